From an optimization exercise on the open Yosys and OpenROAD flow, aimed at small area, a short achievable clock period and few clock cycles per item; shortcuts taken in it are not production practice.
RTL that was checked went through simulation tests only; none was proved equivalent to the original.
The runs stand in the order in which they began. Some may have run side by side, so a run need not build on the results above it, and the first need not be the original design.
The series may have gaps, and a smaller design here may also do less where the tests do not look.
Function not checked in run 1: the RTL went through the layout flow alone.

## flow/design.v

```verilog
module fp64_round #(
    parameter W = 106
) (
    input  wire               sign,
    input  wire [W-1:0]       m,
    input  wire signed [15:0] e,
    output wire [63:0]        y
);
    reg [7:0] lz;
    integer i;
    always @* begin
        lz = W[7:0];
        for (i = 0; i < W; i = i + 1)
            if (m[i])
                lz = W - 1 - i;
    end
    wire [W-1:0] mn = m << lz;
    wire signed [15:0] be = e + (W - 1) + 1023 - $signed({8'd0, lz});
    wire        sub = (be < 16'sd1);
    wire [15:0] rsh_raw = 16'd1 - be;
    wire [7:0]  rsh = !sub ? 8'd0 : (rsh_raw > W) ? W[7:0] : rsh_raw[7:0];
    wire [2*W-1:0] ext  = {mn, {W{1'b0}}} >> rsh;
    wire [W-1:0]   mn2  = ext[2*W-1:W];
    wire           lost = |ext[W-1:0];
    wire [52:0] kept   = mn2[W-1 -: 53];
    wire        rbit   = mn2[W-54];
    wire        sticky = (|mn2[W-55:0]) | lost;
    wire        inc    = rbit & (sticky | kept[0]);
    wire [10:0] ef     = sub ? 11'd0 : be[10:0];
    wire [62:0] pk = {ef, kept[51:0]} + {62'd0, inc};
    wire ovf = (be >= 16'sd2047);
    assign y = (m == {W{1'b0}}) ? {sign, 63'd0} :
               ovf              ? {sign, 11'h7FF, 52'd0} :
                                  {sign, pk};
endmodule
module fp64_mul (
    input  wire [63:0] a,
    input  wire [63:0] b,
    output wire [63:0] y
);
    wire        sa = a[63];
    wire        sb = b[63];
    wire [10:0] ea = a[62:52];
    wire [10:0] eb = b[62:52];
    wire [51:0] fa = a[51:0];
    wire [51:0] fb = b[51:0];
    wire a_nan  = (ea == 11'h7FF) && (fa != 52'd0);
    wire b_nan  = (eb == 11'h7FF) && (fb != 52'd0);
    wire a_inf  = (ea == 11'h7FF) && (fa == 52'd0);
    wire b_inf  = (eb == 11'h7FF) && (fb == 52'd0);
    wire a_zero = (ea == 11'd0) && (fa == 52'd0);
    wire b_zero = (eb == 11'd0) && (fb == 52'd0);
    wire [52:0] ma  = {ea != 11'd0, fa};
    wire [52:0] mb  = {eb != 11'd0, fb};
    wire [10:0] eea = (ea == 11'd0) ? 11'd1 : ea;
    wire [10:0] eeb = (eb == 11'd0) ? 11'd1 : eb;
    wire         s = sa ^ sb;
    wire [105:0] p = ma * mb;
    wire signed [15:0] e = $signed({5'd0, eea}) + $signed({5'd0, eeb}) - 16'sd2150;
    wire [63:0] r;
    fp64_round #(.W(106)) u_round (.sign(s), .m(p), .e(e), .y(r));
    wire is_nan = a_nan | b_nan | (a_inf & b_zero) | (b_inf & a_zero);
    wire is_inf = a_inf | b_inf;
    assign y = is_nan ? 64'h7FF8000000000000 :
               is_inf ? {s, 11'h7FF, 52'd0} :
                        r;
endmodule
module fp64_add (
    input  wire [63:0] a,
    input  wire [63:0] b,
    output wire [63:0] y
);
    wire        sa = a[63];
    wire        sb = b[63];
    wire [10:0] ea = a[62:52];
    wire [10:0] eb = b[62:52];
    wire [51:0] fa = a[51:0];
    wire [51:0] fb = b[51:0];
    wire a_nan = (ea == 11'h7FF) && (fa != 52'd0);
    wire b_nan = (eb == 11'h7FF) && (fb != 52'd0);
    wire a_inf = (ea == 11'h7FF) && (fa == 52'd0);
    wire b_inf = (eb == 11'h7FF) && (fb == 52'd0);
    wire        swap = (b[62:0] > a[62:0]);
    wire        sg   = swap ? sb : sa;
    wire [10:0] eg   = swap ? eb : ea;
    wire [51:0] fg   = swap ? fb : fa;
    wire [10:0] es   = swap ? ea : eb;
    wire [51:0] fs   = swap ? fa : fb;
    wire [52:0] mg  = {eg != 11'd0, fg};
    wire [52:0] ms  = {es != 11'd0, fs};
    wire [10:0] eeg = (eg == 11'd0) ? 11'd1 : eg;
    wire [10:0] ees = (es == 11'd0) ? 11'd1 : es;
    wire        sub = sa ^ sb;
    wire [10:0] d  = eeg - ees;
    wire [5:0]  dc = (d > 11'd63) ? 6'd63 : d[5:0];
    wire [55:0]  big = {mg, 3'b000};
    wire [118:0] ext = {ms, 3'b000, 63'd0} >> dc;
    wire [55:0]  sml = ext[118:63] | {55'd0, |ext[62:0]};
    wire [56:0] s = sub ? ({1'b0, big} - {1'b0, sml})
                        : ({1'b0, big} + {1'b0, sml});
    wire signed [15:0] e = $signed({5'd0, eeg}) - 16'sd1078;
    wire [63:0] r;
    fp64_round #(.W(57)) u_round (.sign(sg), .m(s), .e(e), .y(r));
    wire is_nan = a_nan | b_nan | (a_inf & b_inf & sub);
    assign y = is_nan                ? 64'h7FF8000000000000 :
               a_inf                 ? a :
               b_inf                 ? b :
               (s == 57'd0)          ? {sa & sb, 63'd0} :
                                       r;
endmodule
module iq_mac64 (
    input  wire        clk,
    input  wire        rst,
    input  wire        in_valid,
    output wire        in_ready,
    input  wire [63:0] in_acc,
    input  wire [63:0] in_x,
    input  wire [63:0] in_h,
    output reg         out_valid,
    input  wire        out_ready,
    output reg  [63:0] out_res
);
    wire [63:0] prod;
    wire [63:0] sum;
    fp64_mul u_mul (.a(in_x),   .b(in_h), .y(prod));
    fp64_add u_add (.a(in_acc), .b(prod), .y(sum));
    assign in_ready = !out_valid || out_ready;
    always @(posedge clk) begin
        if (rst) begin
            out_valid <= 1'b0;
            out_res   <= 64'd0;
        end else if (in_ready) begin
            out_valid <= in_valid;
            if (in_valid)
                out_res <= sum;
        end
    end
endmodule
```

## flow/run.sh

```bash
#!/bin/bash
# synth_recipe.tcl (not shown) runs the flow's synth.tcl, then flattens the netlist and writes it again
# the make line also repeats each setting of config.mk as NAME=value (left out here)
make -C /OpenROAD-flow-scripts/flow DESIGN_CONFIG=/design/flow/config.mk WORK_HOME=/design/flow/orfs CLKGATE_MAP_FILE= SYNTH_SCRIPT=/design/flow/synth_recipe.tcl finish
```

## flow/config.mk

```make
export PLATFORM = sky130hd
export DESIGN_NAME = iq_mac64
export DESIGN_NICKNAME = iq_mac64
export VERILOG_FILES = /design/flow/design.v
export SDC_FILE = /design/flow/constraint.sdc
export NUM_CORES = 8
export LEC_CHECK = 0
export CAP_MARGIN = 40
export CORE_MARGIN = 2
export CORE_UTILIZATION = 40
export PLACE_DENSITY = 0.45
export SLEW_MARGIN = 20
```

## flow/constraint.sdc

```tcl
create_clock -name core_clock -period 65.0 [get_ports {clk}]
set_input_delay 13.0000 -clock core_clock [delete_from_list [all_inputs] [get_ports {clk}]]
set_output_delay 13.0000 -clock core_clock [all_outputs]
set_load 0.01 [all_outputs]
```

==> flow_summary.yaml, run 1 <==
synth:
  synth_edf_count: 0
  yosysUniqueCellTypes: 149
  yosysMostFrequentCell: "fa_1"
  ys_seq_elements: 65
  yosys_warnings: 3
  seq_area_frac_synth: 0.00817
  synth_fp_nets: 24100
  syn_inst: 20600
  yosys-top-cells-area: "fa_1 33%, and2_1 8.9%, inv_1 6.1%, ha_1 5.6%, nand2_1 4.5%"
  yosysTopAreaCell: "fa_1"
  synthArstFlopShare: 0
  synthTopCellsByCount: "2607 x fa_1, 2572 x inv_1, 2268 x and2_1, 1924 x nand2_1, 1144 x clkbuf_1"
  synth_top_cell_area_share: 0.328
  synth_ff_type: "dfxtp_1"
  synth_area_um2: 159000
  syn_area_per_cell_um2: 7.72
timing:
  finalHoldViolCount: 0
  whs_ps: 446
  max_freq_mhz: 16.1
  finalMaxSlewViolations: 0
  finalCriticalPeriod_ps: 62070
  rsz0062_at_grt: "false"
  tns_ps: 0
  fin_skew_ps: 5.46
  tightest_slew_ps: 1200
  min_period_over_period: 0.955
  relSlewSlack: 0.202
  setup_viol: 0
grt:
  grt_pass1_vias: 168000
  antenna_found_initial: 66
  grt_pass1_wl_um: 1280000
  overflow: 0
  grt_max_degree: 113
  grtUsageTotal: 0.436
clock_tree:
  clk_latency_ps: 360
  cts_tree: "built"
  cts_max_path_buffers: 2
  cts_buffers: 9
  cts_root_buf: "clkbuf_16"
  post_cts_buffers: 0
  cts_sinks: 65
  ctsResizeCount: 0
  clk_pin_slew_ps: 60
  ctsHoldBuffers: 0
  htree_levels: 3
floorplanning:
  ios: 262
  die_area_um2: 403000
  rows: 231
  core_um2: 396000
  die_w_um: 635
  start_util: 0.402
  dieHeight_um: 635
place:
  hpwl_um: 716000
  port_buffers: 261
  place_congestion: 1.11
  dp_cells: 25500
setup_path:
  cp.required_ps: 65210
  worst_r2r_path_depth: 9
  crit_top_cell: "a21oi_1"
  r2r_slack_ps: 61900
  worst_path_largest_cell_delay_ps: 730
  r2r_end: "out_res[31]"
  rr_startpoint: "out_valid"
  crit_path_max_fanout: 47
  cp_data_arrival_time_ps: 62280
  crit_type: "input port to flop"
  cp-start-kind: "input port"
  endpoint_kind: "flop"
  cp_slowest_cell: "a222oi_1"
job:
  drv_cap: 0
cells_and_area:
  seq_area_um2: 1300
  fin_cells: 25600
  layout-drive-gt1-share: 0.0811
  multi_input_area_um2: 143000
  areaGrowthSynthToFinish_pct: 6.75
  finalNetCount: 23800
  fill_cells: 41400
drt:
  num_vias: 171000
  drt_wl_total_um: 904000
  ant_nets: 0
  viasPerCell: 6.69
  drtIter0Drc: 23300
  post_drt_wl_per_cell_um: 35.3
  first_pass_iters: 10
  drcViolationCount: 0
worst_hold_path:
  hold_path_depth: 2
  hold_path_end: "out_res[18]"
  min_from: "out_res[18]"
  hp-class: "flop to flop"
outcome:
  outcome: "no timing/DRC/antenna violations"
-- cells in the final DEF, fill, tap and decap left out, types with 121 or more instances in the layout --
master and count:
a211oi_1 297, a21o_1 189, a21oi_1 888, a22oi_1 130
a31oi_1 185, and2_1 2260, buf_2 202, buf_4 765
clkdlybuf4s50_1 157, fa_1 2606, ha_1 706, inv_1 2572
mux2i_1 159, nand2_1 1916, nand3_1 570, nand4_1 264
nor2_1 1115, nor3_1 467, nor4_1 197, o2111ai_1 121
o211ai_1 277, o21ai_0 739, o221ai_1 151, o22ai_1 161
xnor2_1 191
-- flip-flops by register name (all words and copies together) (netlist names) --
signal / flops
out_res: 64
out_valid: 1
-- metrics by stage --
step	setup slack (ps)	util	instance area, um2
after global placement	3850	0.423	168000
after CTS	4400	0.427	169000
after global routing	483	0.429	170000
after floorplan	9710	-	159000
after detailed placement	4190	0.426	169000
final	2930	0.429	170000
-- logic make-up (layout without fill, tap and decap cells) --
kind of cell,after synthesis,count (layout),synth area share
flip-flops,65,65,0.00817
other,0,45,0
adder cells (fa/ha/maj),3314,3314,0.383
XOR/XNOR,296,296,0.0163
AND/OR/NAND/NOR,7646,7646,0.250
multiplexers,244,244,0.0175
buffers and inverters,4110,3812,0.101
AO/OA/AOI/OAI,4959,4959,0.224
-- layer usage --
metal / vias to the layer above / wire, um / track usage
met5: - / 181 / 0.00260
met4: 10 / 62800 / 0.241
met3: 2736 / 103000 / 0.124
met2: 11600 / 373000 / 0.632
met1: 86900 / 364000 / 0.581
li1: 70300 / - / -
-- worst max path at each step --
stage / startpoint / to / slack (ps)
3_3_place_gp: in_x[58] / out_res[0] / 3850
3_5_place_dp: in_h[58] / out_res[59] / 4190
4_1_cts: in_h[58] / out_res[59] / 4400
5_1_grt: in_x[58] / out_res[51] / 480
2_1_floorplan: in_x[29] / out_res[48] / 9710
6_report: in_h[58] / out_res[0] / 2930
-- worst max-delay path, delay by kind of cell --
family / cells / cell delay (ps)
fa+ha+maj: 20 / 8060
simple gates: 53 / 15910
xor+xnor: 6 / 1370
compound gates: 83 / 19930
buf+inv: 15 / 3310
mux: 2 / 440
-- area by class of cell --
type,count,area share
flip-flops and latches,65,0.00765
repair buffers,1208,0.0556
diodes,45,0.000662
inverters,2588,0.0572
clock buffers,10,0.00140
multi-input cells,16500,0.838
well taps,5242,0.0386
clock inverters,6,0.000530
Power of run 1 is left out: the tool's default activity adds up to more than one toggle a clock period on the data nets, which glitch-free logic cannot reach.
## Run 2: large edit since run 1, in outline
flow/design.v: 138 -> 6624 lines; modules unchanged: 0
  fp64_round: edited, 35 -> 32 lines
  add_sk106: new, 694 lines, not shown
  add_sk63: new, 388 lines, not shown
  add_sk64: new, 400 lines, not shown
  add_sk57: new, 334 lines
  lzc57: new, 134 lines
  fp64_mul: edited, 32 -> 42 lines
  mul53: new, 4411 lines, shown in part
  fp64_add: edited, 43 -> 62 lines
  iq_mac64: edited, 28 -> 127 lines
==> module fp64_round as of run 2 <==
module fp64_round (
    input  wire [56:0] s,        
    input  wire [10:0] eeg,
    input  wire        sg,
    input  wire        zs,
    input  wire        is_nan,
    input  wire        is_inf,
    output wire [63:0] y
);
    wire [56:0] mk  = (eeg > 11'd56) ? 57'd0 : (57'd1 << (6'd56 - eeg[5:0]));
    wire [56:0] sm  = s | mk;
    wire [6:0] lzw;
    lzc57 u_lzc (.v(sm), .z(lzw));
    wire [5:0] lz = lzw[5:0];
    wire [10:0] shl = {5'd0, lz};
    wire [56:0] sn  = s << lz;
    wire [52:0] w   = sn[56:4];
    wire        rb  = sn[3];
    wire        stk = |sn[2:0];
    wire        inc = rb & (stk | w[0]);
    wire [10:0] ex  = eeg - shl;
    wire [63:0] pk;
    wire        pco;
    add_sk64 u_pk (.a({1'b0, ex, w[51:0]}), .b({11'd0, w[52], 52'd0}), .ci(inc),
                   .s(pk), .co(pco));
    wire        ovf = pk[63] | (&pk[62:52]);
    assign y = is_nan         ? 64'h7FF8000000000000 :
               is_inf         ? {sg, 11'h7FF, 52'd0} :
               (s == 57'd0)   ? {zs, 63'd0} :
               ovf            ? {sg, 11'h7FF, 52'd0} :
                                {sg, pk[62:0]};
endmodule
==> module add_sk57 as of run 2 <==
module add_sk57 (
    input  wire [56:0] a,
    input  wire [56:0] b,
    input  wire        ci,
    output wire [56:0] s,
    output wire        co
);
    wire [56:0] p0 = a ^ b;
    wire [56:0] g0 = a & b;
    wire gci = g0[0] | (p0[0] & ci);
    wire gg1 = g0[1] | (p0[1] & gci);
    wire gg2 = g0[3] | (p0[3] & g0[2]);
    wire pp2 = p0[3] & p0[2];
    wire gg3 = g0[5] | (p0[5] & g0[4]);
    wire pp3 = p0[5] & p0[4];
    wire gg4 = g0[7] | (p0[7] & g0[6]);
    wire pp4 = p0[7] & p0[6];
    wire gg5 = g0[9] | (p0[9] & g0[8]);
    wire pp5 = p0[9] & p0[8];
    wire gg6 = g0[11] | (p0[11] & g0[10]);
    wire pp6 = p0[11] & p0[10];
    wire gg7 = g0[13] | (p0[13] & g0[12]);
    wire pp7 = p0[13] & p0[12];
    wire gg8 = g0[15] | (p0[15] & g0[14]);
    wire pp8 = p0[15] & p0[14];
    wire gg9 = g0[17] | (p0[17] & g0[16]);
    wire pp9 = p0[17] & p0[16];
    wire gg10 = g0[19] | (p0[19] & g0[18]);
    wire pp10 = p0[19] & p0[18];
    wire gg11 = g0[21] | (p0[21] & g0[20]);
    wire pp11 = p0[21] & p0[20];
    wire gg12 = g0[23] | (p0[23] & g0[22]);
    wire pp12 = p0[23] & p0[22];
    wire gg13 = g0[25] | (p0[25] & g0[24]);
    wire pp13 = p0[25] & p0[24];
    wire gg14 = g0[27] | (p0[27] & g0[26]);
    wire pp14 = p0[27] & p0[26];
    wire gg15 = g0[29] | (p0[29] & g0[28]);
    wire pp15 = p0[29] & p0[28];
    wire gg16 = g0[31] | (p0[31] & g0[30]);
    wire pp16 = p0[31] & p0[30];
    wire gg17 = g0[33] | (p0[33] & g0[32]);
    wire pp17 = p0[33] & p0[32];
    wire gg18 = g0[35] | (p0[35] & g0[34]);
    wire pp18 = p0[35] & p0[34];
    wire gg19 = g0[37] | (p0[37] & g0[36]);
    wire pp19 = p0[37] & p0[36];
    wire gg20 = g0[39] | (p0[39] & g0[38]);
    wire pp20 = p0[39] & p0[38];
    wire gg21 = g0[41] | (p0[41] & g0[40]);
    wire pp21 = p0[41] & p0[40];
    wire gg22 = g0[43] | (p0[43] & g0[42]);
    wire pp22 = p0[43] & p0[42];
    wire gg23 = g0[45] | (p0[45] & g0[44]);
    wire pp23 = p0[45] & p0[44];
    wire gg24 = g0[47] | (p0[47] & g0[46]);
    wire pp24 = p0[47] & p0[46];
    wire gg25 = g0[49] | (p0[49] & g0[48]);
    wire pp25 = p0[49] & p0[48];
    wire gg26 = g0[51] | (p0[51] & g0[50]);
    wire pp26 = p0[51] & p0[50];
    wire gg27 = g0[53] | (p0[53] & g0[52]);
    wire pp27 = p0[53] & p0[52];
    wire gg28 = g0[55] | (p0[55] & g0[54]);
    wire pp28 = p0[55] & p0[54];
    wire gg29 = g0[2] | (p0[2] & gg1);
    wire gg30 = gg2 | (pp2 & gg1);
    wire gg31 = g0[6] | (p0[6] & gg3);
    wire pp31 = p0[6] & pp3;
    wire gg32 = gg4 | (pp4 & gg3);
    wire pp32 = pp4 & pp3;
    wire gg33 = g0[10] | (p0[10] & gg5);
    wire pp33 = p0[10] & pp5;
    wire gg34 = gg6 | (pp6 & gg5);
    wire pp34 = pp6 & pp5;
    wire gg35 = g0[14] | (p0[14] & gg7);
    wire pp35 = p0[14] & pp7;
    wire gg36 = gg8 | (pp8 & gg7);
    wire pp36 = pp8 & pp7;
    wire gg37 = g0[18] | (p0[18] & gg9);
    wire pp37 = p0[18] & pp9;
    wire gg38 = gg10 | (pp10 & gg9);
    wire pp38 = pp10 & pp9;
    wire gg39 = g0[22] | (p0[22] & gg11);
    wire pp39 = p0[22] & pp11;
    wire gg40 = gg12 | (pp12 & gg11);
    wire pp40 = pp12 & pp11;
    wire gg41 = g0[26] | (p0[26] & gg13);
    wire pp41 = p0[26] & pp13;
    wire gg42 = gg14 | (pp14 & gg13);
    wire pp42 = pp14 & pp13;
    wire gg43 = g0[30] | (p0[30] & gg15);
    wire pp43 = p0[30] & pp15;
    wire gg44 = gg16 | (pp16 & gg15);
    wire pp44 = pp16 & pp15;
    wire gg45 = g0[34] | (p0[34] & gg17);
    wire pp45 = p0[34] & pp17;
    wire gg46 = gg18 | (pp18 & gg17);
    wire pp46 = pp18 & pp17;
    wire gg47 = g0[38] | (p0[38] & gg19);
    wire pp47 = p0[38] & pp19;
    wire gg48 = gg20 | (pp20 & gg19);
    wire pp48 = pp20 & pp19;
    wire gg49 = g0[42] | (p0[42] & gg21);
    wire pp49 = p0[42] & pp21;
    wire gg50 = gg22 | (pp22 & gg21);
    wire pp50 = pp22 & pp21;
    wire gg51 = g0[46] | (p0[46] & gg23);
    wire pp51 = p0[46] & pp23;
    wire gg52 = gg24 | (pp24 & gg23);
    wire pp52 = pp24 & pp23;
    wire gg53 = g0[50] | (p0[50] & gg25);
    wire pp53 = p0[50] & pp25;
    wire gg54 = gg26 | (pp26 & gg25);
    wire pp54 = pp26 & pp25;
    wire gg55 = g0[54] | (p0[54] & gg27);
    wire pp55 = p0[54] & pp27;
    wire gg56 = gg28 | (pp28 & gg27);
    wire pp56 = pp28 & pp27;
    wire gg57 = g0[4] | (p0[4] & gg30);
    wire gg58 = gg3 | (pp3 & gg30);
    wire gg59 = gg31 | (pp31 & gg30);
    wire gg60 = gg32 | (pp32 & gg30);
    wire gg61 = g0[12] | (p0[12] & gg34);
    wire pp61 = p0[12] & pp34;
    wire gg62 = gg7 | (pp7 & gg34);
    wire pp62 = pp7 & pp34;
    wire gg63 = gg35 | (pp35 & gg34);
    wire pp63 = pp35 & pp34;
    wire gg64 = gg36 | (pp36 & gg34);
    wire pp64 = pp36 & pp34;
    wire gg65 = g0[20] | (p0[20] & gg38);
    wire pp65 = p0[20] & pp38;
    wire gg66 = gg11 | (pp11 & gg38);
    wire pp66 = pp11 & pp38;
    wire gg67 = gg39 | (pp39 & gg38);
    wire pp67 = pp39 & pp38;
    wire gg68 = gg40 | (pp40 & gg38);
    wire pp68 = pp40 & pp38;
    wire gg69 = g0[28] | (p0[28] & gg42);
    wire pp69 = p0[28] & pp42;
    wire gg70 = gg15 | (pp15 & gg42);
    wire pp70 = pp15 & pp42;
    wire gg71 = gg43 | (pp43 & gg42);
    wire pp71 = pp43 & pp42;
    wire gg72 = gg44 | (pp44 & gg42);
    wire pp72 = pp44 & pp42;
    wire gg73 = g0[36] | (p0[36] & gg46);
    wire pp73 = p0[36] & pp46;
    wire gg74 = gg19 | (pp19 & gg46);
    wire pp74 = pp19 & pp46;
    wire gg75 = gg47 | (pp47 & gg46);
    wire pp75 = pp47 & pp46;
    wire gg76 = gg48 | (pp48 & gg46);
    wire pp76 = pp48 & pp46;
    wire gg77 = g0[44] | (p0[44] & gg50);
    wire pp77 = p0[44] & pp50;
    wire gg78 = gg23 | (pp23 & gg50);
    wire pp78 = pp23 & pp50;
    wire gg79 = gg51 | (pp51 & gg50);
    wire pp79 = pp51 & pp50;
    wire gg80 = gg52 | (pp52 & gg50);
    wire pp80 = pp52 & pp50;
    wire gg81 = g0[52] | (p0[52] & gg54);
    wire pp81 = p0[52] & pp54;
    wire gg82 = gg27 | (pp27 & gg54);
    wire pp82 = pp27 & pp54;
    wire gg83 = gg55 | (pp55 & gg54);
    wire pp83 = pp55 & pp54;
    wire gg84 = gg56 | (pp56 & gg54);
    wire pp84 = pp56 & pp54;
    wire gg85 = g0[8] | (p0[8] & gg60);
    wire gg86 = gg5 | (pp5 & gg60);
    wire gg87 = gg33 | (pp33 & gg60);
    wire gg88 = gg34 | (pp34 & gg60);
    wire gg89 = gg61 | (pp61 & gg60);
    wire gg90 = gg62 | (pp62 & gg60);
    wire gg91 = gg63 | (pp63 & gg60);
    wire gg92 = gg64 | (pp64 & gg60);
    wire gg93 = g0[24] | (p0[24] & gg68);
    wire pp93 = p0[24] & pp68;
    wire gg94 = gg13 | (pp13 & gg68);
    wire pp94 = pp13 & pp68;
    wire gg95 = gg41 | (pp41 & gg68);
    wire pp95 = pp41 & pp68;
    wire gg96 = gg42 | (pp42 & gg68);
    wire pp96 = pp42 & pp68;
    wire gg97 = gg69 | (pp69 & gg68);
    wire pp97 = pp69 & pp68;
    wire gg98 = gg70 | (pp70 & gg68);
    wire pp98 = pp70 & pp68;
    wire gg99 = gg71 | (pp71 & gg68);
    wire pp99 = pp71 & pp68;
    wire gg100 = gg72 | (pp72 & gg68);
    wire pp100 = pp72 & pp68;
    wire gg101 = g0[40] | (p0[40] & gg76);
    wire pp101 = p0[40] & pp76;
    wire gg102 = gg21 | (pp21 & gg76);
    wire pp102 = pp21 & pp76;
    wire gg103 = gg49 | (pp49 & gg76);
    wire pp103 = pp49 & pp76;
    wire gg104 = gg50 | (pp50 & gg76);
    wire pp104 = pp50 & pp76;
    wire gg105 = gg77 | (pp77 & gg76);
    wire pp105 = pp77 & pp76;
    wire gg106 = gg78 | (pp78 & gg76);
    wire pp106 = pp78 & pp76;
    wire gg107 = gg79 | (pp79 & gg76);
    wire pp107 = pp79 & pp76;
    wire gg108 = gg80 | (pp80 & gg76);
    wire pp108 = pp80 & pp76;
    wire gg109 = g0[56] | (p0[56] & gg84);
    wire pp109 = p0[56] & pp84;
    wire gg110 = g0[16] | (p0[16] & gg92);
    wire gg111 = gg9 | (pp9 & gg92);
    wire gg112 = gg37 | (pp37 & gg92);
    wire gg113 = gg38 | (pp38 & gg92);
    wire gg114 = gg65 | (pp65 & gg92);
    wire gg115 = gg66 | (pp66 & gg92);
    wire gg116 = gg67 | (pp67 & gg92);
    wire gg117 = gg68 | (pp68 & gg92);
    wire gg118 = gg93 | (pp93 & gg92);
    wire gg119 = gg94 | (pp94 & gg92);
    wire gg120 = gg95 | (pp95 & gg92);
    wire gg121 = gg96 | (pp96 & gg92);
    wire gg122 = gg97 | (pp97 & gg92);
    wire gg123 = gg98 | (pp98 & gg92);
    wire gg124 = gg99 | (pp99 & gg92);
    wire gg125 = gg100 | (pp100 & gg92);
    wire gg126 = g0[48] | (p0[48] & gg108);
    wire pp126 = p0[48] & pp108;
    wire gg127 = gg25 | (pp25 & gg108);
    wire pp127 = pp25 & pp108;
    wire gg128 = gg53 | (pp53 & gg108);
    wire pp128 = pp53 & pp108;
    wire gg129 = gg54 | (pp54 & gg108);
    wire pp129 = pp54 & pp108;
    wire gg130 = gg81 | (pp81 & gg108);
    wire pp130 = pp81 & pp108;
    wire gg131 = gg82 | (pp82 & gg108);
    wire pp131 = pp82 & pp108;
    wire gg132 = gg83 | (pp83 & gg108);
    wire pp132 = pp83 & pp108;
    wire gg133 = gg84 | (pp84 & gg108);
    wire pp133 = pp84 & pp108;
    wire gg134 = gg109 | (pp109 & gg108);
    wire pp134 = pp109 & pp108;
    wire gg135 = g0[32] | (p0[32] & gg125);
    wire gg136 = gg17 | (pp17 & gg125);
    wire gg137 = gg45 | (pp45 & gg125);
    wire gg138 = gg46 | (pp46 & gg125);
    wire gg139 = gg73 | (pp73 & gg125);
    wire gg140 = gg74 | (pp74 & gg125);
    wire gg141 = gg75 | (pp75 & gg125);
    wire gg142 = gg76 | (pp76 & gg125);
    wire gg143 = gg101 | (pp101 & gg125);
    wire gg144 = gg102 | (pp102 & gg125);
    wire gg145 = gg103 | (pp103 & gg125);
    wire gg146 = gg104 | (pp104 & gg125);
    wire gg147 = gg105 | (pp105 & gg125);
    wire gg148 = gg106 | (pp106 & gg125);
    wire gg149 = gg107 | (pp107 & gg125);
    wire gg150 = gg108 | (pp108 & gg125);
    wire gg151 = gg126 | (pp126 & gg125);
    wire gg152 = gg127 | (pp127 & gg125);
    wire gg153 = gg128 | (pp128 & gg125);
    wire gg154 = gg129 | (pp129 & gg125);
    wire gg155 = gg130 | (pp130 & gg125);
    wire gg156 = gg131 | (pp131 & gg125);
    wire gg157 = gg132 | (pp132 & gg125);
    wire gg158 = gg133 | (pp133 & gg125);
    wire gg159 = gg134 | (pp134 & gg125);
    wire [57:0] c;
    assign c[0] = ci;
    assign c[1] = gci;
    assign c[2] = gg1;
    assign c[3] = gg29;
    assign c[4] = gg30;
    assign c[5] = gg57;
    assign c[6] = gg58;
    assign c[7] = gg59;
    assign c[8] = gg60;
    assign c[9] = gg85;
    assign c[10] = gg86;
    assign c[11] = gg87;
    assign c[12] = gg88;
    assign c[13] = gg89;
    assign c[14] = gg90;
    assign c[15] = gg91;
    assign c[16] = gg92;
    assign c[17] = gg110;
    assign c[18] = gg111;
    assign c[19] = gg112;
    assign c[20] = gg113;
    assign c[21] = gg114;
    assign c[22] = gg115;
    assign c[23] = gg116;
    assign c[24] = gg117;
    assign c[25] = gg118;
    assign c[26] = gg119;
    assign c[27] = gg120;
    assign c[28] = gg121;
    assign c[29] = gg122;
    assign c[30] = gg123;
    assign c[31] = gg124;
    assign c[32] = gg125;
    assign c[33] = gg135;
    assign c[34] = gg136;
    assign c[35] = gg137;
    assign c[36] = gg138;
    assign c[37] = gg139;
    assign c[38] = gg140;
    assign c[39] = gg141;
    assign c[40] = gg142;
    assign c[41] = gg143;
    assign c[42] = gg144;
    assign c[43] = gg145;
    assign c[44] = gg146;
    assign c[45] = gg147;
    assign c[46] = gg148;
    assign c[47] = gg149;
    assign c[48] = gg150;
    assign c[49] = gg151;
    assign c[50] = gg152;
    assign c[51] = gg153;
    assign c[52] = gg154;
    assign c[53] = gg155;
    assign c[54] = gg156;
    assign c[55] = gg157;
    assign c[56] = gg158;
    assign c[57] = gg159;
    assign s = p0 ^ c[56:0];
    assign co = c[57];
endmodule
==> module lzc57 as of run 2 <==
module lzc57 (
    input  wire [56:0] v,
    output wire [6:0] z
);
    wire [63:0] x = {v, 7'd0};
    wire nz1_0 = x[63] | x[62];
    wire [0:0] c1_0 = ~x[63];
    wire nz1_1 = x[61] | x[60];
    wire [0:0] c1_1 = ~x[61];
    wire nz1_2 = x[59] | x[58];
    wire [0:0] c1_2 = ~x[59];
    wire nz1_3 = x[57] | x[56];
    wire [0:0] c1_3 = ~x[57];
    wire nz1_4 = x[55] | x[54];
    wire [0:0] c1_4 = ~x[55];
    wire nz1_5 = x[53] | x[52];
    wire [0:0] c1_5 = ~x[53];
    wire nz1_6 = x[51] | x[50];
    wire [0:0] c1_6 = ~x[51];
    wire nz1_7 = x[49] | x[48];
    wire [0:0] c1_7 = ~x[49];
    wire nz1_8 = x[47] | x[46];
    wire [0:0] c1_8 = ~x[47];
    wire nz1_9 = x[45] | x[44];
    wire [0:0] c1_9 = ~x[45];
    wire nz1_10 = x[43] | x[42];
    wire [0:0] c1_10 = ~x[43];
    wire nz1_11 = x[41] | x[40];
    wire [0:0] c1_11 = ~x[41];
    wire nz1_12 = x[39] | x[38];
    wire [0:0] c1_12 = ~x[39];
    wire nz1_13 = x[37] | x[36];
    wire [0:0] c1_13 = ~x[37];
    wire nz1_14 = x[35] | x[34];
    wire [0:0] c1_14 = ~x[35];
    wire nz1_15 = x[33] | x[32];
    wire [0:0] c1_15 = ~x[33];
    wire nz1_16 = x[31] | x[30];
    wire [0:0] c1_16 = ~x[31];
    wire nz1_17 = x[29] | x[28];
    wire [0:0] c1_17 = ~x[29];
    wire nz1_18 = x[27] | x[26];
    wire [0:0] c1_18 = ~x[27];
    wire nz1_19 = x[25] | x[24];
    wire [0:0] c1_19 = ~x[25];
    wire nz1_20 = x[23] | x[22];
    wire [0:0] c1_20 = ~x[23];
    wire nz1_21 = x[21] | x[20];
    wire [0:0] c1_21 = ~x[21];
    wire nz1_22 = x[19] | x[18];
    wire [0:0] c1_22 = ~x[19];
    wire nz1_23 = x[17] | x[16];
    wire [0:0] c1_23 = ~x[17];
    wire nz1_24 = x[15] | x[14];
    wire [0:0] c1_24 = ~x[15];
    wire nz1_25 = x[13] | x[12];
    wire [0:0] c1_25 = ~x[13];
    wire nz1_26 = x[11] | x[10];
    wire [0:0] c1_26 = ~x[11];
    wire nz1_27 = x[9] | x[8];
    wire [0:0] c1_27 = ~x[9];
    wire nz1_28 = x[7] | x[6];
    wire [0:0] c1_28 = ~x[7];
    wire nz1_29 = x[5] | x[4];
    wire [0:0] c1_29 = ~x[5];
    wire nz1_30 = x[3] | x[2];
    wire [0:0] c1_30 = ~x[3];
    wire nz1_31 = x[1] | x[0];
    wire [0:0] c1_31 = ~x[1];
    wire nz2_0 = nz1_0 | nz1_1;
    wire [1:0] c2_0 = nz1_0 ? {1'b0, c1_0} : {1'b1, c1_1};
    wire nz2_1 = nz1_2 | nz1_3;
    wire [1:0] c2_1 = nz1_2 ? {1'b0, c1_2} : {1'b1, c1_3};
    wire nz2_2 = nz1_4 | nz1_5;
    wire [1:0] c2_2 = nz1_4 ? {1'b0, c1_4} : {1'b1, c1_5};
    wire nz2_3 = nz1_6 | nz1_7;
    wire [1:0] c2_3 = nz1_6 ? {1'b0, c1_6} : {1'b1, c1_7};
    wire nz2_4 = nz1_8 | nz1_9;
    wire [1:0] c2_4 = nz1_8 ? {1'b0, c1_8} : {1'b1, c1_9};
    wire nz2_5 = nz1_10 | nz1_11;
    wire [1:0] c2_5 = nz1_10 ? {1'b0, c1_10} : {1'b1, c1_11};
    wire nz2_6 = nz1_12 | nz1_13;
    wire [1:0] c2_6 = nz1_12 ? {1'b0, c1_12} : {1'b1, c1_13};
    wire nz2_7 = nz1_14 | nz1_15;
    wire [1:0] c2_7 = nz1_14 ? {1'b0, c1_14} : {1'b1, c1_15};
    wire nz2_8 = nz1_16 | nz1_17;
    wire [1:0] c2_8 = nz1_16 ? {1'b0, c1_16} : {1'b1, c1_17};
    wire nz2_9 = nz1_18 | nz1_19;
    wire [1:0] c2_9 = nz1_18 ? {1'b0, c1_18} : {1'b1, c1_19};
    wire nz2_10 = nz1_20 | nz1_21;
    wire [1:0] c2_10 = nz1_20 ? {1'b0, c1_20} : {1'b1, c1_21};
    wire nz2_11 = nz1_22 | nz1_23;
    wire [1:0] c2_11 = nz1_22 ? {1'b0, c1_22} : {1'b1, c1_23};
    wire nz2_12 = nz1_24 | nz1_25;
    wire [1:0] c2_12 = nz1_24 ? {1'b0, c1_24} : {1'b1, c1_25};
    wire nz2_13 = nz1_26 | nz1_27;
    wire [1:0] c2_13 = nz1_26 ? {1'b0, c1_26} : {1'b1, c1_27};
    wire nz2_14 = nz1_28 | nz1_29;
    wire [1:0] c2_14 = nz1_28 ? {1'b0, c1_28} : {1'b1, c1_29};
    wire nz2_15 = nz1_30 | nz1_31;
    wire [1:0] c2_15 = nz1_30 ? {1'b0, c1_30} : {1'b1, c1_31};
    wire nz3_0 = nz2_0 | nz2_1;
    wire [2:0] c3_0 = nz2_0 ? {1'b0, c2_0} : {1'b1, c2_1};
    wire nz3_1 = nz2_2 | nz2_3;
    wire [2:0] c3_1 = nz2_2 ? {1'b0, c2_2} : {1'b1, c2_3};
    wire nz3_2 = nz2_4 | nz2_5;
    wire [2:0] c3_2 = nz2_4 ? {1'b0, c2_4} : {1'b1, c2_5};
    wire nz3_3 = nz2_6 | nz2_7;
    wire [2:0] c3_3 = nz2_6 ? {1'b0, c2_6} : {1'b1, c2_7};
    wire nz3_4 = nz2_8 | nz2_9;
    wire [2:0] c3_4 = nz2_8 ? {1'b0, c2_8} : {1'b1, c2_9};
    wire nz3_5 = nz2_10 | nz2_11;
    wire [2:0] c3_5 = nz2_10 ? {1'b0, c2_10} : {1'b1, c2_11};
    wire nz3_6 = nz2_12 | nz2_13;
    wire [2:0] c3_6 = nz2_12 ? {1'b0, c2_12} : {1'b1, c2_13};
    wire nz3_7 = nz2_14 | nz2_15;
    wire [2:0] c3_7 = nz2_14 ? {1'b0, c2_14} : {1'b1, c2_15};
    wire nz4_0 = nz3_0 | nz3_1;
    wire [3:0] c4_0 = nz3_0 ? {1'b0, c3_0} : {1'b1, c3_1};
    wire nz4_1 = nz3_2 | nz3_3;
    wire [3:0] c4_1 = nz3_2 ? {1'b0, c3_2} : {1'b1, c3_3};
    wire nz4_2 = nz3_4 | nz3_5;
    wire [3:0] c4_2 = nz3_4 ? {1'b0, c3_4} : {1'b1, c3_5};
    wire nz4_3 = nz3_6 | nz3_7;
    wire [3:0] c4_3 = nz3_6 ? {1'b0, c3_6} : {1'b1, c3_7};
    wire nz5_0 = nz4_0 | nz4_1;
    wire [4:0] c5_0 = nz4_0 ? {1'b0, c4_0} : {1'b1, c4_1};
    wire nz5_1 = nz4_2 | nz4_3;
    wire [4:0] c5_1 = nz4_2 ? {1'b0, c4_2} : {1'b1, c4_3};
    wire nz6_0 = nz5_0 | nz5_1;
    wire [5:0] c6_0 = nz5_0 ? {1'b0, c5_0} : {1'b1, c5_1};
    wire [6:0] zc = nz6_0 ? {1'b0, c6_0} : 7'd64;
    assign z = (zc > 7'd57) ? 7'd57 : zc;
endmodule
==> module fp64_mul as of run 2 <==
module fp64_mul (
    input  wire [63:0]        x,
    input  wire [63:0]        h,
    output wire               s,
    output wire [105:0]       p,
    output wire signed [12:0] t,
    output wire               is_nan,
    output wire               is_inf
);
    wire [10:0] ex = x[62:52];
    wire [10:0] eh = h[62:52];
    wire x_enz  = |ex;
    wire h_enz  = |eh;
    wire x_spc  = &ex;
    wire h_spc  = &eh;
    wire x_frac = |x[51:0];
    wire h_frac = |h[51:0];
    wire x_inf  = x_spc & ~x_frac;
    wire h_inf  = h_spc & ~h_frac;
    wire x_zero = ~x_enz & ~x_frac;
    wire h_zero = ~h_enz & ~h_frac;
    assign s = x[63] ^ h[63];
    wire [52:0] xm = {x_enz, x[51:0]};
    wire [52:0] hm = {h_enz, h[51:0]};
    wire [10:0] xe = {ex[10:1], ex[0] | ~x_enz};
    wire [10:0] he = {eh[10:1], eh[0] | ~h_enz};
    wire [105:0] pr;
    mul53 u_m (.a(xm), .b(hm), .p(pr));
    wire signed [12:0] t0  = $signed({2'b0, xe}) + $signed({2'b0, he}) - 13'sd1023;
    wire signed [12:0] t0m = t0 - 13'sd1;
    wire t_pos = ~t0[12] & (t0 != 13'd0);             
    wire sh1   = t_pos & ~pr[105] & pr[104];
    assign p = sh1 ? {pr[104:0], 1'b0} : pr;
    wire spc  = x_spc | h_spc | x_zero | h_zero;
    wire tlow = t0 < -13'sd64;
    assign t  = spc  ? 13'sd0 :
                tlow ? -13'sd64 :
                sh1  ? t0m : t0;
    wire ovf = ~t0[12] & (t0 > 13'sd2046);
    assign is_nan = (x_spc & x_frac) | (h_spc & h_frac) | (x_inf & h_zero) | (h_inf & x_zero);
    assign is_inf = x_inf | h_inf | (ovf & ~x_zero & ~h_zero);
endmodule
==> module mul53 as of run 2, first 34 of 4411 lines <==
module mul53 (
    input  wire [52:0] a,
    input  wire [52:0] b,
    output wire [105:0] p
);
    wire one0  = b[0] ^ 1'b0;
    wire two0  = (b[1] & ~b[0] & ~1'b0) | (~b[1] & b[0] & 1'b0);
    wire neg0  = b[1];
    wire nneg0 = ~b[1];
    wire [53:0] pp0;
    assign pp0[0] = ((one0 & a[0]) | (two0 & 1'b0)) ^ neg0;
    assign pp0[1] = ((one0 & a[1]) | (two0 & a[0])) ^ neg0;
    assign pp0[2] = ((one0 & a[2]) | (two0 & a[1])) ^ neg0;
    assign pp0[3] = ((one0 & a[3]) | (two0 & a[2])) ^ neg0;
    assign pp0[4] = ((one0 & a[4]) | (two0 & a[3])) ^ neg0;
    assign pp0[5] = ((one0 & a[5]) | (two0 & a[4])) ^ neg0;
    assign pp0[6] = ((one0 & a[6]) | (two0 & a[5])) ^ neg0;
    assign pp0[7] = ((one0 & a[7]) | (two0 & a[6])) ^ neg0;
    assign pp0[8] = ((one0 & a[8]) | (two0 & a[7])) ^ neg0;
    assign pp0[9] = ((one0 & a[9]) | (two0 & a[8])) ^ neg0;
    assign pp0[10] = ((one0 & a[10]) | (two0 & a[9])) ^ neg0;
    assign pp0[11] = ((one0 & a[11]) | (two0 & a[10])) ^ neg0;
    assign pp0[12] = ((one0 & a[12]) | (two0 & a[11])) ^ neg0;
    assign pp0[13] = ((one0 & a[13]) | (two0 & a[12])) ^ neg0;
    assign pp0[14] = ((one0 & a[14]) | (two0 & a[13])) ^ neg0;
    assign pp0[15] = ((one0 & a[15]) | (two0 & a[14])) ^ neg0;
    assign pp0[16] = ((one0 & a[16]) | (two0 & a[15])) ^ neg0;
    assign pp0[17] = ((one0 & a[17]) | (two0 & a[16])) ^ neg0;
    assign pp0[18] = ((one0 & a[18]) | (two0 & a[17])) ^ neg0;
    assign pp0[19] = ((one0 & a[19]) | (two0 & a[18])) ^ neg0;
    assign pp0[20] = ((one0 & a[20]) | (two0 & a[19])) ^ neg0;
    assign pp0[21] = ((one0 & a[21]) | (two0 & a[20])) ^ neg0;
    assign pp0[22] = ((one0 & a[22]) | (two0 & a[21])) ^ neg0;
    assign pp0[23] = ((one0 & a[23]) | (two0 & a[22])) ^ neg0;
==> module fp64_add as of run 2 <==
module fp64_add (
    input  wire [63:0] a,
    input  wire        ps,
    input  wire [105:0] pp,      
    input  wire        pst,      
    input  wire signed [12:0] pt,   
    input  wire        p_nan,
    input  wire        p_inf,
    output wire [56:0] s,        
    output wire [10:0] eeg,      
    output wire        sg,       
    output wire        zs,       
    output wire        is_nan,
    output wire        is_inf
);
    wire [53:0] pz = pp[105:52];
    wire        pstk = pst | (|pp[51:0]);
    wire [10:0] pe = pt[10:0];
    wire        pinc = pz[0] & (pstk | pz[1]);
    wire [62:0] pk;
    wire        pco;
    add_sk63 u_pk (.a({pe, pz[52:1]}), .b({10'd0, pz[53], 52'd0}), .ci(pinc),
                   .s(pk), .co(pco));
    wire [63:0] b = {ps, pk};
    wire        sa = a[63];
    wire        sb = ps;
    wire a_spc  = &a[62:52];
    wire a_frac = |a[51:0];
    wire a_inf  = a_spc & ~a_frac;
    wire b_inf  = p_inf | (&pk[62:52]);
    wire sub    = sa ^ sb;
    assign is_nan = (a_spc & a_frac) | p_nan | (a_inf & b_inf & sub);
    assign is_inf = a_inf | b_inf;
    wire [62:0] u = {pe + {10'd0, pz[53]}, pz[52:1]};
    wire ge;
    wire [62:0] cmp_s;
    add_sk63 u_cmp (.a(a[62:0]), .b(~u), .ci(~pinc), .s(cmp_s), .co(ge));
    wire        swap = ~ge;
    wire [62:0] g    = swap ? b[62:0] : a[62:0];
    wire [62:0] l    = swap ? a[62:0] : b[62:0];
    assign sg = is_inf ? (a_inf ? sa : sb) : (swap ? sb : sa);
    assign zs = sa & sb;
    wire        gnz = |g[62:52];
    wire        lnz = |l[62:52];
    assign eeg = {g[62:53], g[52] | ~gnz};
    wire [52:0] mg  = {gnz, g[51:0]};
    wire [52:0] ms  = {lnz, l[51:0]};
    wire [10:0] eea = {a[62:53], a[52] | ~(|a[62:52])};
    wire [10:0] eeb = {pk[62:53], pk[52] | ~(|pk[62:52])};
    wire [10:0] dab = eea - eeb;
    wire [10:0] dba = eeb - eea;
    wire [10:0] d  = swap ? dba : dab;
    wire [5:0]  dc = (d > 11'd63) ? 6'd63 : d[5:0];
    wire [55:0] big  = {mg, 3'b000};
    wire [55:0] sx   = {ms, 3'b000};
    wire [55:0] sh   = sx >> dc;
    wire [55:0] lmk  = ~({56{1'b1}} << dc);
    wire        jam  = |(sx & lmk);
    wire [55:0] sml  = {sh[55:1], sh[0] | jam};
    wire sco;
    add_sk57 u_sum (.a({1'b0, big}), .b({1'b0, sml} ^ {57{sub}}), .ci(sub), .s(s), .co(sco));
endmodule
==> module iq_mac64 as of run 2 <==
module iq_mac64 (
    input  wire        clk,
    input  wire        rst,
    input  wire        in_valid,
    output wire        in_ready,
    input  wire [63:0] in_acc,
    input  wire [63:0] in_x,
    input  wire [63:0] in_h,
    output wire        out_valid,
    input  wire        out_ready,
    output reg  [63:0] out_res
);
    reg         v1;
    reg  [63:0] a1, x1, h1;
    reg                v2;
    reg  [63:0]        a2;
    reg                ps2;
    reg  [105:0]       pp2;
    reg                pst2;
    reg  signed [12:0] pt2;
    reg                pnan2, pinf2;
    reg         v3;
    reg  [56:0] s3;
    reg  [10:0] e3;
    reg         sg3, zs3, nan3, inf3;
    reg         sv;
    reg  [63:0] sres;
    reg         rdy_o, nrdy;
    reg         ovld_o, novld;
    wire        rdy  = ~nrdy;
    wire        ovld = ~novld;
    assign in_ready  = rdy_o;
    assign out_valid = ovld_o;
    wire take = in_valid & rdy;
    wire adv  = ~sv;
    wire lft = v2 & ~pt2[12] & (pt2 != 13'sd0) & ~pp2[105];
    wire rgt = v2 & pt2[12];
    wire lb  = lft | rgt;
    wire x_zero = ~(|x1[62:0]);
    wire h_zero = ~(|h1[62:0]);
    wire lp1 = ((x1[62:61] == 2'd0) | (h1[62:61] == 2'd0)) & ~x_zero & ~h_zero;
    wire m2  = adv & ~lb;        
    wire         ps;
    wire [105:0] pp;
    wire [12:0]  pt;
    wire         pnan, pinf;
    fp64_mul u_mul (
        .x(x1), .h(h1),
        .s(ps), .p(pp), .t(pt), .is_nan(pnan), .is_inf(pinf)
    );
    wire [56:0] s;
    wire [10:0] eeg;
    wire        sg, zs, is_nan, is_inf;
    fp64_add u_add (
        .a(a2), .ps(ps2), .pp(pp2), .pst(pst2), .pt(pt2),
        .p_nan(pnan2), .p_inf(pinf2),
        .s(s), .eeg(eeg), .sg(sg), .zs(zs), .is_nan(is_nan), .is_inf(is_inf)
    );
    wire [63:0] sum;
    fp64_round u_rnd (
        .s(s3), .eeg(e3), .sg(sg3), .zs(zs3), .is_nan(nan3), .is_inf(inf3),
        .y(sum)
    );
    wire out_free = ~ovld | out_ready;
    wire sv_n     = sv ? ~out_ready : (v3 & ~out_free);
    wire v1_n   = take | (v1 & ~m2);
    wire lb_n   = lb | (m2 & v1 & lp1);
    wire rdy_n  = ~v1_n | (~sv_n & ~lb_n);
    wire ovld_n = out_free ? (sv | v3) : 1'b1;
    always @(posedge clk) begin
        if (rdy) begin
            a1 <= in_acc;
            x1 <= in_x;
            h1 <= in_h;
        end
        if (lft) begin
            pp2 <= {pp2[104:0], 1'b0};
            pt2 <= pt2 - 13'sd1;
        end else if (rgt) begin
            pp2[105:52] <= {1'b0, pp2[105:53]};
            pst2        <= pst2 | pp2[52];
            pt2         <= pt2 + 13'sd1;
        end else if (m2) begin
            a2    <= a1;
            ps2   <= ps;
            pp2   <= pp;
            pst2  <= 1'b0;
            pt2   <= pt;
            pnan2 <= pnan;
            pinf2 <= pinf;
        end
        if (adv) begin
            s3   <= s;
            e3   <= eeg;
            sg3  <= sg;
            zs3  <= zs;
            nan3 <= is_nan;
            inf3 <= is_inf;
            sres <= sum;
        end
        if (out_free)
            out_res <= sv ? sres : sum;
    end
    always @(posedge clk) begin
        if (rst) begin
            v1     <= 1'b0;
            v2     <= 1'b0;
            v3     <= 1'b0;
            ovld_o <= 1'b0;
            novld  <= 1'b1;
            sv     <= 1'b0;
            rdy_o  <= 1'b1;
            nrdy   <= 1'b0;
        end else begin
            v1 <= v1_n;
            if (m2)
                v2 <= v1;
            if (adv)
                v3 <= v2 & ~lb;
            ovld_o <= ovld_n;
            novld  <= ~ovld_n;
            sv     <= sv_n;
            rdy_o  <= rdy_n;
            nrdy   <= ~rdy_n;
        end
    end
endmodule
--- a/flow/config.mk
+++ b/flow/config.mk
@@ -5,8 +5,9 @@
 export SDC_FILE = /design/flow/constraint.sdc
 export NUM_CORES = 8
 export LEC_CHECK = 0
-export CAP_MARGIN = 40
+export ABC_AREA = 1
+export CAP_MARGIN = 20
 export CORE_MARGIN = 2
 export CORE_UTILIZATION = 40
-export PLACE_DENSITY = 0.45
+export PLACE_DENSITY = 0.5
 export SLEW_MARGIN = 20
==> flow_summary.yaml, run 2 <==
setup_path:
  cp_slowest_cell: "clkdlybuf4s50_1"
  rr_startpoint: "pp2[52]"
  crit_buf_inv: 1
  cp.required_ps: 52000
  worst_r2r_path_depth: 69
  crit_path_max_fanout: 1
  cp-start-kind: "flop"
  crit_type: "flop to primary output"
  crit_chain: "clkdlybuf4s50_1"
  worst_path_largest_cell_delay_ps: 560
  endpoint_kind: "primary output"
  cp_data_arrival_time_ps: 1680
  path_delay_family: "buffers and inverters"
  r2r_end: "s3[56]"
  r2r_slack_ps: 51820
cells_and_area:
  final_common_cell: "nand2_1"
  layout-drive-gt1-share: 0.0517
  fill_cells: 24800
  regMostFlops: "pp2"
  final_cell_mix: "1694 x nand2_1, 1606 x xor2_1, 1426 x o22ai_1"
  largest_reg_flops: 106
  finalNetCount: 13500
  utilization: 0.434
  areaGrowthSynthToFinish_pct: 7.83
grt:
  gr-max-usage-layer: "met2"
  grt_pass1_vias: 94600
  grt_max_degree: 76
  grtUsageMet3: 0.102
  grt_pass1_wl_um: 676000
  overflow: 0
  grtUsageTotal: 0.363
  antenna_found_initial: 17
  grt_util_met2: 0.558
  grtUsageMet1: 0.454
synth:
  synth_top_cell_area_share: 0.261
  synthTopCellsByCount: "1699 x nand2_1, 1606 x xor2_1, 1426 x o22ai_1, 1308 x fa_1, 1231 x inv_1"
  synthArstFlopShare: 0
  synth_ff_type: "edfxtp_1"
  yosysUniqueCellTypes: 78
  yosys_warnings: 1
  synth_fp_nets: 13800
  synth_edf_count: 514
  yosysTopAreaCell: "fa_1"
  yosysMostFrequentCell: "nand2_1"
  syn_inst: 11900
  seq_area_frac_synth: 0.168
  ys_seq_elements: 587
  synth_area_um2: 100000
  syn_area_per_cell_um2: 8.41
  yosys-top-cells-area: "fa_1 26%, edfxtp_1 15%, xor2_1 14%, o22ai_1 8.9%, nand2_1 6.4%"
floorplanning:
  die_w_um: 505
  die_area_um2: 255000
  rows: 183
  dieHeight_um: 505
  core_um2: 249000
  ios: 262
  start_util: 0.403
timing:
  whs_ps: 420
  setup_viol: 0
  tightest_slew_ps: 1300
  max_freq_mhz: 68.1
  min_period_over_period: 0.226
  fin_skew_ps: 50.8
  finalCriticalPeriod_ps: 14680
  rsz0062_at_grt: "false"
  finalHoldViolCount: 0
  finalMaxSlewViolations: 0
  tns_ps: 0
  relSlewSlack: 0.134
place:
  place_congestion: 0.971
  port_buffers: 261
  hpwl_um: 338000
clock_tree:
  htree_levels: 3
  ctsResizeCount: 0
  ctsHoldBuffers: 0
  post_cts_buffers: 0
  clk_latency_ps: 760
  cts_max_path_buffers: 3
  cts_buffers: 74
  cts_tree: "built"
  cts_sinks: 587
  cts_root_buf: "clkbuf_16"
  clk_pin_slew_ps: 70
drt:
  num_vias: 94600
  drtIter0Drc: 12000
  first_pass_iters: 9
  ant_nets: 0
  drcViolationCount: 0
  viasPerCell: 6.30
  drt_wl_total_um: 476000
  post_drt_wl_per_cell_um: 31.7
worst_hold_path:
  hold_path_end: "a2[31]"
  min_from: "a1[31]"
  hp-class: "flop to flop"
  hold_path_depth: 0
outcome:
  outcome: "no timing/DRC/antenna violations"
job:
  drv_cap: 0
==> run 2: cell count changes after synthesis, moves of 374 or more <==
cell	change
o22ai_1	+1264
inv_1	-1341
a21oi_1	-544
fa_1	-1299
o21ai_0	-374
and2_1	-2261
edfxtp_1	+514
nor2_1	-626
clkbuf_1	-423
nor3_1	-399
xor2_1	+1504
==> run 2: logic make-up after synthesis <==
| group | count (synthesis) | synth area share |
|---|---|---|
| mux | 6 | 0.000599 |
| fa+ha+maj | 1692 | 0.309 |
| xor+xnor | 1658 | 0.145 |
| compound gates | 2522 | 0.153 |
| simple gates | 3180 | 0.136 |
| buf+inv | 2284 | 0.0882 |
| flops | 587 | 0.168 |
==> run 2: metal layers <==
layer / vias up / wire length [um]
met1: 46800 / 180000
li1: 39500 / -
met5: - / 74
met2: 6610 / 208000
met3: 1777 / 54100
met4: 8 / 34200
==> run 2: through the flow <==
step                      cells  area, um2  setup slack, ps
after detailed placement  14900     106000            50130
after global routing      15000     108000            50270
after CTS                 15000     108000            50280
after floorplan           11900     100000            50760
final                     15000     108000            50320
after global placement    14900     106000            50150
==> run 2: worst max-delay path by stage <==
stage                      from     endpoint  slack [ps]  depth (start not counted)
finish              out_res[18]  out_res[18]       50320                          1
CTS                 out_res[18]  out_res[18]       50280                          1
floorplan             out_ready       ovld_o       50760                          2
detailed placement    out_ready  out_res[40]       50130                          3
global placement      out_ready  out_res[10]       50150                          3
global route        out_res[18]  out_res[18]       50270                          1
==> run 2: final cells by class <==
cell class | instances | area (um2) | share of cell area
multi-input combinational | 9058 | 74900 | 0.693
sequential | 587 | 16900 | 0.156
inverter | 1355 | 5130 | 0.0475
timing repair buffer | 526 | 4630 | 0.0428
tap | 3330 | 4170 | 0.0385
clock buffer | 92 | 1940 | 0.0179
clock inverter | 46 | 423 | 0.00391
antenna | 15 | 37.5 | 0.000347
Testbench counts for the RTL of run 2, summed over its fixed seeds: cycles 3,136, items 3,072.
Power of run 2 is left out for the same reason.
==> run 3, diff against run 2 <==
--- a/flow/design.v
+++ b/flow/design.v
@@ -21,7 +21,7 @@
     wire [10:0] ex  = eeg - shl;
     wire [63:0] pk;
     wire        pco;
-    add_sk64 u_pk (.a({1'b0, ex, w[51:0]}), .b({11'd0, w[52], 52'd0}), .ci(inc),
+    add_bk64 u_pk (.a({1'b0, ex, w[51:0]}), .b({11'd0, w[52], 52'd0}), .ci(inc),
                    .s(pk), .co(pco));
     wire        ovf = pk[63] | (&pk[62:52]);
     assign y = is_nan         ? 64'h7FF8000000000000 :
@@ -1112,7 +1112,7 @@
     assign s = p0 ^ c[62:0];
     assign co = c[63];
 endmodule
-module add_sk64 (
+module add_bk64 (
     input  wire [63:0] a,
     input  wire [63:0] b,
     input  wire        ci,
@@ -1185,330 +1185,186 @@
     wire pp31 = p0[61] & p0[60];
     wire gg32 = g0[63] | (p0[63] & g0[62]);
     wire pp32 = p0[63] & p0[62];
-    wire gg33 = g0[2] | (p0[2] & gg1);
-    wire gg34 = gg2 | (pp2 & gg1);
-    wire gg35 = g0[6] | (p0[6] & gg3);
-    wire pp35 = p0[6] & pp3;
-    wire gg36 = gg4 | (pp4 & gg3);
-    wire pp36 = pp4 & pp3;
-    wire gg37 = g0[10] | (p0[10] & gg5);
-    wire pp37 = p0[10] & pp5;
-    wire gg38 = gg6 | (pp6 & gg5);
-    wire pp38 = pp6 & pp5;
-    wire gg39 = g0[14] | (p0[14] & gg7);
-    wire pp39 = p0[14] & pp7;
-    wire gg40 = gg8 | (pp8 & gg7);
-    wire pp40 = pp8 & pp7;
-    wire gg41 = g0[18] | (p0[18] & gg9);
-    wire pp41 = p0[18] & pp9;
-    wire gg42 = gg10 | (pp10 & gg9);
-    wire pp42 = pp10 & pp9;
-    wire gg43 = g0[22] | (p0[22] & gg11);
-    wire pp43 = p0[22] & pp11;
-    wire gg44 = gg12 | (pp12 & gg11);
-    wire pp44 = pp12 & pp11;
-    wire gg45 = g0[26] | (p0[26] & gg13);
-    wire pp45 = p0[26] & pp13;
-    wire gg46 = gg14 | (pp14 & gg13);
-    wire pp46 = pp14 & pp13;
-    wire gg47 = g0[30] | (p0[30] & gg15);
-    wire pp47 = p0[30] & pp15;
-    wire gg48 = gg16 | (pp16 & gg15);
-    wire pp48 = pp16 & pp15;
-    wire gg49 = g0[34] | (p0[34] & gg17);
-    wire pp49 = p0[34] & pp17;
-    wire gg50 = gg18 | (pp18 & gg17);
-    wire pp50 = pp18 & pp17;
-    wire gg51 = g0[38] | (p0[38] & gg19);
-    wire pp51 = p0[38] & pp19;
-    wire gg52 = gg20 | (pp20 & gg19);
-    wire pp52 = pp20 & pp19;
-    wire gg53 = g0[42] | (p0[42] & gg21);
-    wire pp53 = p0[42] & pp21;
-    wire gg54 = gg22 | (pp22 & gg21);
-    wire pp54 = pp22 & pp21;
-    wire gg55 = g0[46] | (p0[46] & gg23);
-    wire pp55 = p0[46] & pp23;
-    wire gg56 = gg24 | (pp24 & gg23);
-    wire pp56 = pp24 & pp23;
-    wire gg57 = g0[50] | (p0[50] & gg25);
-    wire pp57 = p0[50] & pp25;
-    wire gg58 = gg26 | (pp26 & gg25);
-    wire pp58 = pp26 & pp25;
-    wire gg59 = g0[54] | (p0[54] & gg27);
-    wire pp59 = p0[54] & pp27;
-    wire gg60 = gg28 | (pp28 & gg27);
-    wire pp60 = pp28 & pp27;
-    wire gg61 = g0[58] | (p0[58] & gg29);
-    wire pp61 = p0[58] & pp29;
-    wire gg62 = gg30 | (pp30 & gg29);
-    wire pp62 = pp30 & pp29;
-    wire gg63 = g0[62] | (p0[62] & gg31);
-    wire pp63 = p0[62] & pp31;
-    wire gg64 = gg32 | (pp32 & gg31);
-    wire pp64 = pp32 & pp31;
-    wire gg65 = g0[4] | (p0[4] & gg34);
-    wire gg66 = gg3 | (pp3 & gg34);
-    wire gg67 = gg35 | (pp35 & gg34);
-    wire gg68 = gg36 | (pp36 & gg34);
-    wire gg69 = g0[12] | (p0[12] & gg38);
-    wire pp69 = p0[12] & pp38;
-    wire gg70 = gg7 | (pp7 & gg38);
-    wire pp70 = pp7 & pp38;
-    wire gg71 = gg39 | (pp39 & gg38);
-    wire pp71 = pp39 & pp38;
-    wire gg72 = gg40 | (pp40 & gg38);
-    wire pp72 = pp40 & pp38;
-    wire gg73 = g0[20] | (p0[20] & gg42);
-    wire pp73 = p0[20] & pp42;
-    wire gg74 = gg11 | (pp11 & gg42);
-    wire pp74 = pp11 & pp42;
-    wire gg75 = gg43 | (pp43 & gg42);
-    wire pp75 = pp43 & pp42;
-    wire gg76 = gg44 | (pp44 & gg42);
-    wire pp76 = pp44 & pp42;
-    wire gg77 = g0[28] | (p0[28] & gg46);
-    wire pp77 = p0[28] & pp46;
-    wire gg78 = gg15 | (pp15 & gg46);
-    wire pp78 = pp15 & pp46;
-    wire gg79 = gg47 | (pp47 & gg46);
-    wire pp79 = pp47 & pp46;
-    wire gg80 = gg48 | (pp48 & gg46);
-    wire pp80 = pp48 & pp46;
-    wire gg81 = g0[36] | (p0[36] & gg50);
-    wire pp81 = p0[36] & pp50;
-    wire gg82 = gg19 | (pp19 & gg50);
-    wire pp82 = pp19 & pp50;
-    wire gg83 = gg51 | (pp51 & gg50);
-    wire pp83 = pp51 & pp50;
-    wire gg84 = gg52 | (pp52 & gg50);
-    wire pp84 = pp52 & pp50;
-    wire gg85 = g0[44] | (p0[44] & gg54);
-    wire pp85 = p0[44] & pp54;
-    wire gg86 = gg23 | (pp23 & gg54);
-    wire pp86 = pp23 & pp54;
-    wire gg87 = gg55 | (pp55 & gg54);
-    wire pp87 = pp55 & pp54;
-    wire gg88 = gg56 | (pp56 & gg54);
-    wire pp88 = pp56 & pp54;
-    wire gg89 = g0[52] | (p0[52] & gg58);
-    wire pp89 = p0[52] & pp58;
-    wire gg90 = gg27 | (pp27 & gg58);
-    wire pp90 = pp27 & pp58;
-    wire gg91 = gg59 | (pp59 & gg58);
-    wire pp91 = pp59 & pp58;
-    wire gg92 = gg60 | (pp60 & gg58);
-    wire pp92 = pp60 & pp58;
-    wire gg93 = g0[60] | (p0[60] & gg62);
-    wire pp93 = p0[60] & pp62;
-    wire gg94 = gg31 | (pp31 & gg62);
-    wire pp94 = pp31 & pp62;
-    wire gg95 = gg63 | (pp63 & gg62);
-    wire pp95 = pp63 & pp62;
-    wire gg96 = gg64 | (pp64 & gg62);
-    wire pp96 = pp64 & pp62;
-    wire gg97 = g0[8] | (p0[8] & gg68);
-    wire gg98 = gg5 | (pp5 & gg68);
-    wire gg99 = gg37 | (pp37 & gg68);
-    wire gg100 = gg38 | (pp38 & gg68);
-    wire gg101 = gg69 | (pp69 & gg68);
-    wire gg102 = gg70 | (pp70 & gg68);
-    wire gg103 = gg71 | (pp71 & gg68);
-    wire gg104 = gg72 | (pp72 & gg68);
-    wire gg105 = g0[24] | (p0[24] & gg76);
-    wire pp105 = p0[24] & pp76;
-    wire gg106 = gg13 | (pp13 & gg76);
-    wire pp106 = pp13 & pp76;
-    wire gg107 = gg45 | (pp45 & gg76);
-    wire pp107 = pp45 & pp76;
-    wire gg108 = gg46 | (pp46 & gg76);
-    wire pp108 = pp46 & pp76;
-    wire gg109 = gg77 | (pp77 & gg76);
-    wire pp109 = pp77 & pp76;
-    wire gg110 = gg78 | (pp78 & gg76);
-    wire pp110 = pp78 & pp76;
-    wire gg111 = gg79 | (pp79 & gg76);
-    wire pp111 = pp79 & pp76;
-    wire gg112 = gg80 | (pp80 & gg76);
-    wire pp112 = pp80 & pp76;
-    wire gg113 = g0[40] | (p0[40] & gg84);
-    wire pp113 = p0[40] & pp84;
-    wire gg114 = gg21 | (pp21 & gg84);
-    wire pp114 = pp21 & pp84;
-    wire gg115 = gg53 | (pp53 & gg84);
-    wire pp115 = pp53 & pp84;
-    wire gg116 = gg54 | (pp54 & gg84);
-    wire pp116 = pp54 & pp84;
-    wire gg117 = gg85 | (pp85 & gg84);
-    wire pp117 = pp85 & pp84;
-    wire gg118 = gg86 | (pp86 & gg84);
-    wire pp118 = pp86 & pp84;
-    wire gg119 = gg87 | (pp87 & gg84);
-    wire pp119 = pp87 & pp84;
-    wire gg120 = gg88 | (pp88 & gg84);
-    wire pp120 = pp88 & pp84;
-    wire gg121 = g0[56] | (p0[56] & gg92);
-    wire pp121 = p0[56] & pp92;
-    wire gg122 = gg29 | (pp29 & gg92);
-    wire pp122 = pp29 & pp92;
-    wire gg123 = gg61 | (pp61 & gg92);
-    wire pp123 = pp61 & pp92;
-    wire gg124 = gg62 | (pp62 & gg92);
-    wire pp124 = pp62 & pp92;
-    wire gg125 = gg93 | (pp93 & gg92);
-    wire pp125 = pp93 & pp92;
-    wire gg126 = gg94 | (pp94 & gg92);
-    wire pp126 = pp94 & pp92;
-    wire gg127 = gg95 | (pp95 & gg92);
-    wire pp127 = pp95 & pp92;
-    wire gg128 = gg96 | (pp96 & gg92);
-    wire pp128 = pp96 & pp92;
-    wire gg129 = g0[16] | (p0[16] & gg104);
-    wire gg130 = gg9 | (pp9 & gg104);
-    wire gg131 = gg41 | (pp41 & gg104);
-    wire gg132 = gg42 | (pp42 & gg104);
-    wire gg133 = gg73 | (pp73 & gg104);
-    wire gg134 = gg74 | (pp74 & gg104);
-    wire gg135 = gg75 | (pp75 & gg104);
-    wire gg136 = gg76 | (pp76 & gg104);
-    wire gg137 = gg105 | (pp105 & gg104);
-    wire gg138 = gg106 | (pp106 & gg104);
-    wire gg139 = gg107 | (pp107 & gg104);
-    wire gg140 = gg108 | (pp108 & gg104);
-    wire gg141 = gg109 | (pp109 & gg104);
-    wire gg142 = gg110 | (pp110 & gg104);
-    wire gg143 = gg111 | (pp111 & gg104);
-    wire gg144 = gg112 | (pp112 & gg104);
-    wire gg145 = g0[48] | (p0[48] & gg120);
-    wire pp145 = p0[48] & pp120;
-    wire gg146 = gg25 | (pp25 & gg120);
-    wire pp146 = pp25 & pp120;
-    wire gg147 = gg57 | (pp57 & gg120);
-    wire pp147 = pp57 & pp120;
-    wire gg148 = gg58 | (pp58 & gg120);
-    wire pp148 = pp58 & pp120;
-    wire gg149 = gg89 | (pp89 & gg120);
-    wire pp149 = pp89 & pp120;
-    wire gg150 = gg90 | (pp90 & gg120);
-    wire pp150 = pp90 & pp120;
-    wire gg151 = gg91 | (pp91 & gg120);
-    wire pp151 = pp91 & pp120;
-    wire gg152 = gg92 | (pp92 & gg120);
-    wire pp152 = pp92 & pp120;
-    wire gg153 = gg121 | (pp121 & gg120);
-    wire pp153 = pp121 & pp120;
-    wire gg154 = gg122 | (pp122 & gg120);
-    wire pp154 = pp122 & pp120;
-    wire gg155 = gg123 | (pp123 & gg120);
-    wire pp155 = pp123 & pp120;
-    wire gg156 = gg124 | (pp124 & gg120);
-    wire pp156 = pp124 & pp120;
-    wire gg157 = gg125 | (pp125 & gg120);
-    wire pp157 = pp125 & pp120;
-    wire gg158 = gg126 | (pp126 & gg120);
-    wire pp158 = pp126 & pp120;
-    wire gg159 = gg127 | (pp127 & gg120);
-    wire pp159 = pp127 & pp120;
-    wire gg160 = gg128 | (pp128 & gg120);
-    wire pp160 = pp128 & pp120;
-    wire gg161 = g0[32] | (p0[32] & gg144);
-    wire gg162 = gg17 | (pp17 & gg144);
-    wire gg163 = gg49 | (pp49 & gg144);
-    wire gg164 = gg50 | (pp50 & gg144);
-    wire gg165 = gg81 | (pp81 & gg144);
-    wire gg166 = gg82 | (pp82 & gg144);
-    wire gg167 = gg83 | (pp83 & gg144);
-    wire gg168 = gg84 | (pp84 & gg144);
-    wire gg169 = gg113 | (pp113 & gg144);
-    wire gg170 = gg114 | (pp114 & gg144);
-    wire gg171 = gg115 | (pp115 & gg144);
-    wire gg172 = gg116 | (pp116 & gg144);
-    wire gg173 = gg117 | (pp117 & gg144);
-    wire gg174 = gg118 | (pp118 & gg144);
-    wire gg175 = gg119 | (pp119 & gg144);
-    wire gg176 = gg120 | (pp120 & gg144);
-    wire gg177 = gg145 | (pp145 & gg144);
-    wire gg178 = gg146 | (pp146 & gg144);
-    wire gg179 = gg147 | (pp147 & gg144);
-    wire gg180 = gg148 | (pp148 & gg144);
-    wire gg181 = gg149 | (pp149 & gg144);
-    wire gg182 = gg150 | (pp150 & gg144);
-    wire gg183 = gg151 | (pp151 & gg144);
-    wire gg184 = gg152 | (pp152 & gg144);
-    wire gg185 = gg153 | (pp153 & gg144);
-    wire gg186 = gg154 | (pp154 & gg144);
-    wire gg187 = gg155 | (pp155 & gg144);
-    wire gg188 = gg156 | (pp156 & gg144);
-    wire gg189 = gg157 | (pp157 & gg144);
-    wire gg190 = gg158 | (pp158 & gg144);
-    wire gg191 = gg159 | (pp159 & gg144);
-    wire gg192 = gg160 | (pp160 & gg144);
+    wire gg33 = gg2 | (pp2 & gg1);
+    wire gg34 = gg4 | (pp4 & gg3);
+    wire pp34 = pp4 & pp3;
+    wire gg35 = gg6 | (pp6 & gg5);
+    wire pp35 = pp6 & pp5;
+    wire gg36 = gg8 | (pp8 & gg7);
+    wire pp36 = pp8 & pp7;
+    wire gg37 = gg10 | (pp10 & gg9);
+    wire pp37 = pp10 & pp9;
+    wire gg38 = gg12 | (pp12 & gg11);
+    wire pp38 = pp12 & pp11;
+    wire gg39 = gg14 | (pp14 & gg13);
+    wire pp39 = pp14 & pp13;
+    wire gg40 = gg16 | (pp16 & gg15);
+    wire pp40 = pp16 & pp15;
+    wire gg41 = gg18 | (pp18 & gg17);
+    wire pp41 = pp18 & pp17;
+    wire gg42 = gg20 | (pp20 & gg19);
+    wire pp42 = pp20 & pp19;
+    wire gg43 = gg22 | (pp22 & gg21);
+    wire pp43 = pp22 & pp21;
+    wire gg44 = gg24 | (pp24 & gg23);
+    wire pp44 = pp24 & pp23;
+    wire gg45 = gg26 | (pp26 & gg25);
+    wire pp45 = pp26 & pp25;
+    wire gg46 = gg28 | (pp28 & gg27);
+    wire pp46 = pp28 & pp27;
+    wire gg47 = gg30 | (pp30 & gg29);
+    wire pp47 = pp30 & pp29;
+    wire gg48 = gg32 | (pp32 & gg31);
+    wire pp48 = pp32 & pp31;
+    wire gg49 = gg34 | (pp34 & gg33);
+    wire gg50 = gg36 | (pp36 & gg35);
+    wire pp50 = pp36 & pp35;
+    wire gg51 = gg38 | (pp38 & gg37);
+    wire pp51 = pp38 & pp37;
+    wire gg52 = gg40 | (pp40 & gg39);
+    wire pp52 = pp40 & pp39;
+    wire gg53 = gg42 | (pp42 & gg41);
+    wire pp53 = pp42 & pp41;
+    wire gg54 = gg44 | (pp44 & gg43);
+    wire pp54 = pp44 & pp43;
+    wire gg55 = gg46 | (pp46 & gg45);
+    wire pp55 = pp46 & pp45;
+    wire gg56 = gg48 | (pp48 & gg47);
+    wire pp56 = pp48 & pp47;
+    wire gg57 = gg50 | (pp50 & gg49);
+    wire gg58 = gg52 | (pp52 & gg51);
+    wire pp58 = pp52 & pp51;
+    wire gg59 = gg54 | (pp54 & gg53);
+    wire pp59 = pp54 & pp53;
+    wire gg60 = gg56 | (pp56 & gg55);
+    wire pp60 = pp56 & pp55;
+    wire gg61 = gg58 | (pp58 & gg57);
+    wire gg62 = gg60 | (pp60 & gg59);
+    wire pp62 = pp60 & pp59;
+    wire gg63 = gg62 | (pp62 & gg61);
+    wire gg64 = gg59 | (pp59 & gg61);
+    wire gg65 = gg51 | (pp51 & gg57);
+    wire gg66 = gg53 | (pp53 & gg61);
+    wire gg67 = gg55 | (pp55 & gg64);
+    wire gg68 = gg35 | (pp35 & gg49);
+    wire gg69 = gg37 | (pp37 & gg57);
+    wire gg70 = gg39 | (pp39 & gg65);
+    wire gg71 = gg41 | (pp41 & gg61);
+    wire gg72 = gg43 | (pp43 & gg66);
+    wire gg73 = gg45 | (pp45 & gg64);
+    wire gg74 = gg47 | (pp47 & gg67);
+    wire gg75 = gg3 | (pp3 & gg33);
+    wire gg76 = gg5 | (pp5 & gg49);
+    wire gg77 = gg7 | (pp7 & gg68);
+    wire gg78 = gg9 | (pp9 & gg57);
+    wire gg79 = gg11 | (pp11 & gg69);
+    wire gg80 = gg13 | (pp13 & gg65);
+    wire gg81 = gg15 | (pp15 & gg70);
+    wire gg82 = gg17 | (pp17 & gg61);
+    wire gg83 = gg19 | (pp19 & gg71);
+    wire gg84 = gg21 | (pp21 & gg66);
+    wire gg85 = gg23 | (pp23 & gg72);
+    wire gg86 = gg25 | (pp25 & gg64);
+    wire gg87 = gg27 | (pp27 & gg73);
+    wire gg88 = gg29 | (pp29 & gg67);
+    wire gg89 = gg31 | (pp31 & gg74);
+    wire gg90 = g0[2] | (p0[2] & gg1);
+    wire gg91 = g0[4] | (p0[4] & gg33);
+    wire gg92 = g0[6] | (p0[6] & gg75);
+    wire gg93 = g0[8] | (p0[8] & gg49);
+    wire gg94 = g0[10] | (p0[10] & gg76);
+    wire gg95 = g0[12] | (p0[12] & gg68);
+    wire gg96 = g0[14] | (p0[14] & gg77);
+    wire gg97 = g0[16] | (p0[16] & gg57);
+    wire gg98 = g0[18] | (p0[18] & gg78);
+    wire gg99 = g0[20] | (p0[20] & gg69);
+    wire gg100 = g0[22] | (p0[22] & gg79);
+    wire gg101 = g0[24] | (p0[24] & gg65);
+    wire gg102 = g0[26] | (p0[26] & gg80);
+    wire gg103 = g0[28] | (p0[28] & gg70);
+    wire gg104 = g0[30] | (p0[30] & gg81);
+    wire gg105 = g0[32] | (p0[32] & gg61);
+    wire gg106 = g0[34] | (p0[34] & gg82);
+    wire gg107 = g0[36] | (p0[36] & gg71);
+    wire gg108 = g0[38] | (p0[38] & gg83);
+    wire gg109 = g0[40] | (p0[40] & gg66);
+    wire gg110 = g0[42] | (p0[42] & gg84);
+    wire gg111 = g0[44] | (p0[44] & gg72);
+    wire gg112 = g0[46] | (p0[46] & gg85);
+    wire gg113 = g0[48] | (p0[48] & gg64);
+    wire gg114 = g0[50] | (p0[50] & gg86);
+    wire gg115 = g0[52] | (p0[52] & gg73);
+    wire gg116 = g0[54] | (p0[54] & gg87);
+    wire gg117 = g0[56] | (p0[56] & gg67);
+    wire gg118 = g0[58] | (p0[58] & gg88);
+    wire gg119 = g0[60] | (p0[60] & gg74);
+    wire gg120 = g0[62] | (p0[62] & gg89);
     wire [64:0] c;
     assign c[0] = ci;
     assign c[1] = gci;
     assign c[2] = gg1;
-    assign c[3] = gg33;
-    assign c[4] = gg34;
-    assign c[5] = gg65;
-    assign c[6] = gg66;
-    assign c[7] = gg67;
-    assign c[8] = gg68;
-    assign c[9] = gg97;
-    assign c[10] = gg98;
-    assign c[11] = gg99;
-    assign c[12] = gg100;
-    assign c[13] = gg101;
-    assign c[14] = gg102;
-    assign c[15] = gg103;
-    assign c[16] = gg104;
-    assign c[17] = gg129;
-    assign c[18] = gg130;
-    assign c[19] = gg131;
-    assign c[20] = gg132;
-    assign c[21] = gg133;
-    assign c[22] = gg134;
-    assign c[23] = gg135;
-    assign c[24] = gg136;
-    assign c[25] = gg137;
-    assign c[26] = gg138;
-    assign c[27] = gg139;
-    assign c[28] = gg140;
-    assign c[29] = gg141;
-    assign c[30] = gg142;
-    assign c[31] = gg143;
-    assign c[32] = gg144;
-    assign c[33] = gg161;
-    assign c[34] = gg162;
-    assign c[35] = gg163;
-    assign c[36] = gg164;
-    assign c[37] = gg165;
-    assign c[38] = gg166;
-    assign c[39] = gg167;
-    assign c[40] = gg168;
-    assign c[41] = gg169;
-    assign c[42] = gg170;
-    assign c[43] = gg171;
-    assign c[44] = gg172;
-    assign c[45] = gg173;
-    assign c[46] = gg174;
-    assign c[47] = gg175;
-    assign c[48] = gg176;
-    assign c[49] = gg177;
-    assign c[50] = gg178;
-    assign c[51] = gg179;
-    assign c[52] = gg180;
-    assign c[53] = gg181;
-    assign c[54] = gg182;
-    assign c[55] = gg183;
-    assign c[56] = gg184;
-    assign c[57] = gg185;
-    assign c[58] = gg186;
-    assign c[59] = gg187;
-    assign c[60] = gg188;
-    assign c[61] = gg189;
-    assign c[62] = gg190;
-    assign c[63] = gg191;
-    assign c[64] = gg192;
+    assign c[3] = gg90;
+    assign c[4] = gg33;
+    assign c[5] = gg91;
+    assign c[6] = gg75;
+    assign c[7] = gg92;
+    assign c[8] = gg49;
+    assign c[9] = gg93;
+    assign c[10] = gg76;
+    assign c[11] = gg94;
+    assign c[12] = gg68;
+    assign c[13] = gg95;
+    assign c[14] = gg77;
+    assign c[15] = gg96;
+    assign c[16] = gg57;
+    assign c[17] = gg97;
+    assign c[18] = gg78;
+    assign c[19] = gg98;
+    assign c[20] = gg69;
+    assign c[21] = gg99;
+    assign c[22] = gg79;
+    assign c[23] = gg100;
+    assign c[24] = gg65;
+    assign c[25] = gg101;
+    assign c[26] = gg80;
+    assign c[27] = gg102;
+    assign c[28] = gg70;
+    assign c[29] = gg103;
+    assign c[30] = gg81;
+    assign c[31] = gg104;
+    assign c[32] = gg61;
+    assign c[33] = gg105;
+    assign c[34] = gg82;
+    assign c[35] = gg106;
+    assign c[36] = gg71;
+    assign c[37] = gg107;
+    assign c[38] = gg83;
+    assign c[39] = gg108;
+    assign c[40] = gg66;
+    assign c[41] = gg109;
+    assign c[42] = gg84;
+    assign c[43] = gg110;
+    assign c[44] = gg72;
+    assign c[45] = gg111;
+    assign c[46] = gg85;
+    assign c[47] = gg112;
+    assign c[48] = gg64;
+    assign c[49] = gg113;
+    assign c[50] = gg86;
+    assign c[51] = gg114;
+    assign c[52] = gg73;
+    assign c[53] = gg115;
+    assign c[54] = gg87;
+    assign c[55] = gg116;
+    assign c[56] = gg67;
+    assign c[57] = gg117;
+    assign c[58] = gg88;
+    assign c[59] = gg118;
+    assign c[60] = gg74;
+    assign c[61] = gg119;
+    assign c[62] = gg89;
+    assign c[63] = gg120;
+    assign c[64] = gg63;
     assign s = p0 ^ c[63:0];
     assign co = c[64];
 endmodule
==> flow/flow/run.sh (new file) <==
#!/bin/bash
# The standard layout (standard.sh, all steps), with one change: the
# buffer that placement puts on every input and output port is
# sky130_fd_sc_hd__buf_2 instead of the cell buffer_ports picks by itself
# (a clkdlybuf4s50_1 delay cell). The full output of the flow goes to
# standard.log here; ORFS's own per-step logs stay under orfs/logs/.
set -euo pipefail
cd "$(dirname "$0")/.."
export BUFFER_PORTS_ARGS="-buffer_cell sky130_fd_sc_hd__buf_2"
bash standard.sh > standard.log 2>&1
==> flow/standard.sh (new file) <==
#!/bin/bash
# synth_recipe.tcl (not shown) runs the flow's synth.tcl, then flattens the netlist and writes it again
# the make line also repeats each setting of config.mk as NAME=value (left out here)
make -C /OpenROAD-flow-scripts/flow DESIGN_CONFIG=/design/flow/config.mk WORK_HOME=/design/flow/orfs CLKGATE_MAP_FILE= SYNTH_SCRIPT=/design/flow/synth_recipe.tcl "${@:-finish}"
--- a/flow/config.mk
+++ b/flow/config.mk
@@ -9,5 +9,7 @@
 export CAP_MARGIN = 20
 export CORE_MARGIN = 2
 export CORE_UTILIZATION = 40
+export CTS_CLUSTER_DIAMETER = 120
+export CTS_CLUSTER_SIZE = 20
 export PLACE_DENSITY = 0.5
 export SLEW_MARGIN = 20
removed: flow/run.sh
==> flow_summary.yaml, run 3 <==
cells_and_area:
  layout-drive-gt1-share: 0.0714
  final_cell_mix: "1647 x nand2_1, 1558 x xor2_1, 1372 x o22ai_1"
  largest_reg_flops: 106
  regMostFlops: "pp2"
  fin_cells: 14800
  areaGrowthSynthToFinish_pct: 5.92
  final_common_cell: "nand2_1"
  fill_cells: 24900
  finalNetCount: 13400
synth:
  syn_area_per_cell_um2: 8.44
  synth_ff_type: "edfxtp_1"
  yosysMostFrequentCell: "nand2_1"
  synth_edf_count: 514
  yosysUniqueCellTypes: 70
  synthTopCellsByCount: "1655 x nand2_1, 1558 x xor2_1, 1372 x o22ai_1, 1309 x fa_1, 1281 x inv_1"
  ys_seq_elements: 587
  synth_top_cell_area_share: 0.263
  synth_area_um2: 99500
  yosys-top-cells-area: "fa_1 26%, edfxtp_1 16%, xor2_1 14%, o22ai_1 8.6%, nand2_1 6.2%"
  yosysTopAreaCell: "fa_1"
  syn_inst: 11800
  yosys_warnings: 1
  synth_fp_nets: 13700
  seq_area_frac_synth: 0.170
  synthArstFlopShare: 0
drt:
  num_vias: 93100
  ant_nets: 0
  drtIter0Drc: 11200
  post_drt_wl_per_cell_um: 31.8
  drt_wl_total_um: 472000
  viasPerCell: 6.28
  first_pass_iters: 8
  drcViolationCount: 0
timing:
  max_freq_mhz: 70.1
  finalMaxSlewViolations: 0
  tightest_slew_ps: 1310
  rsz0062_at_grt: "false"
  relSlewSlack: 0.116
  min_period_over_period: 0.219
  finalHoldViolCount: 0
  fin_skew_ps: 92.7
  finalCriticalPeriod_ps: 14260
  setup_viol: 0
  tns_ps: 0
grt:
  grtUsageTotal: 0.365
  overflow: 0
  grt_pass1_wl_um: 670000
  grt_pass1_vias: 93600
  antenna_found_initial: 18
  grt_max_degree: 110
clock_tree:
  cts_tree: "built"
  cts_buffers: 43
  clk_latency_ps: 790
  ctsHoldBuffers: 0
  cts_root_buf: "clkbuf_16"
  post_cts_buffers: 0
  cts_max_path_buffers: 3
  htree_levels: 2
  clk_pin_slew_ps: 90
  ctsResizeCount: 0
  cts_sinks: 587
setup_path:
  cp_slowest_cell: "edfxtp_1"
  endpoint_kind: "primary output"
  crit_type: "flop to primary output"
  r2r_slack_ps: 51710
  cp-start-kind: "flop"
  crit_buf_inv: 1
  crit_path_max_fanout: 1
  cp-startpoint: "out_res[55]"
  path_delay_family: "flip-flops"
  worst_path_largest_cell_delay_ps: 400
  crit_chain: "buf_2"
  cp_data_arrival_time_ps: 1260
  rr_startpoint: "pp2[52]"
  cp.required_ps: 52000
worst_hold_path:
  hp-class: "flop to flop"
  min_from: "a1[57]"
floorplanning:
  start_util: 0.401
  dieHeight_um: 503
  die_w_um: 503
  rows: 183
  ios: 262
  die_area_um2: 253000
  core_um2: 248000
outcome:
  outcome: "no timing/DRC/antenna violations"
place:
  hpwl_um: 335000
  dp_cells: 14700
  place_congestion: 0.988
  port_buffers: 261
job:
  drv_cap: 0
-- run 3: changes by cell type after synthesis, sizes merged, moves of 48 or more --
| cell | before | now |
|---|---|---|
| xor2 | 1606 | 1558 |
| clkbuf | 722 | 779 |
| o21ai | 465 | 643 |
| buf | 205 | 150 |
| nand3 | 660 | 320 |
| nand2 | 1712 | 1662 |
| o22ai | 1426 | 1372 |
-- run 3: per-layer routing --
metal	GRT usage	share of wire	up-vias
li1	-	-	38900
met1	0.457	0.38	46100
met2	0.557	0.43	6336
met3	0.116	0.12	1740
met4	0.200	0.068	18
met5	0.00685	0.00072	-
-- run 3: cell type report --
type	count	area [um2]	area share
Sequential cell	587	16900	0.160
Timing Repair Buffer	555	3530	0.0334
Multi-Input combinational cell	8870	74100	0.703
Clock buffer	53	1110	0.0106
Clock inverter	20	263	0.00249
Tap cell	3330	4170	0.0395
Antenna cell	11	27.5	0.000261
Inverter	1400	5280	0.0501
-- run 3: through the flow --
stage	instance area (um2)	utilization	hold WS (ps)	worst slack [ps]
finish	105000	0.425	421	50740
CTS	105000	0.425	425	50700
global placement	104000	0.419	415	50760
detailed placement	104000	0.419	405	50750
global route	105000	0.425	430	50410
floorplan	99500	-	400	50770
-- run 3: kinds of logic after synthesis --
family,count (synthesis),share of synthesized area
muxes,16,0.00165
xor gates and xnor gates,1604,0.141
buffers and inverters,2329,0.0893
DFF,587,0.170
and+or+nand+nor,2828,0.119
AOI/OAI and AO/OA,2703,0.164
adders and majority gates,1719,0.315
-- run 3: path summary, 6_finish.rpt --
check,cells after the start,to
max,1,out_res[55]
min,0,a2[57]
max reg2reg,68,s3[56]
min reg2reg,0,a2[57]
Testbench counts for the RTL of run 3, summed over its fixed seeds: cycles 3,136, items 3,072.
Power of run 3 is left out for the same reason.
==> run 4, diff against run 3 <==
==> flow/run.sh (new file) <==
#!/bin/bash
# synth_recipe.tcl (not shown) runs the flow's synth.tcl, then flattens the netlist and writes it again
# the make line also repeats each setting of config.mk as NAME=value (left out here)
make -C /OpenROAD-flow-scripts/flow DESIGN_CONFIG=/design/flow/config.mk WORK_HOME=/design/flow/orfs CLKGATE_MAP_FILE= SYNTH_SCRIPT=/design/flow/synth_recipe.tcl finish
removed: flow/flow/run.sh
removed: flow/standard.sh
==> flow_summary.yaml, run 4 <==
outcome:
  outcome: "no timing/DRC/antenna violations"
cells_and_area:
  multi_input_area_um2: 74200
  seq_area_um2: 16900
  finalNetCount: 13400
  largest_reg_flops: 106
  fill_cells: 24800
  layout-drive-gt1-share: 0.0472
  final_common_cell: "nand2_1"
  final_cell_mix: "1647 x nand2_1, 1558 x xor2_1, 1372 x o22ai_1"
  regMostFlops: "pp2"
  areaGrowthSynthToFinish_pct: 7.17
clock_tree:
  ctsResizeCount: 0
  cts_root_buf: "clkbuf_16"
  cts_sinks: 587
  htree_levels: 2
  ctsHoldBuffers: 0
  clk_latency_ps: 790
  clk_pin_slew_ps: 90
  cts_buffers: 43
  cts_max_path_buffers: 3
  cts_tree: "built"
  post_cts_buffers: 0
timing:
  setup_viol: 0
  rsz0062_at_grt: "false"
  relSlewSlack: 0.249
  tns_ps: 0
  finalHoldViolCount: 0
  finalCriticalPeriod_ps: 14600
  max_freq_mhz: 68.5
  finalMaxSlewViolations: 0
  min_period_over_period: 0.225
  fin_ws_ps: 50400
  fin_skew_ps: 99.9
  tightest_slew_ps: 1110
setup_path:
  crit_type: "flop to primary output"
  worst_path_largest_cell_delay_ps: 550
  crit_path_max_fanout: 1
  r2r_slack_ps: 51580
  cp-start-kind: "flop"
  endpoint_kind: "primary output"
  worst_r2r_path_depth: 70
  crit_chain: "clkdlybuf4s50_1"
  rr_startpoint: "pp2[52]"
  crit_buf_inv: 1
  cp_data_arrival_time_ps: 1600
  cp.required_ps: 52000
  path_delay_family: "buffers and inverters"
  r2r_end: "s3[56]"
  cp_slowest_cell: "clkdlybuf4s50_1"
synth:
  syn_area_per_cell_um2: 8.44
  syn_inst: 11800
  ys_seq_elements: 587
  yosysTopAreaCell: "fa_1"
  seq_area_frac_synth: 0.170
  yosysMostFrequentCell: "nand2_1"
  yosys-top-cells-area: "fa_1 26%, edfxtp_1 16%, xor2_1 14%, o22ai_1 8.6%, nand2_1 6.2%"
  synthArstFlopShare: 0
  synth_edf_count: 514
  synth_ff_type: "edfxtp_1"
  yosysUniqueCellTypes: 70
  synth_top_cell_area_share: 0.263
  synth_fp_nets: 13700
  synthTopCellsByCount: "1655 x nand2_1, 1558 x xor2_1, 1372 x o22ai_1, 1309 x fa_1, 1281 x inv_1"
  yosys_warnings: 1
  synth_area_um2: 99500
place:
  port_buffers: 261
  hpwl_um: 339000
  place_congestion: 1.00
  pre_cts_ws_ps: 50330
drt:
  drt_wl_total_um: 471000
  viasPerCell: 6.21
  drcViolationCount: 0
  ant_nets: 0
  post_drt_wl_per_cell_um: 31.8
  drtIter0Drc: 11000
  first_pass_iters: 8
  num_vias: 92000
grt:
  grt_pass1_wl_um: 664000
  grt_max_degree: 110
  grt_pass1_vias: 92300
  overflow: 0
  antenna_found_initial: 11
  grtUsageTotal: 0.363
floorplanning:
  core_um2: 248000
  dieHeight_um: 503
  ios: 262
  rows: 183
  die_area_um2: 253000
  start_util: 0.401
  die_w_um: 503
worst_hold_path:
  hold_path_end: "a2[38]"
  min_from: "a1[38]"
  hp-class: "flop to flop"
  hold_path_depth: 0
job:
  drv_cap: 0
[run 4: cell count changes in the layout (fill, tap and decap cells not counted), sizes merged]
cell / change
inv: -5
buf: -273
clkinv: +1
diode: -4
clkbuf: +3
clkdlybuf4s50: +261
[run 4: stage by stage]
| stage | hold slack [ps] | instance area (um2) | utilization | instances |
|---|---|---|---|---|
| final | 412 | 107000 | 0.430 | 14800 |
| after global routing | 422 | 107000 | 0.430 | 14800 |
| after CTS | 415 | 107000 | 0.430 | 14800 |
| after detailed placement | 405 | 105000 | 0.424 | 14700 |
| after global placement | 414 | 105000 | 0.424 | 14700 |
| after floorplan | 400 | 99500 | - | 11800 |
[run 4: how the worst max path moves through the flow]
| stage | endpoint | start | cells after the start |
|---|---|---|---|
| 3_5_place_dp | out_res[29] | out_ready | 3 |
| 4_1_cts | out_res[42] | out_res[42] | 1 |
| 2_1_floorplan | out_res[0] | out_ready | 1 |
| 3_3_place_gp | out_res[29] | out_ready | 3 |
| 6_report | out_res[45] | out_res[45] | 1 |
| 5_1_grt | s3[56] | pp2[52] | 70 |
[run 4: logic make-up after synthesis]
kind of cell | share of synthesized area
XOR/XNOR | 0.141
multiplexers | 0.00165
flip-flops | 0.170
AND/OR/NAND/NOR | 0.119
buffers and inverters | 0.0893
AO/OA/AOI/OAI | 0.164
adder cells (fa/ha/maj) | 0.315
[run 4: routing by layer]
layer  vias up  share of wire  track usage
met1     45500           0.39        0.460
met3      1620           0.11       0.0963
met2      5987           0.44        0.559
met4        12          0.069        0.201
met5         -        0.00065      0.00856
li1      38800              -            -
[run 4: final cells by class]
type	count	area share
Multi-Input combinational cell	8870	0.695
Sequential cell	587	0.158
Inverter	1400	0.0495
Timing Repair Buffer	543	0.0445
Tap cell	3330	0.0391
Clock buffer	56	0.0107
Clock inverter	16	0.00242
Antenna cell	7	0.000164
Power of run 4 is left out for the same reason.
==> run 5, diff against run 4 <==
==> flow/flow/run.sh (new file) <==
#!/bin/bash
# The standard layout (standard.sh, all steps), with one change: the
# buffer that placement puts on every input and output port is
# sky130_fd_sc_hd__buf_1 instead of the cell buffer_ports picks by itself
# (a clkdlybuf4s50_1 delay cell). The full output of the flow goes to
# standard.log here; ORFS's own per-step logs stay under orfs/logs/.
set -euo pipefail
cd "$(dirname "$0")/.."
export BUFFER_PORTS_ARGS="-buffer_cell sky130_fd_sc_hd__buf_1"
bash standard.sh > standard.log 2>&1
==> flow/standard.sh (new file) <==
#!/bin/bash
# synth_recipe.tcl (not shown) runs the flow's synth.tcl, then flattens the netlist and writes it again
# the make line also repeats each setting of config.mk as NAME=value (left out here)
make -C /OpenROAD-flow-scripts/flow DESIGN_CONFIG=/design/flow/config.mk WORK_HOME=/design/flow/orfs CLKGATE_MAP_FILE= SYNTH_SCRIPT=/design/flow/synth_recipe.tcl "${@:-finish}"
--- a/flow/config.mk
+++ b/flow/config.mk
@@ -8,8 +8,8 @@
 export ABC_AREA = 1
 export CAP_MARGIN = 20
 export CORE_MARGIN = 2
-export CORE_UTILIZATION = 40
+export CORE_UTILIZATION = 52
 export CTS_CLUSTER_DIAMETER = 120
 export CTS_CLUSTER_SIZE = 20
-export PLACE_DENSITY = 0.5
+export PLACE_DENSITY = 0.62
 export SLEW_MARGIN = 20
removed: flow/run.sh
==> flow_summary.yaml, run 5 <==
drt:
  post_drt_wl_per_cell_um: 30.7
  drt_wl_total_um: 428000
  viasPerCell: 6.66
  ant_nets: 0
  drtIter0Drc: 12600
  first_pass_iters: 11
  num_vias: 92900
  drcViolationCount: 0
synth:
  yosysTopAreaCell: "fa_1"
  yosys_warnings: 1
  yosysMostFrequentCell: "nand2_1"
  synth_fp_nets: 13700
  synthTopCellsByCount: "1655 x nand2_1, 1558 x xor2_1, 1372 x o22ai_1, 1309 x fa_1, 1281 x inv_1"
  ys_seq_elements: 587
  syn_inst: 11800
  synth_top_cell_area_share: 0.263
  syn_area_per_cell_um2: 8.44
  yosys-top-cells-area: "fa_1 26%, edfxtp_1 16%, xor2_1 14%, o22ai_1 8.6%, nand2_1 6.2%"
  yosysUniqueCellTypes: 70
  synth_edf_count: 514
  seq_area_frac_synth: 0.170
  synthArstFlopShare: 0
  synth_area_um2: 99500
  synth_ff_type: "edfxtp_1"
timing:
  relSlewSlack: 0.146
  tightest_slew_ps: 1270
  rsz0062_at_grt: "false"
  max_freq_mhz: 70.4
  setup_viol: 0
  min_period_over_period: 0.219
  tns_ps: 0
  fin_skew_ps: 82.9
  finalHoldViolCount: 0
  finalCriticalPeriod_ps: 14200
  finalMaxSlewViolations: 0
grt:
  grt_pass1_wl_um: 619000
  grt_pass1_vias: 93100
  antenna_found_initial: 7
  grtUsageTotal: 0.431
  overflow: 0
  grt_max_degree: 87
cells_and_area:
  largest_reg_flops: 106
  finalNetCount: 13300
  areaGrowthSynthToFinish_pct: 4.01
  final_common_cell: "nand2_1"
  layout-drive-gt1-share: 0.0429
  final_cell_mix: "1647 x nand2_1, 1558 x xor2_1, 1372 x o22ai_1"
  regMostFlops: "pp2"
floorplanning:
  ios: 262
  die_area_um2: 195000
  core_um2: 190000
  rows: 160
  start_util: 0.523
  die_w_um: 441
  dieHeight_um: 441
setup_path:
  crit_chain: "buf_1"
  worst_path_largest_cell_delay_ps: 390
  crit_buf_inv: 1
  rr_startpoint: "pp2[52]"
  path_delay_family: "flip-flops"
  cp-startpoint: "out_res[52]"
  crit_path_max_fanout: 1
  crit_type: "flop to primary output"
  endpoint_kind: "primary output"
  cp_slowest_cell: "edfxtp_1"
  cp-start-kind: "flop"
  cp.required_ps: 52000
  cp_data_arrival_time_ps: 1200
place:
  hpwl_um: 303000
  place_congestion: 0.999
  port_buffers: 261
clock_tree:
  cts_tree: "built"
  ctsResizeCount: 0
  cts_sinks: 587
  htree_levels: 2
  cts_root_buf: "clkbuf_16"
  cts_max_path_buffers: 3
  post_cts_buffers: 0
  clk_latency_ps: 730
  cts_buffers: 39
  clk_pin_slew_ps: 80
  ctsHoldBuffers: 0
job:
  drv_cap: 0
worst_hold_path:
  hp-class: "flop to flop"
  min_from: "a1[27]"
outcome:
  outcome: "no timing/DRC/antenna violations"
[run 5: cell families (layout without fill, tap and decap cells)]
logic type,Yosys count,after routing,synth area share
and+or+nand+nor,2828,2828,0.119
AOI/OAI and AO/OA,2703,2703,0.164
buffers and inverters,2329,1969,0.0893
adders and majority gates,1719,1719,0.315
xor gates and xnor gates,1604,1604,0.141
DFF,587,587,0.170
muxes,16,16,0.00165
other,0,5,0
[run 5: final timing paths]
check	endpoint	slack, ps	cells after the start
max	out_res[52]	50800	1
min	a2[27]	420	0
max reg2reg	s3[56]	52040	67
min reg2reg	a2[27]	420	0
[run 5: cell type report]
cell class                      count  area (um2)
Clock inverter                     11         155
Timing Repair Buffer              505        2860
Multi-Input combinational cell   8870       74100
Sequential cell                   587       16900
Inverter                         1400        5270
Fill cell                       17800       86700
Antenna cell                        5        12.5
Tap cell                         2511        3140
Clock buffer                       53        1060
[run 5: layer usage]
layer	global-route usage	share of wire	vias up	routed length (um)
li1	-	-	38700	-
met1	0.527	0.36	45000	153000
met2	0.653	0.43	7095	185000
met3	0.160	0.14	2074	58900
met4	0.251	0.074	4	31900
met5	0.00244	0.00023	-	100
[run 5: worst reg2reg max path: cells and delay by family (launching register included)]
kind | cells | cell delay (ps)
simple gates | 32 | 3940
xor+xnor | 3 | 900
buf+inv | 12 | 2410
fa+ha+maj | 4 | 990
flops | 1 | 410
compound gates | 16 | 4060
[run 5: metrics by stage]
| stage | std cells | worst slack, ps | hold WS (ps) | instance area [um2] | util |
|---|---|---|---|---|---|
| after floorplan | 11800 | 50770 | 400 | 99500 | - |
| after global placement | 13900 | 50760 | 402 | 102000 | 0.538 |
| after detailed placement | 13900 | 50720 | 405 | 102000 | 0.538 |
| after CTS | 13900 | 50740 | 424 | 104000 | 0.544 |
| after global routing | 13900 | 50550 | 432 | 104000 | 0.544 |
| final | 13900 | 50800 | 423 | 104000 | 0.544 |
Power of run 5 is left out for the same reason.
==> run 6: too many edits to list; what changed since run 5 <==
flow/design.v: 6480 -> 5406 lines; modules unchanged: 6
  add_sk55: new, 318 lines
  fp64_mul: edited, 42 -> 38 lines
  mul53: edited, 4411 -> 3017 lines, shown in part
  fp64_add: edited, 62 -> 65 lines
  iq_mac64: edited, 127 -> 130 lines
==> module add_sk55 as of run 6 <==
module add_sk55 (
    input  wire [54:0] a,
    input  wire [54:0] b,
    input  wire        ci,
    output wire [54:0] s,
    output wire        co
);
    wire [54:0] p0 = a ^ b;
    wire [54:0] g0 = a & b;
    wire gci = g0[0] | (p0[0] & ci);
    wire gg1 = g0[1] | (p0[1] & gci);
    wire gg2 = g0[3] | (p0[3] & g0[2]);
    wire pp2 = p0[3] & p0[2];
    wire gg3 = g0[5] | (p0[5] & g0[4]);
    wire pp3 = p0[5] & p0[4];
    wire gg4 = g0[7] | (p0[7] & g0[6]);
    wire pp4 = p0[7] & p0[6];
    wire gg5 = g0[9] | (p0[9] & g0[8]);
    wire pp5 = p0[9] & p0[8];
    wire gg6 = g0[11] | (p0[11] & g0[10]);
    wire pp6 = p0[11] & p0[10];
    wire gg7 = g0[13] | (p0[13] & g0[12]);
    wire pp7 = p0[13] & p0[12];
    wire gg8 = g0[15] | (p0[15] & g0[14]);
    wire pp8 = p0[15] & p0[14];
    wire gg9 = g0[17] | (p0[17] & g0[16]);
    wire pp9 = p0[17] & p0[16];
    wire gg10 = g0[19] | (p0[19] & g0[18]);
    wire pp10 = p0[19] & p0[18];
    wire gg11 = g0[21] | (p0[21] & g0[20]);
    wire pp11 = p0[21] & p0[20];
    wire gg12 = g0[23] | (p0[23] & g0[22]);
    wire pp12 = p0[23] & p0[22];
    wire gg13 = g0[25] | (p0[25] & g0[24]);
    wire pp13 = p0[25] & p0[24];
    wire gg14 = g0[27] | (p0[27] & g0[26]);
    wire pp14 = p0[27] & p0[26];
    wire gg15 = g0[29] | (p0[29] & g0[28]);
    wire pp15 = p0[29] & p0[28];
    wire gg16 = g0[31] | (p0[31] & g0[30]);
    wire pp16 = p0[31] & p0[30];
    wire gg17 = g0[33] | (p0[33] & g0[32]);
    wire pp17 = p0[33] & p0[32];
    wire gg18 = g0[35] | (p0[35] & g0[34]);
    wire pp18 = p0[35] & p0[34];
    wire gg19 = g0[37] | (p0[37] & g0[36]);
    wire pp19 = p0[37] & p0[36];
    wire gg20 = g0[39] | (p0[39] & g0[38]);
    wire pp20 = p0[39] & p0[38];
    wire gg21 = g0[41] | (p0[41] & g0[40]);
    wire pp21 = p0[41] & p0[40];
    wire gg22 = g0[43] | (p0[43] & g0[42]);
    wire pp22 = p0[43] & p0[42];
    wire gg23 = g0[45] | (p0[45] & g0[44]);
    wire pp23 = p0[45] & p0[44];
    wire gg24 = g0[47] | (p0[47] & g0[46]);
    wire pp24 = p0[47] & p0[46];
    wire gg25 = g0[49] | (p0[49] & g0[48]);
    wire pp25 = p0[49] & p0[48];
    wire gg26 = g0[51] | (p0[51] & g0[50]);
    wire pp26 = p0[51] & p0[50];
    wire gg27 = g0[53] | (p0[53] & g0[52]);
    wire pp27 = p0[53] & p0[52];
    wire gg28 = g0[2] | (p0[2] & gg1);
    wire gg29 = gg2 | (pp2 & gg1);
    wire gg30 = g0[6] | (p0[6] & gg3);
    wire pp30 = p0[6] & pp3;
    wire gg31 = gg4 | (pp4 & gg3);
    wire pp31 = pp4 & pp3;
    wire gg32 = g0[10] | (p0[10] & gg5);
    wire pp32 = p0[10] & pp5;
    wire gg33 = gg6 | (pp6 & gg5);
    wire pp33 = pp6 & pp5;
    wire gg34 = g0[14] | (p0[14] & gg7);
    wire pp34 = p0[14] & pp7;
    wire gg35 = gg8 | (pp8 & gg7);
    wire pp35 = pp8 & pp7;
    wire gg36 = g0[18] | (p0[18] & gg9);
    wire pp36 = p0[18] & pp9;
    wire gg37 = gg10 | (pp10 & gg9);
    wire pp37 = pp10 & pp9;
    wire gg38 = g0[22] | (p0[22] & gg11);
    wire pp38 = p0[22] & pp11;
    wire gg39 = gg12 | (pp12 & gg11);
    wire pp39 = pp12 & pp11;
    wire gg40 = g0[26] | (p0[26] & gg13);
    wire pp40 = p0[26] & pp13;
    wire gg41 = gg14 | (pp14 & gg13);
    wire pp41 = pp14 & pp13;
    wire gg42 = g0[30] | (p0[30] & gg15);
    wire pp42 = p0[30] & pp15;
    wire gg43 = gg16 | (pp16 & gg15);
    wire pp43 = pp16 & pp15;
    wire gg44 = g0[34] | (p0[34] & gg17);
    wire pp44 = p0[34] & pp17;
    wire gg45 = gg18 | (pp18 & gg17);
    wire pp45 = pp18 & pp17;
    wire gg46 = g0[38] | (p0[38] & gg19);
    wire pp46 = p0[38] & pp19;
    wire gg47 = gg20 | (pp20 & gg19);
    wire pp47 = pp20 & pp19;
    wire gg48 = g0[42] | (p0[42] & gg21);
    wire pp48 = p0[42] & pp21;
    wire gg49 = gg22 | (pp22 & gg21);
    wire pp49 = pp22 & pp21;
    wire gg50 = g0[46] | (p0[46] & gg23);
    wire pp50 = p0[46] & pp23;
    wire gg51 = gg24 | (pp24 & gg23);
    wire pp51 = pp24 & pp23;
    wire gg52 = g0[50] | (p0[50] & gg25);
    wire pp52 = p0[50] & pp25;
    wire gg53 = gg26 | (pp26 & gg25);
    wire pp53 = pp26 & pp25;
    wire gg54 = g0[54] | (p0[54] & gg27);
    wire pp54 = p0[54] & pp27;
    wire gg55 = g0[4] | (p0[4] & gg29);
    wire gg56 = gg3 | (pp3 & gg29);
    wire gg57 = gg30 | (pp30 & gg29);
    wire gg58 = gg31 | (pp31 & gg29);
    wire gg59 = g0[12] | (p0[12] & gg33);
    wire pp59 = p0[12] & pp33;
    wire gg60 = gg7 | (pp7 & gg33);
    wire pp60 = pp7 & pp33;
    wire gg61 = gg34 | (pp34 & gg33);
    wire pp61 = pp34 & pp33;
    wire gg62 = gg35 | (pp35 & gg33);
    wire pp62 = pp35 & pp33;
    wire gg63 = g0[20] | (p0[20] & gg37);
    wire pp63 = p0[20] & pp37;
    wire gg64 = gg11 | (pp11 & gg37);
    wire pp64 = pp11 & pp37;
    wire gg65 = gg38 | (pp38 & gg37);
    wire pp65 = pp38 & pp37;
    wire gg66 = gg39 | (pp39 & gg37);
    wire pp66 = pp39 & pp37;
    wire gg67 = g0[28] | (p0[28] & gg41);
    wire pp67 = p0[28] & pp41;
    wire gg68 = gg15 | (pp15 & gg41);
    wire pp68 = pp15 & pp41;
    wire gg69 = gg42 | (pp42 & gg41);
    wire pp69 = pp42 & pp41;
    wire gg70 = gg43 | (pp43 & gg41);
    wire pp70 = pp43 & pp41;
    wire gg71 = g0[36] | (p0[36] & gg45);
    wire pp71 = p0[36] & pp45;
    wire gg72 = gg19 | (pp19 & gg45);
    wire pp72 = pp19 & pp45;
    wire gg73 = gg46 | (pp46 & gg45);
    wire pp73 = pp46 & pp45;
    wire gg74 = gg47 | (pp47 & gg45);
    wire pp74 = pp47 & pp45;
    wire gg75 = g0[44] | (p0[44] & gg49);
    wire pp75 = p0[44] & pp49;
    wire gg76 = gg23 | (pp23 & gg49);
    wire pp76 = pp23 & pp49;
    wire gg77 = gg50 | (pp50 & gg49);
    wire pp77 = pp50 & pp49;
    wire gg78 = gg51 | (pp51 & gg49);
    wire pp78 = pp51 & pp49;
    wire gg79 = g0[52] | (p0[52] & gg53);
    wire pp79 = p0[52] & pp53;
    wire gg80 = gg27 | (pp27 & gg53);
    wire pp80 = pp27 & pp53;
    wire gg81 = gg54 | (pp54 & gg53);
    wire pp81 = pp54 & pp53;
    wire gg82 = g0[8] | (p0[8] & gg58);
    wire gg83 = gg5 | (pp5 & gg58);
    wire gg84 = gg32 | (pp32 & gg58);
    wire gg85 = gg33 | (pp33 & gg58);
    wire gg86 = gg59 | (pp59 & gg58);
    wire gg87 = gg60 | (pp60 & gg58);
    wire gg88 = gg61 | (pp61 & gg58);
    wire gg89 = gg62 | (pp62 & gg58);
    wire gg90 = g0[24] | (p0[24] & gg66);
    wire pp90 = p0[24] & pp66;
    wire gg91 = gg13 | (pp13 & gg66);
    wire pp91 = pp13 & pp66;
    wire gg92 = gg40 | (pp40 & gg66);
    wire pp92 = pp40 & pp66;
    wire gg93 = gg41 | (pp41 & gg66);
    wire pp93 = pp41 & pp66;
    wire gg94 = gg67 | (pp67 & gg66);
    wire pp94 = pp67 & pp66;
    wire gg95 = gg68 | (pp68 & gg66);
    wire pp95 = pp68 & pp66;
    wire gg96 = gg69 | (pp69 & gg66);
    wire pp96 = pp69 & pp66;
    wire gg97 = gg70 | (pp70 & gg66);
    wire pp97 = pp70 & pp66;
    wire gg98 = g0[40] | (p0[40] & gg74);
    wire pp98 = p0[40] & pp74;
    wire gg99 = gg21 | (pp21 & gg74);
    wire pp99 = pp21 & pp74;
    wire gg100 = gg48 | (pp48 & gg74);
    wire pp100 = pp48 & pp74;
    wire gg101 = gg49 | (pp49 & gg74);
    wire pp101 = pp49 & pp74;
    wire gg102 = gg75 | (pp75 & gg74);
    wire pp102 = pp75 & pp74;
    wire gg103 = gg76 | (pp76 & gg74);
    wire pp103 = pp76 & pp74;
    wire gg104 = gg77 | (pp77 & gg74);
    wire pp104 = pp77 & pp74;
    wire gg105 = gg78 | (pp78 & gg74);
    wire pp105 = pp78 & pp74;
    wire gg106 = g0[16] | (p0[16] & gg89);
    wire gg107 = gg9 | (pp9 & gg89);
    wire gg108 = gg36 | (pp36 & gg89);
    wire gg109 = gg37 | (pp37 & gg89);
    wire gg110 = gg63 | (pp63 & gg89);
    wire gg111 = gg64 | (pp64 & gg89);
    wire gg112 = gg65 | (pp65 & gg89);
    wire gg113 = gg66 | (pp66 & gg89);
    wire gg114 = gg90 | (pp90 & gg89);
    wire gg115 = gg91 | (pp91 & gg89);
    wire gg116 = gg92 | (pp92 & gg89);
    wire gg117 = gg93 | (pp93 & gg89);
    wire gg118 = gg94 | (pp94 & gg89);
    wire gg119 = gg95 | (pp95 & gg89);
    wire gg120 = gg96 | (pp96 & gg89);
    wire gg121 = gg97 | (pp97 & gg89);
    wire gg122 = g0[48] | (p0[48] & gg105);
    wire pp122 = p0[48] & pp105;
    wire gg123 = gg25 | (pp25 & gg105);
    wire pp123 = pp25 & pp105;
    wire gg124 = gg52 | (pp52 & gg105);
    wire pp124 = pp52 & pp105;
    wire gg125 = gg53 | (pp53 & gg105);
    wire pp125 = pp53 & pp105;
    wire gg126 = gg79 | (pp79 & gg105);
    wire pp126 = pp79 & pp105;
    wire gg127 = gg80 | (pp80 & gg105);
    wire pp127 = pp80 & pp105;
    wire gg128 = gg81 | (pp81 & gg105);
    wire pp128 = pp81 & pp105;
    wire gg129 = g0[32] | (p0[32] & gg121);
    wire gg130 = gg17 | (pp17 & gg121);
    wire gg131 = gg44 | (pp44 & gg121);
    wire gg132 = gg45 | (pp45 & gg121);
    wire gg133 = gg71 | (pp71 & gg121);
    wire gg134 = gg72 | (pp72 & gg121);
    wire gg135 = gg73 | (pp73 & gg121);
    wire gg136 = gg74 | (pp74 & gg121);
    wire gg137 = gg98 | (pp98 & gg121);
    wire gg138 = gg99 | (pp99 & gg121);
    wire gg139 = gg100 | (pp100 & gg121);
    wire gg140 = gg101 | (pp101 & gg121);
    wire gg141 = gg102 | (pp102 & gg121);
    wire gg142 = gg103 | (pp103 & gg121);
    wire gg143 = gg104 | (pp104 & gg121);
    wire gg144 = gg105 | (pp105 & gg121);
    wire gg145 = gg122 | (pp122 & gg121);
    wire gg146 = gg123 | (pp123 & gg121);
    wire gg147 = gg124 | (pp124 & gg121);
    wire gg148 = gg125 | (pp125 & gg121);
    wire gg149 = gg126 | (pp126 & gg121);
    wire gg150 = gg127 | (pp127 & gg121);
    wire gg151 = gg128 | (pp128 & gg121);
    wire [55:0] c;
    assign c[0] = ci;
    assign c[1] = gci;
    assign c[2] = gg1;
    assign c[3] = gg28;
    assign c[4] = gg29;
    assign c[5] = gg55;
    assign c[6] = gg56;
    assign c[7] = gg57;
    assign c[8] = gg58;
    assign c[9] = gg82;
    assign c[10] = gg83;
    assign c[11] = gg84;
    assign c[12] = gg85;
    assign c[13] = gg86;
    assign c[14] = gg87;
    assign c[15] = gg88;
    assign c[16] = gg89;
    assign c[17] = gg106;
    assign c[18] = gg107;
    assign c[19] = gg108;
    assign c[20] = gg109;
    assign c[21] = gg110;
    assign c[22] = gg111;
    assign c[23] = gg112;
    assign c[24] = gg113;
    assign c[25] = gg114;
    assign c[26] = gg115;
    assign c[27] = gg116;
    assign c[28] = gg117;
    assign c[29] = gg118;
    assign c[30] = gg119;
    assign c[31] = gg120;
    assign c[32] = gg121;
    assign c[33] = gg129;
    assign c[34] = gg130;
    assign c[35] = gg131;
    assign c[36] = gg132;
    assign c[37] = gg133;
    assign c[38] = gg134;
    assign c[39] = gg135;
    assign c[40] = gg136;
    assign c[41] = gg137;
    assign c[42] = gg138;
    assign c[43] = gg139;
    assign c[44] = gg140;
    assign c[45] = gg141;
    assign c[46] = gg142;
    assign c[47] = gg143;
    assign c[48] = gg144;
    assign c[49] = gg145;
    assign c[50] = gg146;
    assign c[51] = gg147;
    assign c[52] = gg148;
    assign c[53] = gg149;
    assign c[54] = gg150;
    assign c[55] = gg151;
    assign s = p0 ^ c[54:0];
    assign co = c[55];
endmodule
==> module fp64_mul, changes in run 6 <==
@@ -27,15 +27,11 @@
     wire [105:0] pr;
     mul53 u_m (.a(xm), .b(hm), .p(pr));
     wire signed [12:0] t0  = $signed({2'b0, xe}) + $signed({2'b0, he}) - 13'sd1023;
-    wire signed [12:0] t0m = t0 - 13'sd1;
-    wire t_pos = ~t0[12] & (t0 != 13'd0);             
-    wire sh1   = t_pos & ~pr[105] & pr[104];
-    assign p = sh1 ? {pr[104:0], 1'b0} : pr;
+    assign p = pr;
     wire spc  = x_spc | h_spc | x_zero | h_zero;
     wire tlow = t0 < -13'sd64;
     assign t  = spc  ? 13'sd0 :
-                tlow ? -13'sd64 :
-                sh1  ? t0m : t0;
+                tlow ? -13'sd64 : t0;
     wire ovf = ~t0[12] & (t0 > 13'sd2046);
     assign is_nan = (x_spc & x_frac) | (h_spc & h_frac) | (x_inf & h_zero) | (h_inf & x_zero);
     assign is_inf = x_inf | h_inf | (ovf & ~x_zero & ~h_zero);
==> module mul53 as of run 6, first 28 of 3017 lines <==
module mul53 (
    input  wire [52:0] a,
    input  wire [52:0] b,
    output wire [105:0] p
);
    wire [54:0] t3;
    wire t3co;
    add_sk55 u_t3 (.a({2'b0, a}), .b({1'b0, a, 1'b0}), .ci(1'b0), .s(t3), .co(t3co));
    wire [3:0] dg0 = {b[2], b[1], b[0], 1'b0};
    wire s1_0 = (dg0 == 4'b0001) | (dg0 == 4'b0010) | (dg0 == 4'b1101) | (dg0 == 4'b1110);
    wire s2_0 = (dg0 == 4'b0011) | (dg0 == 4'b0100) | (dg0 == 4'b1011) | (dg0 == 4'b1100);
    wire s3_0 = (dg0 == 4'b0101) | (dg0 == 4'b0110) | (dg0 == 4'b1001) | (dg0 == 4'b1010);
    wire s4_0 = (dg0 == 4'b0111) | (dg0 == 4'b1000);
    wire neg0 = b[2];
    wire nneg0 = ~b[2];
    wire [54:0] pp0;
    assign pp0[0] = ((s1_0 & a[0]) | (s2_0 & 1'b0) | (s3_0 & t3[0]) | (s4_0 & 1'b0)) ^ neg0;
    assign pp0[1] = ((s1_0 & a[1]) | (s2_0 & a[0]) | (s3_0 & t3[1]) | (s4_0 & 1'b0)) ^ neg0;
    assign pp0[2] = ((s1_0 & a[2]) | (s2_0 & a[1]) | (s3_0 & t3[2]) | (s4_0 & a[0])) ^ neg0;
    assign pp0[3] = ((s1_0 & a[3]) | (s2_0 & a[2]) | (s3_0 & t3[3]) | (s4_0 & a[1])) ^ neg0;
    assign pp0[4] = ((s1_0 & a[4]) | (s2_0 & a[3]) | (s3_0 & t3[4]) | (s4_0 & a[2])) ^ neg0;
    assign pp0[5] = ((s1_0 & a[5]) | (s2_0 & a[4]) | (s3_0 & t3[5]) | (s4_0 & a[3])) ^ neg0;
    assign pp0[6] = ((s1_0 & a[6]) | (s2_0 & a[5]) | (s3_0 & t3[6]) | (s4_0 & a[4])) ^ neg0;
    assign pp0[7] = ((s1_0 & a[7]) | (s2_0 & a[6]) | (s3_0 & t3[7]) | (s4_0 & a[5])) ^ neg0;
    assign pp0[8] = ((s1_0 & a[8]) | (s2_0 & a[7]) | (s3_0 & t3[8]) | (s4_0 & a[6])) ^ neg0;
    assign pp0[9] = ((s1_0 & a[9]) | (s2_0 & a[8]) | (s3_0 & t3[9]) | (s4_0 & a[7])) ^ neg0;
    assign pp0[10] = ((s1_0 & a[10]) | (s2_0 & a[9]) | (s3_0 & t3[10]) | (s4_0 & a[8])) ^ neg0;
    assign pp0[11] = ((s1_0 & a[11]) | (s2_0 & a[10]) | (s3_0 & t3[11]) | (s4_0 & a[9])) ^ neg0;
==> module fp64_add, changes in run 6 <==
@@ -4,6 +4,7 @@
     input  wire [105:0] pp,      
     input  wire        pst,      
     input  wire signed [12:0] pt,   
+    input  wire        ptp,      
     input  wire        p_nan,
     input  wire        p_inf,
     output wire [56:0] s,        
@@ -13,9 +14,11 @@
     output wire        is_nan,
     output wire        is_inf
 );
-    wire [53:0] pz = pp[105:52];
-    wire        pstk = pst | (|pp[51:0]);
-    wire [10:0] pe = pt[10:0];
+    wire        lo1  = ptp & ~pp[105];
+    wire [53:0] pz   = lo1 ? pp[104:51] : pp[105:52];
+    wire        pstk = pst | (|pp[50:0]) | (pp[51] & ~lo1);
+    wire [12:0] ptm  = pt - 13'sd1;
+    wire [10:0] pe   = lo1 ? ptm[10:0] : pt[10:0];
     wire        pinc = pz[0] & (pstk | pz[1]);
     wire [62:0] pk;
     wire        pco;
==> module iq_mac64, changes in run 6 <==
@@ -18,6 +18,7 @@
     reg  [105:0]       pp2;
     reg                pst2;
     reg  signed [12:0] pt2;
+    reg                ptp2;     
     reg                pnan2, pinf2;
     reg         v3;
     reg  [56:0] s3;
@@ -33,7 +34,7 @@
     assign out_valid = ovld_o;
     wire take = in_valid & rdy;
     wire adv  = ~sv;
-    wire lft = v2 & ~pt2[12] & (pt2 != 13'sd0) & ~pp2[105];
+    wire lft = v2 & ptp2 & ~pp2[105] & ~pp2[104];
     wire rgt = v2 & pt2[12];
     wire lb  = lft | rgt;
     wire x_zero = ~(|x1[62:0]);
@@ -52,7 +53,7 @@
     wire [10:0] eeg;
     wire        sg, zs, is_nan, is_inf;
     fp64_add u_add (
-        .a(a2), .ps(ps2), .pp(pp2), .pst(pst2), .pt(pt2),
+        .a(a2), .ps(ps2), .pp(pp2), .pst(pst2), .pt(pt2), .ptp(ptp2),
         .p_nan(pnan2), .p_inf(pinf2),
         .s(s), .eeg(eeg), .sg(sg), .zs(zs), .is_nan(is_nan), .is_inf(is_inf)
     );
@@ -74,8 +75,9 @@
             h1 <= in_h;
         end
         if (lft) begin
-            pp2 <= {pp2[104:0], 1'b0};
-            pt2 <= pt2 - 13'sd1;
+            pp2  <= {pp2[104:0], 1'b0};
+            pt2  <= pt2 - 13'sd1;
+            ptp2 <= (pt2 != 13'sd1);
         end else if (rgt) begin
             pp2[105:52] <= {1'b0, pp2[105:53]};
             pst2        <= pst2 | pp2[52];
@@ -86,6 +88,7 @@
             pp2   <= pp;
             pst2  <= 1'b0;
             pt2   <= pt;
+            ptp2  <= ~pt[12] & (pt != 13'sd0);
             pnan2 <= pnan;
             pinf2 <= pinf;
         end
--- a/flow/config.mk
+++ b/flow/config.mk
@@ -8,8 +8,8 @@
 export ABC_AREA = 1
 export CAP_MARGIN = 20
 export CORE_MARGIN = 2
-export CORE_UTILIZATION = 52
+export CORE_UTILIZATION = 44
 export CTS_CLUSTER_DIAMETER = 120
 export CTS_CLUSTER_SIZE = 20
-export PLACE_DENSITY = 0.62
+export PLACE_DENSITY = 0.52
 export SLEW_MARGIN = 20
==> flow_summary.yaml, run 6 <==
grt:
  grt_max_degree: 95
  grt_pass1_wl_um: 765000
  antenna_found_initial: 42
  overflow: 0
  grtUsageTotal: 0.469
  grt_pass1_vias: 101000
synth:
  synth_compound_area_frac: 0.216
  yosysUniqueCellTypes: 75
  synth_edf_count: 515
  seq_area_frac_synth: 0.173
  syn_inst: 13400
  yosys-top-cells-area: "fa_1 17%, edfxtp_1 16%, xor2_1 9.7%, nand2_1 9.5%, ha_1 6.4%"
  yosysTopAreaCell: "fa_1"
  yosys.area_share.adder: 0.234
  synth_area_um2: 98100
  synth_top_cell_area_share: 0.170
  synthXorXnorAreaFrac: 0.101
  synth_fp_nets: 14900
  synthArstFlopShare: 0
  synth_comb_area_leader: "adder cells"
  synthTopCellsByCount: "2480 x nand2_1, 1644 x inv_1, 1223 x o21ai_0, 1091 x xor2_1, 935 x a21oi_1"
  yosys_warnings: 1
  synth_ff_type: "edfxtp_1"
  synthMuxAreaShare: 0.00143
  synthSimpleGateAreaFrac: 0.168
  yosysMostFrequentCell: "nand2_1"
  ys_seq_elements: 588
  syn_area_per_cell_um2: 7.33
timing:
  min_period_over_period: 0.227
  finalHoldViolCount: 0
  max_freq_mhz: 67.8
  fin_skew_ps: 118
  tns_ps: 0
  setup_viol: 0
  finalCriticalPeriod_ps: 14760
  finalMaxSlewViolations: 0
  rsz0062_at_grt: "false"
  tightest_slew_ps: 1300
  relSlewSlack: 0.131
floorplanning:
  rows: 173
  die_area_um2: 227000
  dieHeight_um: 476
  core_um2: 222000
  start_util: 0.442
  die_w_um: 476
  ios: 262
job:
  drv_cap: 0
cells_and_area:
  largest_reg_flops: 106
  finalNetCount: 14600
  layout-drive-gt1-share: 0.0548
  multi_input_area_um2: 70900
  regMostFlops: "pp2"
  areaGrowthSynthToFinish_pct: 5.46
  final_cell_mix: "2461 x nand2_1, 1609 x inv_1, 1221 x o21ai_0"
  seq_area_um2: 16900
  fill_cells: 22700
  final_common_cell: "nand2_1"
drt:
  drt_wl_total_um: 553000
  viasPerCell: 6.70
  ant_nets: 0
  post_drt_wl_per_cell_um: 34.4
  drcViolationCount: 0
  num_vias: 108000
  drtIter0Drc: 18400
  first_pass_iters: 13
clock_tree:
  cts_max_path_buffers: 3
  ctsResizeCount: 0
  clk_pin_slew_ps: 100
  cts_tree: "built"
  cts_buffers: 40
  post_cts_buffers: 0
  ctsHoldBuffers: 0
  clk_latency_ps: 810
  cts_sinks: 588
  cts_root_buf: "clkbuf_16"
  htree_levels: 2
setup_path:
  r2r_slack_ps: 50250
  cp-start-kind: "flop"
  rr_startpoint: "x1[2]"
  worst_path_largest_cell_delay_ps: 710
  crit_top_cell: "nand2_1"
  endpoint_kind: "flop"
  cp.required_ps: 65470
  cp_data_arrival_time_ps: 15230
  r2r_end: "pp2[98]"
  crit_type: "flop to flop"
  cp_slowest_cell: "a21oi_1"
  crit_path_max_fanout: 33
  worst_r2r_path_depth: 69
place:
  hpwl_um: 388000
  place_congestion: 1.09
  port_buffers: 261
worst_hold_path:
  hp-class: "flop to flop"
  hold_path_end: "a2[15]"
  min_from: "a1[15]"
  hold_path_depth: 0
outcome:
  outcome: "no timing/DRC/antenna violations"
## run 6: cells by family after synthesis
family | after synthesis
buffers and inverters | 2750
DFF | 588
AOI/OAI and AO/OA | 3609
muxes | 14
and+or+nand+nor | 3952
adders and majority gates | 1333
xor gates and xnor gates | 1135
## run 6: metal layers
metal  vias up  wire [um]  GRT usage
li1      44200          -          -
met1     51000     197000      0.556
met2      9498     216000      0.645
met3      3044      83500      0.224
met4        36      55500      0.357
met5         -        830     0.0338
## run 6: critical path: cells and delay by family, from the launching register on
kind,cells,cell delay [ps]
AOI/OAI and AO/OA,13,3610
xor gates and xnor gates,1,220
adders and majority gates,8,3710
buffers and inverters,8,1870
DFF,1,330
and+or+nand+nor,39,4690
## run 6: area by class of cell
type | count | area share
multi-input cells | 10000 | 0.686
inverters | 1713 | 0.0623
repair buffers | 663 | 0.0392
flip-flops and latches | 588 | 0.164
well taps | 2975 | 0.0360
diodes | 38 | 0.000919
clock inverters | 14 | 0.00179
clock buffers | 53 | 0.0104
## run 6: worst max path at each step
stage	startpoint	endpoint	slack (ps)
3_5_place_dp	out_ready	out_res[37]	50730
3_3_place_gp	out_ready	out_res[37]	50780
5_1_grt	x1[2]	pp2[98]	49560
2_1_floorplan	out_ready	out_res[0]	50770
4_1_cts	out_res[47]	out_res[47]	50690
6_report	x1[2]	pp2[98]	50250
## run 6: stage by stage
stage	cell area, um2	hold slack [ps]	util	setup slack (ps)	std cells
floorplan	98100	400	-	50770	13400
global placement	102000	403	0.460	50780	16000
detailed placement	102000	405	0.460	50730	16000
CTS	103000	418	0.465	50690	16000
global route	103000	425	0.466	49560	16100
finish	103000	416	0.466	50250	16100
Testbench counts for the RTL of run 6, summed over its fixed seeds: cycles 3,136, items 3,072.
Power of run 6 is left out for the same reason.
==> run 7, diff against run 6 <==
==> flow/design.v: back to that of run 3 <==
--- a/flow/config.mk
+++ b/flow/config.mk
@@ -8,8 +8,8 @@
 export ABC_AREA = 1
 export CAP_MARGIN = 20
 export CORE_MARGIN = 2
-export CORE_UTILIZATION = 44
+export CORE_UTILIZATION = 56
 export CTS_CLUSTER_DIAMETER = 120
 export CTS_CLUSTER_SIZE = 20
-export PLACE_DENSITY = 0.52
+export PLACE_DENSITY = 0.66
 export SLEW_MARGIN = 20
==> flow_summary.yaml, run 7 <==
timing:
  finalMaxSlewViolations: 0
  rsz0062_at_grt: "false"
  tightest_slew_ps: 1260
  tns_ps: 0
  finalCriticalPeriod_ps: 14220
  min_period_over_period: 0.219
  relSlewSlack: 0.160
  max_freq_mhz: 70.3
  setup_viol: 0
  fin_ws_ps: 50780
  finalHoldViolCount: 0
  fin_skew_ps: 56.5
setup_path:
  crit_buf_inv: 1
  cp.required_ps: 52000
  timing.critical_path.depth: 1
  cp-start-kind: "flop"
  worst_r2r_path_depth: 68
  cp_data_arrival_time_ps: 1220
  endpoint_kind: "primary output"
  worst_path_largest_cell_delay_ps: 380
  path_delay_family: "flip-flops"
  cp_slowest_cell: "edfxtp_1"
  crit_chain: "buf_1"
  crit_type: "flop to primary output"
  crit_path_max_fanout: 1
synth:
  yosysTopAreaCell: "fa_1"
  syn_inst: 11800
  synth_compound_area_frac: 0.164
  synth_comb_area_leader: "adder cells"
  yosys-top-cells-area: "fa_1 26%, edfxtp_1 16%, xor2_1 14%, o22ai_1 8.6%, nand2_1 6.2%"
  synthTopCellsByCount: "1655 x nand2_1, 1558 x xor2_1, 1372 x o22ai_1, 1309 x fa_1, 1281 x inv_1"
  synthXorXnorAreaFrac: 0.141
  yosys.area_share.adder: 0.315
  synth_top_cell_area_share: 0.263
  yosysUniqueCellTypes: 70
  synth_fp_nets: 13700
  syn_area_per_cell_um2: 8.44
  synth_ff_type: "edfxtp_1"
  ys_seq_elements: 587
  synthSimpleGateAreaFrac: 0.119
  synth_edf_count: 514
  synthArstFlopShare: 0
  synthMuxAreaShare: 0.00165
  yosysMostFrequentCell: "nand2_1"
  synth_area_um2: 99500
  yosys_warnings: 1
  seq_area_frac_synth: 0.170
place:
  port_buffers: 261
  place_area_um2: 102000
  pre_cts_ws_ps: 50740
  place_congestion: 1.03
  hpwl_um: 301000
drt:
  viasPerCell: 6.84
  drtIter0Drc: 13700
  drcViolationCount: 0
  post_drt_wl_per_cell_um: 31.1
  drt_wl_total_um: 429000
  num_vias: 94300
  first_pass_iters: 11
  ant_nets: 0
clock_tree:
  cts_sinks: 587
  cts_max_path_buffers: 3
  ctsHoldBuffers: 0
  clk_pin_slew_ps: 80
  htree_levels: 2
  clk_latency_ps: 710
  ctsResizeCount: 0
  cts_root_buf: "clkbuf_16"
  post_cts_buffers: 0
  cts_buffers: 39
  cts_tree: "built"
worst_hold_path:
  hp-class: "flop to flop"
  hold_path_depth: 0
grt:
  grt_pass1_wl_um: 620000
  overflow: 0
  grtUsageTotal: 0.464
  grt_pass1_vias: 93800
  grt_max_degree: 106
  antenna_found_initial: 11
cells_and_area:
  regMostFlops: "pp2"
  final_common_cell: "nand2_1"
  finalNetCount: 13300
  areaGrowthSynthToFinish_pct: 3.81
  final_cell_mix: "1647 x nand2_1, 1558 x xor2_1, 1372 x o22ai_1"
  largest_reg_flops: 106
  stdcell_area_um2: 103000
  layout-drive-gt1-share: 0.0436
floorplanning:
  dieHeight_um: 426
  die_w_um: 426
  ios: 262
  core_um2: 176000
  start_util: 0.564
  die_area_um2: 181000
  rows: 154
job:
  drv_cap: 0
outcome:
  outcome: "no timing/DRC/antenna violations"
run 7: changes by cell type after synthesis, sizes merged, moves of 96 or more:
cell | before | now
nand2 | 2511 | 1662
o21ai | 1330 | 643
o22ai | 686 | 1372
a21oi | 936 | 350
fa | 831 | 1309
xor2 | 1091 | 1558
inv | 1679 | 1332
o2111ai | 218 | 9
nand3 | 461 | 320
clkbuf | 891 | 779
nor2 | 653 | 551
a221oi | 99 | 3
run 7: logic make-up after synthesis:
group / count (synthesis)
simple gates: 2828
compound gates: 2703
buf+inv: 2329
fa+ha+maj: 1719
xor+xnor: 1604
flops: 587
mux: 16
run 7: path summary, 6_finish.rpt:
path                                   from           to  slack, ps
worst max-delay path            out_res[54]  out_res[54]      50780
worst min-delay path                 a1[21]       a2[21]        420
worst max register to register      pp2[52]       s3[56]      51320
worst min register to register       a1[21]       a2[21]        420
run 7: cell type report:
type / instances / area [um2]
Antenna cell: 12 / 30.0
Clock buffer: 54 / 1030
Clock inverter: 10 / 149
Fill cell: 15900 / 73000
Inverter: 1400 / 5280
Multi-Input combinational cell: 8870 / 74100
Sequential cell: 587 / 16900
Tap cell: 2340 / 2930
Timing Repair Buffer: 511 / 2860
run 7: metal layers:
metal | vias up | global-route usage | part of all wire
met2 | 7812 | 0.683 | 0.42
met5 | - | 0.0246 | 0.0014
met4 | 20 | 0.307 | 0.089
li1 | 38700 | - | -
met1 | 45100 | 0.560 | 0.35
met3 | 2617 | 0.184 | 0.14
run 7: stage by stage:
stage          hold WS, ps   util  std cells
2_1_floorplan          400      -      11800
3_3_place_gp           406  0.579      13700
3_5_place_dp           405  0.579      13700
4_1_cts                419  0.586      13800
5_1_grt                428  0.586      13800
6_report               418  0.586      13800
Testbench counts for the RTL of run 7, summed over its fixed seeds: cycles 3,136, items 3,072.
Power of run 7 is left out for the same reason.

## afterwards: timing with drivers on the ports
In the flow no input, the clock included, has a driving cell. The finished layouts below were timed again as built, in two steps. Step 1 (the two cells are an assumption about what drives the block):
set clk [get_ports {clk}]
set_driving_cell -lib_cell sky130_fd_sc_hd__clkbuf_16 $clk
set_driving_cell -lib_cell sky130_fd_sc_hd__buf_2 [delete_from_list [all_inputs] $clk]
Step 2 adds t to the input delays and takes it off the output delays; t is the mean of the earliest and latest rising clock arrival at the registers after step 1. Input paths then give back, and output paths get back, about the clock's delay inside the block. Slacks: no drivers / after step 1 / after step 2; pairs: no drivers / after step 1.
run | t (ns) | setup WS [ns] | worst setup path at the end | worst register clock-pin slew, ns | pins driven straight from the clock port
run 1 | 0.400 | 2.935 / 2.960 / 2.560 | input to register | 0.06 / 0.06 | 1
run 2 | 0.836 | 50.325 / 50.222 / 50.098 | input to register | 0.07 / 0.07 | 1
run 3 | 0.841 | 50.744 / 50.644 / 50.706 | input to register | 0.10 / 0.10 | 1
run 4 | 0.841 | 50.401 / 50.302 / 50.280 | input to register | 0.10 / 0.10 | 1
run 5 | 0.783 | 50.795 / 50.699 / 50.708 | input to register | 0.10 / 0.10 | 1
run 6 | 0.851 | 50.245 / 50.245 / 50.245 | register to register | 0.11 / 0.11 | 1
run 7 | 0.787 | 50.775 / 50.672 / 50.702 | input to register | 0.10 / 0.10 | 1
After both steps setup and hold are still met in every run listed. For run 1, which loses most, drivers alone change the setup slack by +0.025 ns; drivers and shift together by -0.375 ns.
